Context: an optimization exercise on an open-source flow, tuned for a short achievable clock period and few clock cycles. The choices shown serve that exercise and are no tape-out recipe.
Only simulation tests tie the RTL to the original design; equivalence was not proved.
The runs stand in the order in which they began. Some may have run side by side, so a run need not build on the results above it, and the first need not be the original design.
The series may have gaps, and a smaller design here may also do less where the tests do not look.
Power figures rest on the tool's default switching activity, not on a simulated workload.

### design/flow/run.sh
#!/bin/bash
# synth_recipe.tcl (not shown) runs the flow's synth.tcl, then flattens the netlist and writes it again
# the make line also repeats each setting of config.mk as NAME=value (left out here)
make -C /OpenROAD-flow-scripts/flow DESIGN_CONFIG=/design/flow/config.mk WORK_HOME=/design/flow/orfs CLKGATE_MAP_FILE= SYNTH_SCRIPT=/design/flow/synth_recipe.tcl finish
### design/flow/config.mk
export PLATFORM = sky130hd
export DESIGN_NAME = rast
export DESIGN_NICKNAME = rast
export VERILOG_FILES = /design/flow/design.v
export SDC_FILE = /design/flow/constraint.sdc
export NUM_CORES = 4
export LEC_CHECK = 0
export CAP_MARGIN = 20
export CORE_MARGIN = 2
export CORE_UTILIZATION = 40
export SLEW_MARGIN = 20
### design/flow/constraint.sdc
create_clock -name core_clock -period 12.5 [get_ports {clk}]
set_input_delay 2.5000 -clock core_clock [delete_from_list [all_inputs] [get_ports {clk}]]
set_output_delay 2.5000 -clock core_clock [all_outputs]
set_load 0.01 [all_outputs]
### design/flow/design.v
module rast #(
    parameter W = 320,
    parameter H = 240
) (
    input  wire        clk,
    input  wire        rst,
    input  wire        host_valid,
    input  wire        host_write,
    input  wire [5:0]  host_addr,
    input  wire [15:0] host_wdata,
    output wire        host_ready,
    output reg         host_rvalid,
    output reg  [15:0] host_rdata,
    output wire        px_valid,
    input  wire        px_ready,
    output wire [1:0]  px_kind,
    output wire [15:0] px_x,
    output wire [15:0] px_y,
    output wire [15:0] px_len,
    output wire [15:0] px_color
);
    localparam [1:0] K_PX = 2'd0, K_HRUN = 2'd1, K_VRUN = 2'd2;
    localparam [7:0] OP_PIXEL = 8'h01, OP_HLINE = 8'h02, OP_VLINE = 8'h03,
                     OP_LINE  = 8'h04, OP_RECT  = 8'h05, OP_FRECT = 8'h06,
                     OP_CIRCLE = 8'h08, OP_CIRCLEQ = 8'h09,
                     OP_FCIRCLE = 8'h0A, OP_FCIRCLEQ = 8'h0B,
                     OP_TRI = 8'h10, OP_FTRI = 8'h11;
    localparam [7:0] ST_SUCCESS = 8'd0, ST_BOUNDS = 8'd1, ST_ILLEGAL = 8'd4;
    localparam CW = 20;
    localparam [3:0] E_IDLE   = 4'd0,
                     E_SIMPLE = 4'd1,
                     E_RECT   = 4'd2,
                     E_FRECT  = 4'd3,
                     E_LINE   = 4'd4,
                     E_CIRC   = 4'd5,
                     E_TWAIT  = 4'd6,
                     E_TINIT  = 4'd7,
                     E_TDIV   = 4'd8,
                     E_TPREP  = 4'd9,
                     E_TROW   = 4'd10;
    reg [15:0] r_cmd, r_color;
    reg [7:0]  r_status;
    reg [15:0] r_x0, r_y0, r_x1, r_y1, r_x2, r_y2;
    reg [15:0] r_sw, r_sh, r_r, r_delta;
    wire signed [CW-1:0] sx0    = {{(CW-16){r_x0[15]}}, r_x0};
    wire signed [CW-1:0] sy0    = {{(CW-16){r_y0[15]}}, r_y0};
    wire signed [CW-1:0] sx1    = {{(CW-16){r_x1[15]}}, r_x1};
    wire signed [CW-1:0] sy1    = {{(CW-16){r_y1[15]}}, r_y1};
    wire signed [CW-1:0] sx2    = {{(CW-16){r_x2[15]}}, r_x2};
    wire signed [CW-1:0] sy2    = {{(CW-16){r_y2[15]}}, r_y2};
    wire signed [CW-1:0] ssw    = {{(CW-16){r_sw[15]}}, r_sw};
    wire signed [CW-1:0] ssh    = {{(CW-16){r_sh[15]}}, r_sh};
    wire signed [CW-1:0] sr     = {{(CW-16){r_r[15]}}, r_r};
    wire signed [CW-1:0] sdelta = {{(CW-16){r_delta[15]}}, r_delta};
    wire signed [CW-1:0] WS = W;
    wire signed [CW-1:0] HS = H;
    reg  [3:0] es;                   
    wire       eidle = (es == E_IDLE);
    reg hr;                          
    assign host_ready = hr;
    wire host_acc = host_valid && hr;
    wire [7:0] op = host_wdata[7:0];
    wire [3:0] qm = host_wdata[11:8];
    reg legal;
    always @(*) begin
        legal = 1'b0;
        if (host_wdata[15:12] == 4'd0) begin
            case (op)
                OP_PIXEL, OP_HLINE, OP_VLINE, OP_LINE, OP_RECT, OP_FRECT,
                OP_CIRCLE, OP_FCIRCLE, OP_TRI, OP_FTRI: legal = (qm == 4'd0);
                OP_CIRCLEQ:  legal = 1'b1;
                OP_FCIRCLEQ: legal = (qm[3:2] == 2'd0);
                default:     legal = 1'b0;
            endcase
        end
    end
    wire anchor_in = (sx0 >= 0) && (sx0 < WS) && (sy0 >= 0) && (sy0 < HS);
    wire anchor_op = (op == OP_PIXEL) || (op == OP_HLINE) || (op == OP_VLINE) ||
                     (op == OP_RECT) || (op == OP_FRECT);
    wire cmd_wr = host_acc && host_write && (host_addr == 6'h00);
    wire cmd_go = cmd_wr && legal && !(anchor_op && !anchor_in);
    always @(posedge clk) begin
        if (rst) begin
            host_rvalid <= 1'b0;
            host_rdata  <= 16'd0;
        end else begin
            host_rvalid <= host_acc && !host_write;
            if (host_acc && !host_write) begin
                case (host_addr)
                    6'h00: host_rdata <= r_cmd;
                    6'h01: host_rdata <= {8'd0, r_status};
                    6'h02: host_rdata <= W;
                    6'h03: host_rdata <= H;
                    6'h04: host_rdata <= 16'd0;
                    6'h05: host_rdata <= r_color;
                    6'h08: host_rdata <= r_x0;
                    6'h09: host_rdata <= r_y0;
                    6'h0A: host_rdata <= r_x1;
                    6'h0B: host_rdata <= r_y1;
                    6'h0C: host_rdata <= r_x2;
                    6'h0D: host_rdata <= r_y2;
                    6'h10: host_rdata <= r_sw;
                    6'h11: host_rdata <= r_sh;
                    6'h12: host_rdata <= r_r;
                    6'h15: host_rdata <= r_delta;
                    default: host_rdata <= 16'd0;
                endcase
            end
        end
    end
    always @(posedge clk) begin
        if (rst) begin
            r_cmd    <= 16'd0;
            r_status <= 8'd0;
            r_color  <= 16'd0;
            r_x0 <= 16'd0; r_y0 <= 16'd0; r_x1 <= 16'd0; r_y1 <= 16'd0;
            r_x2 <= 16'd0; r_y2 <= 16'd0;
            r_sw <= 16'd0; r_sh <= 16'd0; r_r <= 16'd0; r_delta <= 16'd0;
        end else if (host_acc && host_write) begin
            case (host_addr)
                6'h00: begin
                    r_cmd <= host_wdata;
                    if (!legal)                       r_status <= ST_ILLEGAL;
                    else if (anchor_op && !anchor_in) r_status <= ST_BOUNDS;
                    else                              r_status <= ST_SUCCESS;
                end
                6'h05: r_color <= host_wdata;
                6'h08: r_x0    <= host_wdata;
                6'h09: r_y0    <= host_wdata;
                6'h0A: r_x1    <= host_wdata;
                6'h0B: r_y1    <= host_wdata;
                6'h0C: r_x2    <= host_wdata;
                6'h0D: r_y2    <= host_wdata;
                6'h10: r_sw    <= host_wdata;
                6'h11: r_sh    <= host_wdata;
                6'h12: r_r     <= host_wdata;
                6'h15: r_delta <= host_wdata;
                default: ;
            endcase
        end
    end
    reg                 p_rempty;
    reg signed [CW-1:0] p_rw, p_rh, p_xr, p_yb;
    wire signed [CW-1:0] rect_xe = sx0 + ssw - 1;
    wire signed [CW-1:0] rect_ye = sy0 + ssh - 1;
    always @(posedge clk) begin
        p_rempty <= (ssw <= 0) || (ssh <= 0);
        p_rw     <= (rect_xe >= WS) ? WS - sx0 : ssw;
        p_rh     <= (rect_ye >= HS) ? HS - sy0 : ssh;
        p_xr     <= (rect_xe >= WS) ? WS - 1 : rect_xe;
        p_yb     <= (rect_ye >= HS) ? HS - 1 : rect_ye;
    end
    wire signed [CW-1:0] l0_a, l0_b, l0_cnt, l0_dy, l0_err, l0_dxmdy;
    wire signed [CW-1:0] l1_a, l1_b, l1_cnt, l1_dy, l1_err, l1_dxmdy;
    wire signed [CW-1:0] l2_a, l2_b, l2_cnt, l2_dy, l2_err, l2_dxmdy;
    wire l0_steep, l0_neg, l1_steep, l1_neg, l2_steep, l2_neg;
    rast_lsetup #(.CW(CW)) u_ls0 (.xa(sx0), .ya(sy0), .xb(sx1), .yb(sy1),
        .a0(l0_a), .b0(l0_b), .cnt(l0_cnt), .dy(l0_dy), .err0(l0_err),
        .dxmdy(l0_dxmdy), .steep(l0_steep), .yneg(l0_neg));
    rast_lsetup #(.CW(CW)) u_ls1 (.xa(sx1), .ya(sy1), .xb(sx2), .yb(sy2),
        .a0(l1_a), .b0(l1_b), .cnt(l1_cnt), .dy(l1_dy), .err0(l1_err),
        .dxmdy(l1_dxmdy), .steep(l1_steep), .yneg(l1_neg));
    rast_lsetup #(.CW(CW)) u_ls2 (.xa(sx2), .ya(sy2), .xb(sx0), .yb(sy0),
        .a0(l2_a), .b0(l2_b), .cnt(l2_cnt), .dy(l2_dy), .err0(l2_err),
        .dxmdy(l2_dxmdy), .steep(l2_steep), .yneg(l2_neg));
    reg signed [CW-1:0] p1_a, p1_b, p1_cnt, p1_dy, p1_err, p1_dxmdy;
    reg signed [CW-1:0] p2_a, p2_b, p2_cnt, p2_dy, p2_err, p2_dxmdy;
    reg                 p1_steep, p1_neg, p2_steep, p2_neg;
    always @(posedge clk) begin
        p1_a <= l1_a; p1_b <= l1_b; p1_cnt <= l1_cnt; p1_dy <= l1_dy;
        p1_err <= l1_err; p1_dxmdy <= l1_dxmdy; p1_steep <= l1_steep; p1_neg <= l1_neg;
        p2_a <= l2_a; p2_b <= l2_b; p2_cnt <= l2_cnt; p2_dy <= l2_dy;
        p2_err <= l2_err; p2_dxmdy <= l2_dxmdy; p2_steep <= l2_steep; p2_neg <= l2_neg;
    end
    wire g01 = sy0 > sy1, g02 = sy0 > sy2, g12 = sy1 > sy2;
    wire g10 = sy1 > sy0, g20 = sy2 > sy0, g21 = sy2 > sy1;
    wire s2  = g01 ? g02 : g12;
    reg  [1:0] i0, i1, i2;
    always @(*) begin
        case ({g01, s2})
            2'b00: begin i0 = 2'd0; i1 = 2'd1; i2 = 2'd2; end
            2'b01: begin
                if (g02) begin i0 = 2'd2; i1 = 2'd0; end else begin i0 = 2'd0; i1 = 2'd2; end
                i2 = 2'd1;
            end
            2'b10: begin
                if (g10) begin i0 = 2'd0; i1 = 2'd1; end else begin i0 = 2'd1; i1 = 2'd0; end
                i2 = 2'd2;
            end
            default: begin
                if (g12) begin i0 = 2'd2; i1 = 2'd1; end else begin i0 = 2'd1; i1 = 2'd2; end
                i2 = 2'd0;
            end
        endcase
    end
    function signed [CW-1:0] pick3;
        input [1:0] i;
        input signed [CW-1:0] a, b, c;
        pick3 = (i == 2'd0) ? a : (i == 2'd1) ? b : c;
    endfunction
    reg signed [CW-1:0] t_x0, t_y0, t_x1, t_y1, t_x2, t_y2;      
    always @(posedge clk) begin
        t_x0 <= pick3(i0, sx0, sx1, sx2); t_y0 <= pick3(i0, sy0, sy1, sy2);
        t_x1 <= pick3(i1, sx0, sx1, sx2); t_y1 <= pick3(i1, sy0, sy1, sy2);
        t_x2 <= pick3(i2, sx0, sx1, sx2); t_y2 <= pick3(i2, sy0, sy1, sy2);
    end
    reg                 q_flat, q_uempty, q_swen;
    reg signed [CW-1:0] q_minx, q_maxx, q_x0, q_x1, q_y0, q_y2, q_y1m1;
    reg [15:0]          q_n01, q_n02, q_n12, q_d01, q_d02, q_d12;
    reg                 q_neg01, q_neg02, q_neg12;
    wire signed [CW-1:0] t_dx01 = t_x1 - t_x0, t_dx02 = t_x2 - t_x0, t_dx12 = t_x2 - t_x1;
    wire signed [CW-1:0] t_mx01 = t_x0 - t_x1, t_mx02 = t_x0 - t_x2, t_mx12 = t_x1 - t_x2;
    wire signed [CW-1:0] t_dy01 = t_y1 - t_y0, t_dy02 = t_y2 - t_y0, t_dy12 = t_y2 - t_y1;
    wire signed [CW-1:0] t_min01 = (t_x0 < t_x1) ? t_x0 : t_x1;
    wire signed [CW-1:0] t_max01 = (t_x0 > t_x1) ? t_x0 : t_x1;
    always @(posedge clk) begin
        q_flat   <= (t_y0 == t_y2);
        q_uempty <= (t_y0 == t_y1);
        q_swen   <= (t_y1 != t_y2);
        q_minx   <= (t_min01 < t_x2) ? t_min01 : t_x2;
        q_maxx   <= (t_max01 > t_x2) ? t_max01 : t_x2;
        q_x0     <= t_x0;
        q_x1     <= t_x1;
        q_y0     <= t_y0;
        q_y2     <= t_y2;
        q_y1m1   <= t_y1 - 1;
        q_neg01  <= t_dx01[CW-1];
        q_neg02  <= t_dx02[CW-1];
        q_neg12  <= t_dx12[CW-1];
        q_n01    <= t_dx01[CW-1] ? t_mx01[15:0] : t_dx01[15:0];
        q_n02    <= t_dx02[CW-1] ? t_mx02[15:0] : t_dx02[15:0];
        q_n12    <= t_dx12[CW-1] ? t_mx12[15:0] : t_dx12[15:0];
        q_d01    <= t_dy01[15:0];
        q_d02    <= t_dy02[15:0];
        q_d12    <= t_dy12[15:0];
    end
    wire [15:0] q_nor = q_n01 | q_n02 | q_n12;
    reg  [4:0]  q_bits;
    integer bi;
    always @(*) begin
        q_bits = 5'd0;
        for (bi = 0; bi < 16; bi = bi + 1)
            if (q_nor[bi]) q_bits = bi + 1;
    end
    reg [7:0] c_op;
    reg [3:0] c_qm;
    reg                 E_v;
    reg [1:0]           E_k;
    reg signed [CW-1:0] E_x, E_y, E_n;
    reg                 go;              
    reg [1:0]           rk;
    reg signed [CW-1:0] fi;
    reg signed [CW-1:0] la, lb, lerr, lcnt, ldy, ldxmdy;
    reg                 lsteep, lneg;
    reg [1:0]           lseg;
    reg signed [CW-1:0] sg_x, sg_y, sg_f, sg_A, sg_B, sg_d;
    reg                 sgv;
    reg signed [CW-1:0] c_delta;
    reg                 pbv, cfirst;
    reg [8:0]           pb_x [0:3];      
    reg [7:0]           pb_y [0:3];      
    reg [3:0]           pb_xi, pb_yi;    
    reg signed [CW-1:0] pb_lx, pb_ly;    
    reg [8:0]           pe_x [0:7];
    reg [7:0]           pe_y [0:7];
    reg signed [CW-1:0] pe_n [0:3];
    reg [7:0]           pe_m;
    reg [4:0]           dv_i;
    reg [15:0]          dv_n01, dv_n02, dv_n12, dv_d01, dv_d02, dv_d12;
    reg [15:0]          dv_r01, dv_r02, dv_r12, dv_q01, dv_q02, dv_q12;
    reg signed [CW-1:0] ta, ta1, tb, tb1, ty;
    reg signed [CW-1:0] ta_s0, ta_s1, ta_rs, ta_rsd, ta_r;
    reg signed [CW-1:0] tb_s0, tb_s1, tb_rs, tb_rsd, tb_r;
    reg signed [CW-1:0] tc_s0, tc_s1, tc_rs, tc_rsd;           
    reg                 tup;
    wire l_aout = lsteep ? (la >= HS) : (la >= WS);
    wire l_bout = lneg ? (lb < 0) : (lsteep ? (lb >= WS) : (lb >= HS));
    wire l_term = l_aout || l_bout;
    wire l_last = l_term || (lcnt == 0);
    wire signed [CW-1:0] l_en = lerr - ldy;
    wire signed [CW-1:0] l_ep = lerr + ldxmdy;
    wire signed [CW-1:0] bx = eidle ? {CW{1'b0}} : sg_x;
    wire signed [CW-1:0] by = eidle ? sr : sg_y;
    wire signed [CW-1:0] bd = eidle ? {CW{1'b0}} : c_delta;
    wire signed [CW-1:0] b_xp = sx0 + bx, b_xm = sx0 - bx, b_xq = sx0 + by, b_xn = sx0 - by;
    wire signed [CW-1:0] b_yp = sy0 + by, b_ym = sy0 - by, b_yq = sy0 + bx, b_yn = sy0 - bx;
    function xon;
        input signed [CW-1:0] v;
        xon = (v >= 0) && (v < W);
    endfunction
    function yon;
        input signed [CW-1:0] v;
        yon = (v >= 0) && (v < H);
    endfunction
    wire sg_ge = (sg_f >= 0);
    wire c_fill = c_op[1];                   
    wire c_isq  = c_op[0];                   
    reg  [8:0] t_sx [0:7];
    reg  [7:0] t_sy [0:7];
    reg  [7:0] t_m;
    wire [3:0] fq = c_isq ? c_qm : 4'd3;
    always @(*) begin
        if (!c_isq && !c_fill) begin         
            t_sx[0] = pb_x[0]; t_sy[0] = pb_y[0]; t_m[0] = pb_xi[0] & pb_yi[0];
            t_sx[1] = pb_x[1]; t_sy[1] = pb_y[0]; t_m[1] = pb_xi[1] & pb_yi[0];
            t_sx[2] = pb_x[0]; t_sy[2] = pb_y[1]; t_m[2] = pb_xi[0] & pb_yi[1];
            t_sx[3] = pb_x[1]; t_sy[3] = pb_y[1]; t_m[3] = pb_xi[1] & pb_yi[1];
            t_sx[4] = pb_x[2]; t_sy[4] = pb_y[2]; t_m[4] = pb_xi[2] & pb_yi[2];
            t_sx[5] = pb_x[3]; t_sy[5] = pb_y[2]; t_m[5] = pb_xi[3] & pb_yi[2];
            t_sx[6] = pb_x[2]; t_sy[6] = pb_y[3]; t_m[6] = pb_xi[2] & pb_yi[3];
            t_sx[7] = pb_x[3]; t_sy[7] = pb_y[3]; t_m[7] = pb_xi[3] & pb_yi[3];
            if (cfirst) t_m = t_m & 8'b0011_0101;
        end else if (!c_fill) begin          
            t_sx[0] = pb_x[0]; t_sy[0] = pb_y[0]; t_m[0] = pb_xi[0] & pb_yi[0] & c_qm[2];
            t_sx[1] = pb_x[2]; t_sy[1] = pb_y[2]; t_m[1] = pb_xi[2] & pb_yi[2] & c_qm[2];
            t_sx[2] = pb_x[0]; t_sy[2] = pb_y[1]; t_m[2] = pb_xi[0] & pb_yi[1] & c_qm[1];
            t_sx[3] = pb_x[2]; t_sy[3] = pb_y[3]; t_m[3] = pb_xi[2] & pb_yi[3] & c_qm[1];
            t_sx[4] = pb_x[3]; t_sy[4] = pb_y[2]; t_m[4] = pb_xi[3] & pb_yi[2] & c_qm[3];
            t_sx[5] = pb_x[1]; t_sy[5] = pb_y[0]; t_m[5] = pb_xi[1] & pb_yi[0] & c_qm[3];
            t_sx[6] = pb_x[3]; t_sy[6] = pb_y[3]; t_m[6] = pb_xi[3] & pb_yi[3] & c_qm[0];
            t_sx[7] = pb_x[1]; t_sy[7] = pb_y[1]; t_m[7] = pb_xi[1] & pb_yi[1] & c_qm[0];
            if (cfirst) t_m = 8'd0;
        end else begin                       
            t_sx[0] = pb_x[0]; t_sy[0] = pb_y[1]; t_m[0] = pb_xi[0] & pb_yi[1] & (pb_ly > 0) & fq[0];
            t_sx[1] = pb_x[2]; t_sy[1] = pb_y[3]; t_m[1] = pb_xi[2] & pb_yi[3] & (pb_lx > 0) & fq[0];
            t_sx[2] = pb_x[1]; t_sy[2] = pb_y[1]; t_m[2] = pb_xi[1] & pb_yi[1] & (pb_ly > 0) & fq[1];
            t_sx[3] = pb_x[3]; t_sy[3] = pb_y[3]; t_m[3] = pb_xi[3] & pb_yi[3] & (pb_lx > 0) & fq[1];
            t_sx[4] = 9'd0; t_sy[4] = 8'd0; t_m[4] = 1'b0;
            t_sx[5] = 9'd0; t_sy[5] = 8'd0; t_m[5] = 1'b0;
            t_sx[6] = 9'd0; t_sy[6] = 8'd0; t_m[6] = 1'b0;
            t_sx[7] = 9'd0; t_sy[7] = 8'd0; t_m[7] = 1'b0;
            if (cfirst) t_m = c_isq ? 8'd0 : (t_m & 8'b0000_0001);
        end
    end
    wire [7:0] pe_low  = pe_m & (~pe_m + 8'd1);
    wire [7:0] pe_rest = pe_m & ~pe_low;
    wire       pe_take = (pe_rest == 8'd0);
    reg  [8:0] pe_ex;
    reg  [7:0] pe_ey;
    reg  signed [CW-1:0] pe_en;
    integer pi;
    always @(*) begin
        pe_ex = 9'd0; pe_ey = 8'd0; pe_en = {CW{1'b0}};
        for (pi = 0; pi < 8; pi = pi + 1) begin
            pe_ex = pe_ex | ({9{pe_low[pi]}} & pe_x[pi]);
            pe_ey = pe_ey | ({8{pe_low[pi]}} & pe_y[pi]);
        end
        for (pi = 0; pi < 4; pi = pi + 1)
            pe_en = pe_en | ({CW{pe_low[pi]}} & pe_n[pi]);
    end
    wire [16:0] dv_s01 = {dv_r01, dv_n01[dv_i]};
    wire [16:0] dv_s02 = {dv_r02, dv_n02[dv_i]};
    wire [16:0] dv_s12 = {dv_r12, dv_n12[dv_i]};
    wire        dv_g01 = dv_s01 >= {1'b0, dv_d01};
    wire        dv_g02 = dv_s02 >= {1'b0, dv_d02};
    wire        dv_g12 = dv_s12 >= {1'b0, dv_d12};
    wire [16:0] dv_t01 = dv_s01 - {1'b0, dv_d01};
    wire [16:0] dv_t02 = dv_s02 - {1'b0, dv_d02};
    wire [16:0] dv_t12 = dv_s12 - {1'b0, dv_d12};
    wire signed [CW-1:0] ta_u = ta_r + ta_rsd;
    wire signed [CW-1:0] tb_u = tb_r + tb_rsd;
    wire                 ta_c = (ta_u >= 0);
    wire                 tb_c = (tb_u >= 0);
    wire                 t_alt = (ta < tb);
    wire signed [CW-1:0] t_nab = tb1 - ta;
    wire signed [CW-1:0] t_nba = ta1 - tb;
    function signed [CW-1:0] ext16;
        input [15:0] v;
        ext16 = {{(CW-16){1'b0}}, v};
    endfunction
    always @(posedge clk) begin
        if (rst) begin
            es  <= E_IDLE;
            E_v <= 1'b0;
        end else begin
            E_v <= 1'b0;
            case (es)
            E_IDLE: begin
                if (cmd_go) begin
                    case (op)
                        OP_PIXEL, OP_HLINE, OP_VLINE: es <= E_SIMPLE;
                        OP_RECT:                      es <= E_RECT;
                        OP_FRECT:                     es <= E_FRECT;
                        OP_LINE, OP_TRI:              es <= E_LINE;
                        OP_FTRI:                      es <= E_TWAIT;
                        default:                      es <= E_CIRC;
                    endcase
                end
            end
            E_SIMPLE: if (go) begin
                E_v <= 1'b1;
                es  <= E_IDLE;
            end
            E_RECT: if (go) begin
                E_v <= !p_rempty;
                if (p_rempty || rk == 2'd3) es <= E_IDLE;
            end
            E_FRECT: if (go) begin
                E_v <= !p_rempty;
                if (p_rempty || fi == p_xr) es <= E_IDLE;
            end
            E_LINE: if (go) begin
                E_v <= !l_term;
                if (l_last && !(c_op == OP_TRI && lseg != 2'd2)) es <= E_IDLE;
            end
            E_CIRC: if (go) begin
                E_v <= (pe_m != 8'd0);
                if (pe_take && !pbv) es <= E_IDLE;
            end
            E_TWAIT: es <= E_TINIT;
            E_TINIT: if (go) begin
                if (q_flat) begin
                    E_v <= 1'b1;
                    es  <= E_IDLE;
                end else begin
                    es  <= (q_bits == 5'd0) ? E_TPREP : E_TDIV;
                end
            end
            E_TDIV: if (dv_i == 5'd0) es <= E_TPREP;
            E_TPREP: es <= E_TROW;
            E_TROW: if (go) begin
                E_v <= (ty < HS);
                if (ty >= HS || ty == q_y2) es <= E_IDLE;
            end
            default: es <= E_IDLE;
            endcase
        end
    end
    integer si;
    always @(posedge clk) begin
        if (eidle) begin
            c_op  <= op;
            c_qm  <= qm;
            c_delta <= (op == OP_FCIRCLEQ) ? sdelta : {CW{1'b0}};
            rk    <= 2'd0;
            fi    <= sx0;
            la <= l0_a; lb <= l0_b; lcnt <= l0_cnt; ldy <= l0_dy;
            lerr <= l0_err; ldxmdy <= l0_dxmdy; lsteep <= l0_steep; lneg <= l0_neg;
            lseg <= 2'd0;
            cfirst <= 1'b1;
            pbv    <= 1'b1;
            pe_m   <= 8'd0;
            sg_x <= 1;
            if (sr <= 1) begin
                sg_y <= sr - 1;
                sg_f <= 6 - 3 * sr;
                sg_A <= 9 - 2 * sr;
                sg_d <= sr - 2;
            end else begin
                sg_y <= sr;
                sg_f <= 4 - sr;
                sg_A <= 7 - 2 * sr;
                sg_d <= sr - 1;
            end
            sg_B <= 5;
            sgv  <= (sr > 0);
        end
        if (eidle || (es == E_CIRC && go && pe_take)) begin
            pb_x[0] <= b_xp[8:0]; pb_x[1] <= b_xm[8:0]; pb_x[2] <= b_xq[8:0]; pb_x[3] <= b_xn[8:0];
            pb_y[0] <= b_yp[7:0]; pb_y[1] <= b_ym[7:0]; pb_y[2] <= b_yq[7:0]; pb_y[3] <= b_yn[7:0];
            pb_xi <= {xon(b_xn), xon(b_xq), xon(b_xm), xon(b_xp)};
            pb_yi <= {yon(b_yn), yon(b_yq), yon(b_ym), yon(b_yp)};
            pb_lx <= 2 * bx + 1 + bd;
            pb_ly <= 2 * by + 1 + bd;
        end
        case (es)
        E_SIMPLE: if (go) begin
            E_x <= sx0; E_y <= sy0;
            case (c_op)
                OP_HLINE: begin E_k <= K_HRUN; E_n <= ssw; end
                OP_VLINE: begin E_k <= K_VRUN; E_n <= ssh; end
                default:  begin E_k <= K_PX;   E_n <= 1;   end
            endcase
        end
        E_RECT: if (go) begin
            case (rk)
                2'd0: begin E_k <= K_HRUN; E_x <= sx0;  E_y <= sy0;  E_n <= p_rw; end
                2'd1: begin E_k <= K_HRUN; E_x <= sx0;  E_y <= p_yb; E_n <= p_rw; end
                2'd2: begin E_k <= K_VRUN; E_x <= sx0;  E_y <= sy0;  E_n <= p_rh; end
                default: begin E_k <= K_VRUN; E_x <= p_xr; E_y <= sy0; E_n <= p_rh; end
            endcase
            rk <= rk + 1;
        end
        E_FRECT: if (go) begin
            E_k <= K_VRUN; E_x <= fi; E_y <= sy0; E_n <= p_rh;
            fi  <= fi + 1;
        end
        E_LINE: if (go) begin
            E_k <= K_PX; E_n <= 1;
            E_x <= lsteep ? lb : la;
            E_y <= lsteep ? la : lb;
            if (!l_last) begin
                la   <= la + 1;
                lcnt <= lcnt - 1;
                if (l_en < 0) begin
                    lb   <= lneg ? lb - 1 : lb + 1;
                    lerr <= l_ep;
                end else begin
                    lerr <= l_en;
                end
            end else if (lseg == 2'd0) begin
                la <= p1_a; lb <= p1_b; lcnt <= p1_cnt; ldy <= p1_dy;
                lerr <= p1_err; ldxmdy <= p1_dxmdy; lsteep <= p1_steep; lneg <= p1_neg;
                lseg <= 2'd1;
            end else begin
                la <= p2_a; lb <= p2_b; lcnt <= p2_cnt; ldy <= p2_dy;
                lerr <= p2_err; ldxmdy <= p2_dxmdy; lsteep <= p2_steep; lneg <= p2_neg;
                lseg <= 2'd2;
            end
        end
        E_CIRC: if (go) begin
            E_k <= c_fill ? K_VRUN : K_PX;
            E_x <= {{(CW-9){1'b0}}, pe_ex};
            E_y <= {{(CW-8){1'b0}}, pe_ey};
            E_n <= c_fill ? pe_en : 1;
            if (pe_take) begin
                if (pbv) begin
                    for (si = 0; si < 8; si = si + 1) begin
                        pe_x[si] <= t_sx[si];
                        pe_y[si] <= t_sy[si];
                    end
                    pe_n[0] <= pb_ly; pe_n[1] <= pb_lx; pe_n[2] <= pb_ly; pe_n[3] <= pb_lx;
                    pe_m <= t_m;
                end else begin
                    pe_m <= 8'd0;
                end
                cfirst <= 1'b0;
                pbv    <= sgv;
                sgv    <= sgv && (sg_d > 0);
                sg_x   <= sg_x + 1;
                sg_y   <= sg_ge ? sg_y - 1 : sg_y;
                sg_f   <= sg_f + (sg_ge ? sg_A : sg_B);
                sg_A   <= sg_A + (sg_ge ? 4 : 2);
                sg_B   <= sg_B + 2;
                sg_d   <= sg_d - (sg_ge ? 2 : 1);
            end else begin
                pe_m <= pe_rest;
            end
        end
        E_TINIT: begin
            E_k <= K_HRUN; E_x <= q_minx; E_y <= q_y0; E_n <= q_maxx - q_minx + 1;
            dv_i   <= q_bits - 1;
            dv_n01 <= q_n01; dv_n02 <= q_n02; dv_n12 <= q_n12;
            dv_d01 <= q_d01; dv_d02 <= q_d02; dv_d12 <= q_d12;
            dv_r01 <= 16'd0; dv_r02 <= 16'd0; dv_r12 <= 16'd0;
            dv_q01 <= 16'd0; dv_q02 <= 16'd0; dv_q12 <= 16'd0;
            ty  <= q_y0;
            tup <= !q_uempty;
            ta  <= q_uempty ? q_x1 : q_x0;
            ta1 <= q_uempty ? q_x1 + 1 : q_x0 + 1;
            tb  <= q_x0;
            tb1 <= q_x0 + 1;
            ta_r <= 0; tb_r <= 0;
        end
        E_TDIV: begin
            dv_i   <= dv_i - 1;
            dv_r01 <= dv_g01 ? dv_t01[15:0] : dv_s01[15:0];
            dv_r02 <= dv_g02 ? dv_t02[15:0] : dv_s02[15:0];
            dv_r12 <= dv_g12 ? dv_t12[15:0] : dv_s12[15:0];
            dv_q01 <= {dv_q01[14:0], dv_g01};
            dv_q02 <= {dv_q02[14:0], dv_g02};
            dv_q12 <= {dv_q12[14:0], dv_g12};
        end
        E_TPREP: begin
            tb_s0  <= q_neg02 ? -ext16(dv_q02) : ext16(dv_q02);
            tb_s1  <= q_neg02 ? -ext16(dv_q02) - 1 : ext16(dv_q02) + 1;
            tb_rs  <= ext16(dv_r02);
            tb_rsd <= ext16(dv_r02) - ext16(dv_d02);
            tc_s0  <= q_neg12 ? -ext16(dv_q12) : ext16(dv_q12);
            tc_s1  <= q_neg12 ? -ext16(dv_q12) - 1 : ext16(dv_q12) + 1;
            tc_rs  <= ext16(dv_r12);
            tc_rsd <= ext16(dv_r12) - ext16(dv_d12);
            if (q_uempty) begin
                ta_s0  <= q_neg12 ? -ext16(dv_q12) : ext16(dv_q12);
                ta_s1  <= q_neg12 ? -ext16(dv_q12) - 1 : ext16(dv_q12) + 1;
                ta_rs  <= ext16(dv_r12);
                ta_rsd <= ext16(dv_r12) - ext16(dv_d12);
            end else begin
                ta_s0  <= q_neg01 ? -ext16(dv_q01) : ext16(dv_q01);
                ta_s1  <= q_neg01 ? -ext16(dv_q01) - 1 : ext16(dv_q01) + 1;
                ta_rs  <= ext16(dv_r01);
                ta_rsd <= ext16(dv_r01) - ext16(dv_d01);
            end
        end
        E_TROW: if (go) begin
            E_k <= K_HRUN;
            E_x <= t_alt ? ta : tb;
            E_y <= ty;
            E_n <= t_alt ? t_nab : t_nba;
            ty  <= ty + 1;
            tb   <= tb  + (tb_c ? tb_s1 : tb_s0);
            tb1  <= tb1 + (tb_c ? tb_s1 : tb_s0);
            tb_r <= tb_c ? tb_u : tb_r + tb_rs;
            if (tup && ty == q_y1m1 && q_swen) begin
                tup    <= 1'b0;
                ta     <= q_x1;
                ta1    <= q_x1 + 1;
                ta_r   <= 0;
                ta_s0  <= tc_s0;
                ta_s1  <= tc_s1;
                ta_rs  <= tc_rs;
                ta_rsd <= tc_rsd;
            end else begin
                ta   <= ta  + (ta_c ? ta_s1 : ta_s0);
                ta1  <= ta1 + (ta_c ? ta_s1 : ta_s0);
                ta_r <= ta_c ? ta_u : ta_r + ta_rs;
            end
        end
        default: ;
        endcase
    end
    wire e_xin = (E_x >= 0) && (E_x < WS);
    wire e_yin = (E_y >= 0) && (E_y < HS);
    wire signed [CW-1:0] e_wmx = WS - E_x;
    wire signed [CW-1:0] e_hmy = HS - E_y;
    wire c_vis = E_v && e_xin && e_yin && ((E_k == K_PX) || (E_n > 0));
    reg  [8:0] c_len;
    always @(*) begin
        case (E_k)
            K_HRUN:  c_len = (E_n > e_wmx) ? e_wmx[8:0] : E_n[8:0];
            K_VRUN:  c_len = (E_n > e_hmy) ? e_hmy[8:0] : E_n[8:0];
            default: c_len = 9'd1;
        endcase
    end
    wire [27:0] c_item = {E_k, E_x[8:0], E_y[7:0], c_len};
    localparam QD = 8;
    reg [27:0] o_item;
    reg        ov;
    reg [27:0] qmem [0:QD-1];
    reg [2:0]  q_rp, q_wp;
    reg [3:0]  q_n;
    wire o_take = !ov || px_ready;
    wire q_pop  = o_take && (q_n != 4'd0);
    wire q_push = c_vis && !(o_take && (q_n == 4'd0));
    always @(posedge clk) begin
        if (rst) begin
            ov   <= 1'b0;
            q_rp <= 3'd0;
            q_wp <= 3'd0;
            q_n  <= 4'd0;
            go   <= 1'b1;
        end else begin
            if (o_take) begin
                if (q_n != 4'd0) begin
                    o_item <= qmem[q_rp];
                    ov     <= 1'b1;
                end else if (c_vis) begin
                    o_item <= c_item;
                    ov     <= 1'b1;
                end else begin
                    ov     <= 1'b0;
                end
            end
            if (q_push) begin
                qmem[q_wp] <= c_item;
                q_wp       <= q_wp + 1;
            end
            if (q_pop) q_rp <= q_rp + 1;
            q_n <= q_n + {3'd0, q_push} - {3'd0, q_pop};
            go  <= (q_n <= 4'd4);
        end
    end
    always @(posedge clk) begin
        if (rst)
            hr <= 1'b1;
        else if (cmd_go)
            hr <= 1'b0;
        else
            hr <= eidle && !E_v && (q_n == 4'd0) && (!ov || px_ready);
    end
    assign px_valid = ov;
    assign px_kind  = o_item[27:26];
    assign px_x     = {7'd0, o_item[25:17]};
    assign px_y     = {8'd0, o_item[16:9]};
    assign px_len   = {7'd0, o_item[8:0]};
    assign px_color = r_color;
endmodule
module rast_lsetup #(
    parameter CW = 20
) (
    input  wire signed [CW-1:0] xa, ya, xb, yb,
    output wire signed [CW-1:0] a0, b0, cnt, dy, err0, dxmdy,
    output wire                 steep, yneg
);
    wire signed [CW-1:0] dxr  = xb - xa;
    wire signed [CW-1:0] dyr  = yb - ya;
    wire signed [CW-1:0] ndxr = xa - xb;
    wire signed [CW-1:0] ndyr = ya - yb;
    wire signed [CW-1:0] adx  = dxr[CW-1] ? ndxr : dxr;
    wire signed [CW-1:0] ady  = dyr[CW-1] ? ndyr : dyr;
    wire signed [CW-1:0] amb  = adx - ady;
    wire signed [CW-1:0] bma  = ady - adx;
    assign steep = amb[CW-1];
    wire swap = steep ? dyr[CW-1] : dxr[CW-1];
    assign a0  = steep ? (swap ? yb : ya) : (swap ? xb : xa);
    assign b0  = steep ? (swap ? xb : xa) : (swap ? yb : ya);
    assign cnt = steep ? ady : adx;
    assign dy  = steep ? adx : ady;
    assign err0 = cnt >>> 1;
    assign dxmdy = steep ? bma : amb;
    wire signed [CW-1:0] md  = steep ? dxr : dyr;
    wire signed [CW-1:0] nmd = steep ? ndxr : ndyr;
    wire signed [CW-1:0] bd  = swap ? nmd : md;
    assign yneg = !(bd > 0);
endmodule
==> results of run 1 <==
cell usage in the layout (no fill, tap or decap), types with 148 or more instances in the layout:
| cell type | n |
|---|---|
| nand2_1 | 1641 |
| ha_1 | 1273 |
| a21oi_1 | 1265 |
| nor2_1 | 1206 |
| edfxtp_1 | 1177 |
| dfxtp_1 | 1040 |
| inv_1 | 1039 |
| o21ai_0 | 841 |
| xnor2_1 | 669 |
| mux2i_1 | 599 |
| nor3_1 | 403 |
| xor2_1 | 379 |
| a21o_1 | 331 |
| nand3_1 | 300 |
| clkbuf_16 | 280 |
| buf_4 | 256 |
| a31oi_1 | 208 |
| nor2b_1 | 195 |
| and3_1 | 189 |
| mux2_2 | 159 |
| nand2b_1 | 148 |
layout make-up:
class                   instances  area, µm²
well taps                    4994       6250
repair buffers                362       3070
diodes                         29       72.6
inverters                    1058       3990
clock inverters               107       1110
flip-flops and latches       2225      56300
multi-input cells           12500      87900
fillers                     36200     210000
clock buffers                 363       7580
power by group:
group          switching [W]  internal (W)  leakage [nW]  total, W
Clock                0.00332       0.00460          4.24   0.00792
Combinational        0.00667       0.00359          43.4    0.0103
Sequential          0.000819       0.00889          20.0   0.00971
Total                 0.0108        0.0171          67.6    0.0279
state kept, by name, indices dropped and copies added, names as in the netlist, 28 cells and up, named ones only:
signal / count
pe_y: 60
o_item: 28
pb_x: 34
qmem: 224
pb_y: 30
pe_n: 39
pe_x: 52
kinds of logic (layout without fill, tap and decap cells):
| family | Yosys count | after routing | share of synthesized area |
|---|---|---|---|
| buffers and inverters | 1936 | 1890 | 0.0497 |
| muxes | 879 | 879 | 0.0683 |
| xor gates and xnor gates | 1053 | 1053 | 0.0612 |
| DFF | 2225 | 2225 | 0.373 |
| other | 1 | 51 | 0.0000248 |
| and+or+nand+nor | 4836 | 4836 | 0.149 |
| AOI/OAI and AO/OA | 4329 | 4329 | 0.186 |
| adders and majority gates | 1339 | 1339 | 0.114 |
worst max-delay path by stage:
stage | start | to | cells after the start
6_report | r_x0[3]$_SDFFE_PP0P_ | lb[14]$_DFF_P_ | 20
5_1_grt | r_x0[3]$_SDFFE_PP0P_ | lb[14]$_DFF_P_ | 19
4_1_cts | r_x0[3]$_SDFFE_PP0P_ | lb[14]$_DFF_P_ | 19
3_5_place_dp | r_x0[3]$_SDFFE_PP0P_ | lb[10]$_DFF_P_ | 19
3_3_place_gp | r_x0[3]$_SDFFE_PP0P_ | lb[10]$_DFF_P_ | 19
2_1_floorplan | es[1]$_SDFFE_PP0P_ | ta1[0]$_DFFE_PP_ | 7
through the flow:
step,setup slack [ps],area [µm²]
6_report,4100,166000
5_1_grt,3770,166000
4_1_cts,4250,166000
3_5_place_dp,4340,157000
3_3_place_gp,4350,157000
2_1_floorplan,264,151000
layer usage:
layer  vias to the layer above  track usage  routed length, µm
met5                         -            0                325
met4                        34        0.145              33900
met3                      1395       0.0773              61900
met2                      6429        0.434             245000
met1                     63100        0.402             250000
li1                      59700            -                  -
==> flow_summary_export.csv, run 1 <==
group,metric,value,unit
run_status,status,"timing/DRC/antenna clean",
cts,cts_buffer_depth,4,
detailed_routing,wl_per_cell,27.3,µm
setup_path,r2r-end,"lb[14]$_DFF_P_",
yosys,synth_enable_flop_cells,1177,
setup_path,critPathTopFamily,"simple AND/OR/NAND/NOR gates",
cts,cts_tree,"built",
place,place_inst,21100,
min_path,min_from,"t_y2[0]$_DFF_P_",
setup_path,cp-start-kind,"flip-flop",
die,floorplan.initialDensity,0.402,
final_layout,drive_above_1_share,0.0702,
cts,clk_pin_slew,60,ps
die,dieArea,0.383,mm²
yosys,synth-async-reset-ratio,0,
timing,rsz0062_at_grt,"no",
timing,final-setup-viol-count,0,
yosys,synthCells,16600,
global_route,grt_pass1_wl,840000,µm
setup_path,timing.rr.start,"r_x0[3]$_SDFFE_PP0P_",
timing,timing.hold.ws,355,ps
global_route,grt_start_max_net_pins,184,
job,drv_cap,0,
place,gp_congestion,1.03,
setup_path,critical_path.max_stage_delay,750,ps
cts,clkLatencyLatePin,930,ps
detailed_routing,ant_nets,0,
yosys,avgSynthCellArea,9.11,µm²
final_layout,final_util,0.442,
setup_path,cp_max_fo,44,
min_path,hold_path_end,"q_y2[0]$_DFF_P_",
timing,clock.fmax,0.119,GHz
yosys,ys_top_cells_by_count,"1,647 x nand2_1, 1,273 x ha_1, 1,271 x a21oi_1",
pwr,peakVddDrop,0.000340,V
detailed_routing,vias,131000,
yosys,syn-cell-area,0.151,mm²
setup_path,worstSetupPathType,"flip-flop to flip-flop",
place,numPortBuffers,89,
min_path,whs_path_depth,0,
detailed_routing,route.detailed.drc,0,
cts,cts_setup_buffers,0,
yosys,ys_seq_area_frac,0.373,
yosys,yosysMostFrequentCell,"nand2_1",
die,ioPinCount,112,
yosys,netlist-cell-type-count,120,
timing,skew,49.0,ps
die,chipWidth,619,µm
final_layout,area_growth,9.99,%
cts,cts_root_buffer,"clkbuf_16",
pwr,power.leakage,67.6,nW
cts,cts_inserted_buffers,263,
yosys,synth_top_cell_by_area,"edfxtp_1",
global_route,grt_usage,0.296,
timing,setup_tns,0,ps
setup_path,worst-r2r-cell-count,20,
setup_path,cp_data_required_time,13280,ps
place,dp_hpwl,440000,µm
setup_path,worst_path_max_delay_cell,"mux2i_1",
setup_path,critPathBufInv,3,
final_layout,fin_cells,21600,
timing,hold_viol,0,
min_path,min_path_type,"flip-flop to flip-flop",
global_route,grt-ovfl-total,0,
timing,fin_crit,8400,ps
cts,ctsHoldBuffers,0,
detailed_routing,drtPass1Iterations,7,
yosys,synth_seq_cells,2225,
yosys,ys_warn_count,8,
die,core.rowCount,225,
cts,htree_num_levels,5,
timing,period_share,0.672,
setup_path,cp_data_arrival_time,9190,ps
setup_path,end_kind,"flip-flop",
global_route,antenna_found_initial,60,
detailed_routing,drt_iter0_drc,16600,
timing,slew_headroom,0.130,
pwr,power,0.0279,W
die,core_area,0.376,mm²
yosys,synthFlopType,"edfxtp_1",
detailed_routing,routed_wl,591000,µm
timing,slew_viol_final,0,
yosys,synthTopCellsByArea,"edfxtp_1 23%, dfxtp_1 14%, ha_1 11%, a21oi_1 4.2%, nand2_1 4.1%",
yosys,synth_top_area_share,0.234,
detailed_routing,drt-vias-per-instance,6.05,
die,fp.dieH,619,µm
pwr,power_density,168,mW/mm²
setup_path,crit_chain,"clkinv_1 -> ha_1 -> and3_1 -> a221oi_4 -> a211o_1 -> nand2_1 -> mux2i_1 -> inv_1 -> ha_1 -> a21o_1 -> a21o_1 -> a2111o_1 -> nand2_1 -> mux2i_1 -> or2_2 -> nor2_8 -> buf_4 -> mux4_2 -> and2_1 -> a221o_1",
setup_path,ff2ff_setup_slack,4100,ps
cts,clkSinkCount,2225,
cts,cts_resized,0,
timing,worst_pin_slew,1290,ps
final_layout,nNetsFinal,17700,
global_route,grt_pass1_vias,120000,
Testbench counts, summed over its fixed seeds: cycles 29,984.
==> run 2, diff against run 1 <==
--- a/design/flow/design.v
+++ b/design/flow/design.v
@@ -28,7 +28,8 @@
     localparam [7:0] ST_SUCCESS = 8'd0, ST_BOUNDS = 8'd1, ST_ILLEGAL = 8'd4;
-    localparam CW = 20;
+    localparam CW = 20;      
+    localparam EW = 24;      
     localparam [3:0] E_IDLE   = 4'd0,
-                     E_SIMPLE = 4'd1,
-                     E_RECT   = 4'd2,
-                     E_FRECT  = 4'd3,
+                     E_RECT   = 4'd1,
+                     E_FRECT  = 4'd2,
+                     E_LWAIT  = 4'd3,
                      E_LINE   = 4'd4,
@@ -39,3 +40,4 @@
                      E_TPREP  = 4'd9,
-                     E_TROW   = 4'd10;
+                     E_TROW   = 4'd10,
+                     E_LWAIT2 = 4'd11;
     reg [15:0] r_cmd, r_color;
@@ -56,2 +58,10 @@
     wire signed [CW-1:0] HS = H;
+    function xon;
+        input signed [CW-1:0] v;
+        xon = (v >= 0) && (v < W);
+    endfunction
+    function yon;
+        input signed [CW-1:0] v;
+        yon = (v >= 0) && (v < H);
+    endfunction
     reg  [3:0] es;                   
@@ -76,3 +86,3 @@
     end
-    wire anchor_in = (sx0 >= 0) && (sx0 < WS) && (sy0 >= 0) && (sy0 < HS);
+    wire anchor_in = xon(sx0) && yon(sy0);
     wire anchor_op = (op == OP_PIXEL) || (op == OP_HLINE) || (op == OP_VLINE) ||
@@ -141,12 +151,81 @@
     end
-    reg                 p_rempty;
-    reg signed [CW-1:0] p_rw, p_rh, p_xr, p_yb;
     wire signed [CW-1:0] rect_xe = sx0 + ssw - 1;
     wire signed [CW-1:0] rect_ye = sy0 + ssh - 1;
+    wire signed [CW-1:0] a_wmx   = WS - sx0;
+    wire signed [CW-1:0] a_hmy   = HS - sy0;
+    wire [8:0] a_hlen = (rect_xe >= WS) ? a_wmx[8:0] : ssw[8:0];    
+    wire [8:0] a_vlen = (rect_ye >= HS) ? a_hmy[8:0] : ssh[8:0];    
+    wire       a_swp  = (ssw > 0);
+    wire       a_shp  = (ssh > 0);
+    reg  [1:0] a_k;
+    reg  [8:0] a_len;
+    reg        a_v;
+    always @(*) begin
+        case (op)
+            OP_HLINE: begin a_k = K_HRUN; a_len = a_hlen; a_v = a_swp; end
+            OP_VLINE: begin a_k = K_VRUN; a_len = a_vlen; a_v = a_shp; end
+            OP_RECT:  begin a_k = K_HRUN; a_len = a_hlen; a_v = a_swp && a_shp; end
+            OP_FRECT: begin a_k = K_VRUN; a_len = a_vlen; a_v = a_swp && a_shp; end
+            default:  begin a_k = K_PX;   a_len = 9'd1;   a_v = (op == OP_PIXEL); end
+        endcase
+    end
+    wire [27:0] a_item = {a_k, sx0[8:0], sy0[7:0], a_len};
+    wire        a_rect_more  = a_swp && a_shp;
+    wire        a_frect_more = a_swp && a_shp && (ssw != 1) && (sx0 != W - 1);
+    reg [8:0] p_rw, p_rh, p_xr;
+    reg [7:0] p_yb;
+    always @(posedge clk) begin
+        p_rw <= a_hlen;
+        p_rh <= a_vlen;
+        p_xr <= (rect_xe >= WS) ? 9'd319 : rect_xe[8:0];
+        p_yb <= (rect_ye >= HS) ? 8'd239 : rect_ye[7:0];
+    end
+    wire        da0_sx, da0_sy, da0_zx, da0_zy, da1_sx, da1_sy, da1_zx, da1_zy;
+    wire        da2_sx, da2_sy, da2_zx, da2_zy;
+    wire signed [CW-1:0] da0_dx, da0_dy, da0_ndx, da0_ndy;
+    wire signed [CW-1:0] da1_dx, da1_dy, da1_ndx, da1_ndy;
+    wire signed [CW-1:0] da2_dx, da2_dy, da2_ndx, da2_ndy;
+    rast_lsa #(.CW(CW)) u_lsa0 (.xa(sx0), .ya(sy0), .xb(sx1), .yb(sy1),
+        .sx(da0_sx), .sy(da0_sy), .zx(da0_zx), .zy(da0_zy),
+        .dx(da0_dx), .dy(da0_dy), .ndx(da0_ndx), .ndy(da0_ndy));
+    rast_lsa #(.CW(CW)) u_lsa1 (.xa(sx1), .ya(sy1), .xb(sx2), .yb(sy2),
+        .sx(da1_sx), .sy(da1_sy), .zx(da1_zx), .zy(da1_zy),
+        .dx(da1_dx), .dy(da1_dy), .ndx(da1_ndx), .ndy(da1_ndy));
+    rast_lsa #(.CW(CW)) u_lsa2 (.xa(sx2), .ya(sy2), .xb(sx0), .yb(sy0),
+        .sx(da2_sx), .sy(da2_sy), .zx(da2_zx), .zy(da2_zy),
+        .dx(da2_dx), .dy(da2_dy), .ndx(da2_ndx), .ndy(da2_ndy));
+    reg         d0_sx, d0_sy, d0_zx, d0_zy, d1_sx, d1_sy, d1_zx, d1_zy;
+    reg         d2_sx, d2_sy, d2_zx, d2_zy;
+    reg signed [CW-1:0] d0_dx, d0_dy, d0_ndx, d0_ndy;
+    reg signed [CW-1:0] d1_dx, d1_dy, d1_ndx, d1_ndy;
+    reg signed [CW-1:0] d2_dx, d2_dy, d2_ndx, d2_ndy;
     always @(posedge clk) begin
-        p_rempty <= (ssw <= 0) || (ssh <= 0);
-        p_rw     <= (rect_xe >= WS) ? WS - sx0 : ssw;
-        p_rh     <= (rect_ye >= HS) ? HS - sy0 : ssh;
-        p_xr     <= (rect_xe >= WS) ? WS - 1 : rect_xe;
-        p_yb     <= (rect_ye >= HS) ? HS - 1 : rect_ye;
+        d0_sx <= da0_sx; d0_sy <= da0_sy; d0_zx <= da0_zx; d0_zy <= da0_zy;
+        d0_dx <= da0_dx; d0_dy <= da0_dy; d0_ndx <= da0_ndx; d0_ndy <= da0_ndy;
+        d1_sx <= da1_sx; d1_sy <= da1_sy; d1_zx <= da1_zx; d1_zy <= da1_zy;
+        d1_dx <= da1_dx; d1_dy <= da1_dy; d1_ndx <= da1_ndx; d1_ndy <= da1_ndy;
+        d2_sx <= da2_sx; d2_sy <= da2_sy; d2_zx <= da2_zx; d2_zy <= da2_zy;
+        d2_dx <= da2_dx; d2_dy <= da2_dy; d2_ndx <= da2_ndx; d2_ndy <= da2_ndy;
+    end
+    wire signed [CW-1:0] db0_adx, db0_ady, db0_amb, db0_bma;
+    wire signed [CW-1:0] db1_adx, db1_ady, db1_amb, db1_bma;
+    wire signed [CW-1:0] db2_adx, db2_ady, db2_amb, db2_bma;
+    rast_lsm #(.CW(CW)) u_lsm0 (.sx(d0_sx), .sy(d0_sy), .dx(d0_dx), .dy(d0_dy),
+        .ndx(d0_ndx), .ndy(d0_ndy), .adx(db0_adx), .ady(db0_ady), .amb(db0_amb), .bma(db0_bma));
+    rast_lsm #(.CW(CW)) u_lsm1 (.sx(d1_sx), .sy(d1_sy), .dx(d1_dx), .dy(d1_dy),
+        .ndx(d1_ndx), .ndy(d1_ndy), .adx(db1_adx), .ady(db1_ady), .amb(db1_amb), .bma(db1_bma));
+    rast_lsm #(.CW(CW)) u_lsm2 (.sx(d2_sx), .sy(d2_sy), .dx(d2_dx), .dy(d2_dy),
+        .ndx(d2_ndx), .ndy(d2_ndy), .adx(db2_adx), .ady(db2_ady), .amb(db2_amb), .bma(db2_bma));
+    reg         a0_sx, a0_sy, a0_zx, a0_zy, a1_sx, a1_sy, a1_zx, a1_zy;
+    reg         a2_sx, a2_sy, a2_zx, a2_zy;
+    reg signed [CW-1:0] a0_adx, a0_ady, a0_amb, a0_bma;
+    reg signed [CW-1:0] a1_adx, a1_ady, a1_amb, a1_bma;
+    reg signed [CW-1:0] a2_adx, a2_ady, a2_amb, a2_bma;
+    always @(posedge clk) begin
+        a0_sx <= d0_sx; a0_sy <= d0_sy; a0_zx <= d0_zx; a0_zy <= d0_zy;
+        a0_adx <= db0_adx; a0_ady <= db0_ady; a0_amb <= db0_amb; a0_bma <= db0_bma;
+        a1_sx <= d1_sx; a1_sy <= d1_sy; a1_zx <= d1_zx; a1_zy <= d1_zy;
+        a1_adx <= db1_adx; a1_ady <= db1_ady; a1_amb <= db1_amb; a1_bma <= db1_bma;
+        a2_sx <= d2_sx; a2_sy <= d2_sy; a2_zx <= d2_zx; a2_zy <= d2_zy;
+        a2_adx <= db2_adx; a2_ady <= db2_ady; a2_amb <= db2_amb; a2_bma <= db2_bma;
     end
@@ -156,22 +235,19 @@
     wire l0_steep, l0_neg, l1_steep, l1_neg, l2_steep, l2_neg;
-    rast_lsetup #(.CW(CW)) u_ls0 (.xa(sx0), .ya(sy0), .xb(sx1), .yb(sy1),
+    rast_lsb #(.CW(CW)) u_lsb0 (.xa(sx0), .ya(sy0), .xb(sx1), .yb(sy1),
+        .sx(a0_sx), .sy(a0_sy), .zx(a0_zx), .zy(a0_zy),
+        .adx(a0_adx), .ady(a0_ady), .amb(a0_amb), .bma(a0_bma),
         .a0(l0_a), .b0(l0_b), .cnt(l0_cnt), .dy(l0_dy), .err0(l0_err),
         .dxmdy(l0_dxmdy), .steep(l0_steep), .yneg(l0_neg));
-    rast_lsetup #(.CW(CW)) u_ls1 (.xa(sx1), .ya(sy1), .xb(sx2), .yb(sy2),
+    rast_lsb #(.CW(CW)) u_lsb1 (.xa(sx1), .ya(sy1), .xb(sx2), .yb(sy2),
+        .sx(a1_sx), .sy(a1_sy), .zx(a1_zx), .zy(a1_zy),
+        .adx(a1_adx), .ady(a1_ady), .amb(a1_amb), .bma(a1_bma),
         .a0(l1_a), .b0(l1_b), .cnt(l1_cnt), .dy(l1_dy), .err0(l1_err),
         .dxmdy(l1_dxmdy), .steep(l1_steep), .yneg(l1_neg));
-    rast_lsetup #(.CW(CW)) u_ls2 (.xa(sx2), .ya(sy2), .xb(sx0), .yb(sy0),
+    rast_lsb #(.CW(CW)) u_lsb2 (.xa(sx2), .ya(sy2), .xb(sx0), .yb(sy0),
+        .sx(a2_sx), .sy(a2_sy), .zx(a2_zx), .zy(a2_zy),
+        .adx(a2_adx), .ady(a2_ady), .amb(a2_amb), .bma(a2_bma),
         .a0(l2_a), .b0(l2_b), .cnt(l2_cnt), .dy(l2_dy), .err0(l2_err),
         .dxmdy(l2_dxmdy), .steep(l2_steep), .yneg(l2_neg));
-    reg signed [CW-1:0] p1_a, p1_b, p1_cnt, p1_dy, p1_err, p1_dxmdy;
-    reg signed [CW-1:0] p2_a, p2_b, p2_cnt, p2_dy, p2_err, p2_dxmdy;
-    reg                 p1_steep, p1_neg, p2_steep, p2_neg;
-    always @(posedge clk) begin
-        p1_a <= l1_a; p1_b <= l1_b; p1_cnt <= l1_cnt; p1_dy <= l1_dy;
-        p1_err <= l1_err; p1_dxmdy <= l1_dxmdy; p1_steep <= l1_steep; p1_neg <= l1_neg;
-        p2_a <= l2_a; p2_b <= l2_b; p2_cnt <= l2_cnt; p2_dy <= l2_dy;
-        p2_err <= l2_err; p2_dxmdy <= l2_dxmdy; p2_steep <= l2_steep; p2_neg <= l2_neg;
-    end
     wire g01 = sy0 > sy1, g02 = sy0 > sy2, g12 = sy1 > sy2;
-    wire g10 = sy1 > sy0, g20 = sy2 > sy0, g21 = sy2 > sy1;
+    wire g10 = sy1 > sy0;
     wire s2  = g01 ? g02 : g12;
@@ -201,3 +277,7 @@
     reg signed [CW-1:0] t_x0, t_y0, t_x1, t_y1, t_x2, t_y2;      
+    reg signed [CW-1:0] t_minx, t_maxx;
+    wire xg01 = sx0 > sx1, xg02 = sx0 > sx2, xg12 = sx1 > sx2;
     always @(posedge clk) begin
+        t_minx <= (!xg01 && !xg02) ? sx0 : (xg01 && !xg12) ? sx1 : sx2;
+        t_maxx <= (xg01 && xg02) ? sx0 : (!xg01 && xg12) ? sx1 : sx2;
         t_x0 <= pick3(i0, sx0, sx1, sx2); t_y0 <= pick3(i0, sy0, sy1, sy2);
@@ -213,4 +293,2 @@
     wire signed [CW-1:0] t_dy01 = t_y1 - t_y0, t_dy02 = t_y2 - t_y0, t_dy12 = t_y2 - t_y1;
-    wire signed [CW-1:0] t_min01 = (t_x0 < t_x1) ? t_x0 : t_x1;
-    wire signed [CW-1:0] t_max01 = (t_x0 > t_x1) ? t_x0 : t_x1;
     always @(posedge clk) begin
@@ -219,4 +297,4 @@
         q_swen   <= (t_y1 != t_y2);
-        q_minx   <= (t_min01 < t_x2) ? t_min01 : t_x2;
-        q_maxx   <= (t_max01 > t_x2) ? t_max01 : t_x2;
+        q_minx   <= t_minx;
+        q_maxx   <= t_maxx;
         q_x0     <= t_x0;
@@ -246,15 +324,18 @@
     reg [3:0] c_qm;
-    reg                 E_v;
-    reg [1:0]           E_k;
-    reg signed [CW-1:0] E_x, E_y, E_n;
     reg                 go;              
     reg [1:0]           rk;
-    reg signed [CW-1:0] fi;
-    reg signed [CW-1:0] la, lb, lerr, lcnt, ldy, ldxmdy;
+    reg [8:0]           fi;
+    reg signed [CW-1:0] la, lb, lcnt;
+    reg signed [EW-1:0] lerr, ldy, ldx, ldxmdy;
     reg                 lsteep, lneg;
+    reg [1:0]           lcc;             
+    wire                lcv = (lcc == 2'd2);
     reg [1:0]           lseg;
+    reg signed [EW-1:0] c8 [0:8];
+    reg signed [EW-1:0] c8m [0:8];
+    reg signed [EW-1:0] c2  [0:2];
     reg signed [CW-1:0] sg_x, sg_y, sg_f, sg_A, sg_B, sg_d;
     reg                 sgv;
-    reg signed [CW-1:0] c_delta;
-    reg                 pbv, cfirst;
+    reg signed [CW-1:0] c_1d, c_h0, c_k;      
+    reg                 pbv;
     reg [8:0]           pb_x [0:3];      
@@ -262,6 +343,7 @@
     reg [3:0]           pb_xi, pb_yi;    
-    reg signed [CW-1:0] pb_lx, pb_ly;    
+    reg                 pb_lxp, pb_lyp;  
+    reg [8:0]           pb_lxc, pb_lyc;  
     reg [8:0]           pe_x [0:7];
     reg [7:0]           pe_y [0:7];
-    reg signed [CW-1:0] pe_n [0:3];
+    reg [8:0]           pe_n [0:3];
     reg [7:0]           pe_m;
@@ -275,22 +357,68 @@
     reg                 tup;
-    wire l_aout = lsteep ? (la >= HS) : (la >= WS);
-    wire l_bout = lneg ? (lb < 0) : (lsteep ? (lb >= WS) : (lb >= HS));
+    reg                 rv;                                    
+    reg signed [CW-1:0] rx, ry, rn, re;         
+    wire signed [CW-1:0] l_alim = lsteep ? HS : WS;
+    wire signed [CW-1:0] l_blim = lsteep ? WS : HS;
+    wire l_aout = (la >= l_alim);
+    wire l_bout = lneg ? (lb < 0) : (lb >= l_blim);
     wire l_term = l_aout || l_bout;
-    wire l_last = l_term || (lcnt == 0);
-    wire signed [CW-1:0] l_en = lerr - ldy;
-    wire signed [CW-1:0] l_ep = lerr + ldxmdy;
-    wire signed [CW-1:0] bx = eidle ? {CW{1'b0}} : sg_x;
-    wire signed [CW-1:0] by = eidle ? sr : sg_y;
-    wire signed [CW-1:0] bd = eidle ? {CW{1'b0}} : c_delta;
-    wire signed [CW-1:0] b_xp = sx0 + bx, b_xm = sx0 - bx, b_xq = sx0 + by, b_xn = sx0 - by;
-    wire signed [CW-1:0] b_yp = sy0 + by, b_ym = sy0 - by, b_yq = sy0 + bx, b_yn = sy0 - bx;
-    function xon;
-        input signed [CW-1:0] v;
-        xon = (v >= 0) && (v < W);
-    endfunction
-    function yon;
-        input signed [CW-1:0] v;
-        yon = (v >= 0) && (v < H);
-    endfunction
-    wire sg_ge = (sg_f >= 0);
+    wire l_vis  = !l_term && (la >= 0) && (lb >= 0) && (lb < l_blim);
+    wire l_pre8 = (la < -7) || (lneg ? (lb >= l_blim + 7) : (lb < -7));
+    wire l_pre2  = (la < -1)  || (lneg ? (lb >= l_blim + 1)  : (lb < -1));
+    wire l_sk8 = lcv && l_pre8;
+    wire l_sk2  = lcv && !l_pre8 && l_pre2;
+    wire l_last = l_term || (l_sk8 ? (lcnt < 8) : l_sk2 ? (lcnt < 2) : (lcnt == 0));
+    wire signed [EW-1:0] l_en = lerr - ldy;
+    wire signed [EW-1:0] l_ep = lerr + ldxmdy;
+    reg signed [EW-1:0] k8_err, k2_err;
+    reg signed [CW-1:0] k8_b, k2_b;
+    reg signed [EW-1:0] k8_v [0:8];
+    reg signed [EW-1:0] k2_v  [0:2];
+    reg [8:0]           k8_h;
+    reg [2:0]           k2_h;
+    integer ki;
+    always @(*) begin
+        for (ki = 0; ki <= 8; ki = ki + 1) k8_v[ki] = lerr + c8[ki];
+        for (ki = 0; ki <= 2;  ki = ki + 1) k2_v[ki]  = lerr + c2[ki];
+        for (ki = 0; ki <= 8; ki = ki + 1)
+            k8_h[ki] = !k8_v[ki][EW-1] && (ki == 0 || k8_v[(ki == 0) ? 0 : ki - 1][EW-1]);
+        for (ki = 0; ki <= 2; ki = ki + 1)
+            k2_h[ki] = !k2_v[ki][EW-1] && (ki == 0 || k2_v[(ki == 0) ? 0 : ki - 1][EW-1]);
+        k8_err = {EW{1'b0}}; k8_b = {CW{1'b0}};
+        k2_err  = {EW{1'b0}}; k2_b  = {CW{1'b0}};
+        for (ki = 0; ki <= 8; ki = ki + 1) begin
+            k8_err = k8_err | ({EW{k8_h[ki]}} & k8_v[ki]);
+            k8_b   = k8_b   | ({CW{k8_h[ki]}} & (lneg ? lb - ki : lb + ki));
+        end
+        for (ki = 0; ki <= 2; ki = ki + 1) begin
+            k2_err = k2_err | ({EW{k2_h[ki]}} & k2_v[ki]);
+            k2_b   = k2_b   | ({CW{k2_h[ki]}} & (lneg ? lb - ki : lb + ki));
+        end
+    end
+    wire                 s1_ge = (sr <= 1);
+    wire signed [CW-1:0] s1_y  = s1_ge ? sr - 1 : sr;
+    wire signed [CW-1:0] s1_f  = s1_ge ? 6 - 3 * sr : 4 - sr;
+    wire signed [CW-1:0] s1_A  = s1_ge ? 9 - 2 * sr : 7 - 2 * sr;
+    wire signed [CW-1:0] s1_d  = s1_ge ? sr - 2 : sr - 1;
+    wire                 s1_v  = (sr > 0);
+    wire op_fq = (op == OP_FCIRCLEQ);
+    wire [8:0] bs_x0, bs_x1, bs_x2, bs_x3;
+    wire [7:0] bs_y0, bs_y1, bs_y2, bs_y3;
+    wire [3:0] bs_xi, bs_yi;
+    wire       bs_lxp, bs_lyp;
+    wire [8:0] bs_lxc, bs_lyc;
+    rast_cbuild #(.CW(CW), .W(W), .H(H)) u_bs (
+        .x0(sx0), .y0(sy0), .bx(sg_x), .by(sg_y), .c1d(c_1d), .ch0(c_h0), .ck(c_k),
+        .xp(bs_x0), .xm(bs_x1), .xq(bs_x2), .xn(bs_x3),
+        .yp(bs_y0), .ym(bs_y1), .yq(bs_y2), .yn(bs_y3),
+        .xi(bs_xi), .yi(bs_yi), .lxp(bs_lxp), .lyp(bs_lyp), .lxc(bs_lxc), .lyc(bs_lyc));
+    wire signed [CW-1:0] f_ypr = sy0 + sr, f_ymr = sy0 - sr, f_xpr = sx0 + sr, f_xmr = sx0 - sr;
+    wire signed [CW-1:0] f_len = 2 * sr + 1;
+    wire signed [CW-1:0] f_hmy = HS - sy0 + sr;
+    wire       f_x0i = xon(sx0), f_y0i = yon(sy0);
+    wire       f_v0 = f_x0i && yon(f_ypr);
+    wire       f_v1 = f_x0i && yon(f_ymr);
+    wire       f_v2 = xon(f_xpr) && f_y0i;
+    wire       f_v3 = xon(f_xmr) && f_y0i;
+    wire [8:0] f_lc = (f_ypr >= HS) ? f_hmy[8:0] : f_len[8:0];
     wire c_fill = c_op[1];                   
@@ -311,3 +439,2 @@
             t_sx[7] = pb_x[3]; t_sy[7] = pb_y[3]; t_m[7] = pb_xi[3] & pb_yi[3];
-            if (cfirst) t_m = t_m & 8'b0011_0101;
         end else if (!c_fill) begin          
@@ -321,8 +448,7 @@
             t_sx[7] = pb_x[1]; t_sy[7] = pb_y[1]; t_m[7] = pb_xi[1] & pb_yi[1] & c_qm[0];
-            if (cfirst) t_m = 8'd0;
         end else begin                       
-            t_sx[0] = pb_x[0]; t_sy[0] = pb_y[1]; t_m[0] = pb_xi[0] & pb_yi[1] & (pb_ly > 0) & fq[0];
-            t_sx[1] = pb_x[2]; t_sy[1] = pb_y[3]; t_m[1] = pb_xi[2] & pb_yi[3] & (pb_lx > 0) & fq[0];
-            t_sx[2] = pb_x[1]; t_sy[2] = pb_y[1]; t_m[2] = pb_xi[1] & pb_yi[1] & (pb_ly > 0) & fq[1];
-            t_sx[3] = pb_x[3]; t_sy[3] = pb_y[3]; t_m[3] = pb_xi[3] & pb_yi[3] & (pb_lx > 0) & fq[1];
+            t_sx[0] = pb_x[0]; t_sy[0] = pb_y[1]; t_m[0] = pb_xi[0] & pb_yi[1] & pb_lyp & fq[0];
+            t_sx[1] = pb_x[2]; t_sy[1] = pb_y[3]; t_m[1] = pb_xi[2] & pb_yi[3] & pb_lxp & fq[0];
+            t_sx[2] = pb_x[1]; t_sy[2] = pb_y[1]; t_m[2] = pb_xi[1] & pb_yi[1] & pb_lyp & fq[1];
+            t_sx[3] = pb_x[3]; t_sy[3] = pb_y[3]; t_m[3] = pb_xi[3] & pb_yi[3] & pb_lxp & fq[1];
             t_sx[4] = 9'd0; t_sy[4] = 8'd0; t_m[4] = 1'b0;
@@ -331,3 +457,2 @@
             t_sx[7] = 9'd0; t_sy[7] = 8'd0; t_m[7] = 1'b0;
-            if (cfirst) t_m = c_isq ? 8'd0 : (t_m & 8'b0000_0001);
         end
@@ -337,8 +462,9 @@
     wire       pe_take = (pe_rest == 8'd0);
+    wire       pb_free = pe_take || !pbv;
     reg  [8:0] pe_ex;
     reg  [7:0] pe_ey;
-    reg  signed [CW-1:0] pe_en;
+    reg  [8:0] pe_en;
     integer pi;
     always @(*) begin
-        pe_ex = 9'd0; pe_ey = 8'd0; pe_en = {CW{1'b0}};
+        pe_ex = 9'd0; pe_ey = 8'd0; pe_en = 9'd0;
         for (pi = 0; pi < 8; pi = pi + 1) begin
@@ -348,4 +474,5 @@
         for (pi = 0; pi < 4; pi = pi + 1)
-            pe_en = pe_en | ({CW{pe_low[pi]}} & pe_n[pi]);
+            pe_en = pe_en | ({9{pe_low[pi]}} & pe_n[pi]);
     end
+    wire sg_ge = (sg_f >= 0);
     wire [16:0] dv_s01 = {dv_r01, dv_n01[dv_i]};
@@ -361,2 +488,8 @@
     wire signed [CW-1:0] tb_u = tb_r + tb_rsd;
+    wire signed [CW-1:0] ta_v = ta_r + ta_rs;
+    wire signed [CW-1:0] tb_v = tb_r + tb_rs;
+    wire signed [CW-1:0] ta_n0 = ta + ta_s0, ta_n1 = ta + ta_s1;
+    wire signed [CW-1:0] ta1_n0 = ta1 + ta_s0, ta1_n1 = ta1 + ta_s1;
+    wire signed [CW-1:0] tb_n0 = tb + tb_s0, tb_n1 = tb + tb_s1;
+    wire signed [CW-1:0] tb1_n0 = tb1 + tb_s0, tb1_n1 = tb1 + tb_s1;
     wire                 ta_c = (ta_u >= 0);
@@ -366,2 +499,7 @@
     wire signed [CW-1:0] t_nba = ta1 - tb;
+    function signed [CW-1:0] sel2;
+        input c;
+        input signed [CW-1:0] a, b;
+        sel2 = ({CW{c}} & a) | ({CW{!c}} & b);
+    endfunction
     function signed [CW-1:0] ext16;
@@ -370,8 +508,43 @@
     endfunction
+    wire signed [CW-1:0] r_wmx = WS - rx;
+    wire        r_vis = rv && xon(rx) && yon(ry);
+    wire [8:0]  r_len = (re > WS) ? r_wmx[8:0] : rn[8:0];
+    reg        n_v;
+    reg [27:0] n_item;
+    always @(*) begin
+        n_v = 1'b0;
+        n_item = 28'd0;
+        case (es)
+            E_RECT: begin
+                n_v = go;
+                case (rk)
+                    2'd1:    n_item = {K_HRUN, sx0[8:0], p_yb,      p_rw};
+                    2'd2:    n_item = {K_VRUN, sx0[8:0], sy0[7:0],  p_rh};
+                    default: n_item = {K_VRUN, p_xr,     sy0[7:0],  p_rh};
+                endcase
+            end
+            E_FRECT: begin
+                n_v = go;
+                n_item = {K_VRUN, fi, sy0[7:0], p_rh};
+            end
+            E_LINE: begin
+                n_v = go && l_vis && !l_sk8 && !l_sk2;
+                n_item = lsteep ? {K_PX, lb[8:0], la[7:0], 9'd1} : {K_PX, la[8:0], lb[7:0], 9'd1};
+            end
+            E_CIRC: begin
+                n_v = go && (pe_m != 8'd0);
+                n_item = {c_fill ? K_VRUN : K_PX, pe_ex, pe_ey, c_fill ? pe_en : 9'd1};
+            end
+            default: begin
+                n_v = r_vis;
+                n_item = {K_HRUN, rx[8:0], ry[7:0], r_len};
+            end
+        endcase
+    end
     always @(posedge clk) begin
         if (rst) begin
-            es  <= E_IDLE;
-            E_v <= 1'b0;
+            es <= E_IDLE;
+            rv <= 1'b0;
         end else begin
-            E_v <= 1'b0;
+            rv <= 1'b0;
             case (es)
@@ -380,8 +553,8 @@
                     case (op)
-                        OP_PIXEL, OP_HLINE, OP_VLINE: es <= E_SIMPLE;
-                        OP_RECT:                      es <= E_RECT;
-                        OP_FRECT:                     es <= E_FRECT;
-                        OP_LINE, OP_TRI:              es <= E_LINE;
-                        OP_FTRI:                      es <= E_TWAIT;
-                        default:                      es <= E_CIRC;
+                        OP_PIXEL, OP_HLINE, OP_VLINE: es <= E_IDLE;
+                        OP_RECT:    es <= a_rect_more  ? E_RECT  : E_IDLE;
+                        OP_FRECT:   es <= a_frect_more ? E_FRECT : E_IDLE;
+                        OP_LINE, OP_TRI: es <= E_LWAIT;
+                        OP_FTRI:    es <= E_TWAIT;
+                        default:    es <= E_CIRC;
                     endcase
@@ -389,22 +562,8 @@
             end
-            E_SIMPLE: if (go) begin
-                E_v <= 1'b1;
-                es  <= E_IDLE;
-            end
-            E_RECT: if (go) begin
-                E_v <= !p_rempty;
-                if (p_rempty || rk == 2'd3) es <= E_IDLE;
-            end
-            E_FRECT: if (go) begin
-                E_v <= !p_rempty;
-                if (p_rempty || fi == p_xr) es <= E_IDLE;
-            end
-            E_LINE: if (go) begin
-                E_v <= !l_term;
-                if (l_last && !(c_op == OP_TRI && lseg != 2'd2)) es <= E_IDLE;
-            end
-            E_CIRC: if (go) begin
-                E_v <= (pe_m != 8'd0);
-                if (pe_take && !pbv) es <= E_IDLE;
-            end
+            E_RECT:  if (go && rk == 2'd3) es <= E_IDLE;
+            E_FRECT: if (go && fi == p_xr) es <= E_IDLE;
+            E_LWAIT: es <= E_LWAIT2;
+            E_LWAIT2: es <= E_LINE;
+            E_LINE:  if (go && l_last && !(c_op == OP_TRI && lseg != 2'd2)) es <= E_IDLE;
+            E_CIRC:  if (go && pe_take && !pbv && !sgv) es <= E_IDLE;
             E_TWAIT: es <= E_TINIT;
@@ -412,12 +571,12 @@
                 if (q_flat) begin
-                    E_v <= 1'b1;
-                    es  <= E_IDLE;
+                    rv <= 1'b1;
+                    es <= E_IDLE;
                 end else begin
-                    es  <= (q_bits == 5'd0) ? E_TPREP : E_TDIV;
+                    es <= (q_bits == 5'd0) ? E_TPREP : E_TDIV;
                 end
             end
-            E_TDIV: if (dv_i == 5'd0) es <= E_TPREP;
+            E_TDIV:  if (dv_i == 5'd0) es <= E_TPREP;
             E_TPREP: es <= E_TROW;
-            E_TROW: if (go) begin
-                E_v <= (ty < HS);
+            E_TROW:  if (go) begin
+                rv <= (ty < HS);
                 if (ty >= HS || ty == q_y2) es <= E_IDLE;
@@ -431,78 +590,69 @@
         if (eidle) begin
-            c_op  <= op;
-            c_qm  <= qm;
-            c_delta <= (op == OP_FCIRCLEQ) ? sdelta : {CW{1'b0}};
-            rk    <= 2'd0;
-            fi    <= sx0;
-            la <= l0_a; lb <= l0_b; lcnt <= l0_cnt; ldy <= l0_dy;
-            lerr <= l0_err; ldxmdy <= l0_dxmdy; lsteep <= l0_steep; lneg <= l0_neg;
-            lseg <= 2'd0;
-            cfirst <= 1'b1;
-            pbv    <= 1'b1;
-            pe_m   <= 8'd0;
+            c_op    <= op;
+            c_qm    <= qm;
+            rk      <= 2'd1;
+            fi      <= sx0[8:0] + 9'd1;
+            pe_x[0] <= sx0[8:0];  pe_y[0] <= f_ypr[7:0];
+            pe_x[1] <= sx0[8:0];  pe_y[1] <= f_ymr[7:0];
+            pe_x[2] <= f_xpr[8:0]; pe_y[2] <= sy0[7:0];
+            pe_x[3] <= f_xmr[8:0]; pe_y[3] <= sy0[7:0];
+            pe_n[1] <= f_lc;
+            if (op == OP_CIRCLE)
+                pe_m <= {4'd0, f_v3, f_v2, f_v1, f_v0};
+            else if (op == OP_FCIRCLE)
+                pe_m <= {6'd0, f_v1 && (f_len > 0), 1'b0};
+            else
+                pe_m <= 8'd0;
+            pbv  <= 1'b0;
             sg_x <= 1;
-            if (sr <= 1) begin
-                sg_y <= sr - 1;
-                sg_f <= 6 - 3 * sr;
-                sg_A <= 9 - 2 * sr;
-                sg_d <= sr - 2;
-            end else begin
-                sg_y <= sr;
-                sg_f <= 4 - sr;
-                sg_A <= 7 - 2 * sr;
-                sg_d <= sr - 1;
-            end
+            sg_y <= s1_y;
+            sg_f <= s1_f;
+            sg_A <= s1_A;
             sg_B <= 5;
-            sgv  <= (sr > 0);
-        end
-        if (eidle || (es == E_CIRC && go && pe_take)) begin
-            pb_x[0] <= b_xp[8:0]; pb_x[1] <= b_xm[8:0]; pb_x[2] <= b_xq[8:0]; pb_x[3] <= b_xn[8:0];
-            pb_y[0] <= b_yp[7:0]; pb_y[1] <= b_ym[7:0]; pb_y[2] <= b_yq[7:0]; pb_y[3] <= b_yn[7:0];
-            pb_xi <= {xon(b_xn), xon(b_xq), xon(b_xm), xon(b_xp)};
-            pb_yi <= {yon(b_yn), yon(b_yq), yon(b_ym), yon(b_yp)};
-            pb_lx <= 2 * bx + 1 + bd;
-            pb_ly <= 2 * by + 1 + bd;
+            sg_d <= s1_d;
+            sgv  <= s1_v;
+            c_1d <= op_fq ? sdelta + 1 : 1;
+            c_h0 <= HS - sy0;
+            c_k  <= op_fq ? HS - 1 - sy0 - sdelta : HS - 1 - sy0;
         end
         case (es)
-        E_SIMPLE: if (go) begin
-            E_x <= sx0; E_y <= sy0;
-            case (c_op)
-                OP_HLINE: begin E_k <= K_HRUN; E_n <= ssw; end
-                OP_VLINE: begin E_k <= K_VRUN; E_n <= ssh; end
-                default:  begin E_k <= K_PX;   E_n <= 1;   end
-            endcase
-        end
-        E_RECT: if (go) begin
-            case (rk)
-                2'd0: begin E_k <= K_HRUN; E_x <= sx0;  E_y <= sy0;  E_n <= p_rw; end
-                2'd1: begin E_k <= K_HRUN; E_x <= sx0;  E_y <= p_yb; E_n <= p_rw; end
-                2'd2: begin E_k <= K_VRUN; E_x <= sx0;  E_y <= sy0;  E_n <= p_rh; end
-                default: begin E_k <= K_VRUN; E_x <= p_xr; E_y <= sy0; E_n <= p_rh; end
-            endcase
-            rk <= rk + 1;
-        end
-        E_FRECT: if (go) begin
-            E_k <= K_VRUN; E_x <= fi; E_y <= sy0; E_n <= p_rh;
-            fi  <= fi + 1;
+        E_RECT:  if (go) rk <= rk + 1;
+        E_FRECT: if (go) fi <= fi + 1;
+        E_LWAIT2: begin
+            la <= l0_a; lb <= l0_b; lcnt <= l0_cnt;
+            ldy <= l0_dy; ldx <= l0_cnt; lerr <= l0_err; ldxmdy <= l0_dxmdy;
+            lsteep <= l0_steep; lneg <= l0_neg;
+            lseg <= 2'd0;
         end
         E_LINE: if (go) begin
-            E_k <= K_PX; E_n <= 1;
-            E_x <= lsteep ? lb : la;
-            E_y <= lsteep ? la : lb;
             if (!l_last) begin
-                la   <= la + 1;
-                lcnt <= lcnt - 1;
-                if (l_en < 0) begin
-                    lb   <= lneg ? lb - 1 : lb + 1;
-                    lerr <= l_ep;
+                if (l_sk8) begin
+                    la   <= la + 8;
+                    lcnt <= lcnt - 8;
+                    lb   <= k8_b;
+                    lerr <= k8_err;
+                end else if (l_sk2) begin
+                    la   <= la + 2;
+                    lcnt <= lcnt - 2;
+                    lb   <= k2_b;
+                    lerr <= k2_err;
                 end else begin
-                    lerr <= l_en;
+                    la   <= la + 1;
+                    lcnt <= lcnt - 1;
+                    if (l_en < 0) begin
+                        lb   <= lneg ? lb - 1 : lb + 1;
+                        lerr <= l_ep;
+                    end else begin
+                        lerr <= l_en;
+                    end
                 end
             end else if (lseg == 2'd0) begin
-                la <= p1_a; lb <= p1_b; lcnt <= p1_cnt; ldy <= p1_dy;
-                lerr <= p1_err; ldxmdy <= p1_dxmdy; lsteep <= p1_steep; lneg <= p1_neg;
+                la <= l1_a; lb <= l1_b; lcnt <= l1_cnt;
+                ldy <= l1_dy; ldx <= l1_cnt; lerr <= l1_err; ldxmdy <= l1_dxmdy;
+                lsteep <= l1_steep; lneg <= l1_neg;
                 lseg <= 2'd1;
             end else begin
-                la <= p2_a; lb <= p2_b; lcnt <= p2_cnt; ldy <= p2_dy;
-                lerr <= p2_err; ldxmdy <= p2_dxmdy; lsteep <= p2_steep; lneg <= p2_neg;
+                la <= l2_a; lb <= l2_b; lcnt <= l2_cnt;
+                ldy <= l2_dy; ldx <= l2_cnt; lerr <= l2_err; ldxmdy <= l2_dxmdy;
+                lsteep <= l2_steep; lneg <= l2_neg;
                 lseg <= 2'd2;
@@ -511,6 +661,2 @@
         E_CIRC: if (go) begin
-            E_k <= c_fill ? K_VRUN : K_PX;
-            E_x <= {{(CW-9){1'b0}}, pe_ex};
-            E_y <= {{(CW-8){1'b0}}, pe_ey};
-            E_n <= c_fill ? pe_en : 1;
             if (pe_take) begin
@@ -521,3 +667,3 @@
                     end
-                    pe_n[0] <= pb_ly; pe_n[1] <= pb_lx; pe_n[2] <= pb_ly; pe_n[3] <= pb_lx;
+                    pe_n[0] <= pb_lyc; pe_n[1] <= pb_lxc; pe_n[2] <= pb_lyc; pe_n[3] <= pb_lxc;
                     pe_m <= t_m;
@@ -526,11 +672,2 @@
                 end
-                cfirst <= 1'b0;
-                pbv    <= sgv;
-                sgv    <= sgv && (sg_d > 0);
-                sg_x   <= sg_x + 1;
-                sg_y   <= sg_ge ? sg_y - 1 : sg_y;
-                sg_f   <= sg_f + (sg_ge ? sg_A : sg_B);
-                sg_A   <= sg_A + (sg_ge ? 4 : 2);
-                sg_B   <= sg_B + 2;
-                sg_d   <= sg_d - (sg_ge ? 2 : 1);
             end else begin
@@ -538,5 +675,21 @@
             end
+            if (pb_free) begin
+                pbv <= sgv;
+                if (sgv) begin
+                    pb_x[0] <= bs_x0; pb_x[1] <= bs_x1; pb_x[2] <= bs_x2; pb_x[3] <= bs_x3;
+                    pb_y[0] <= bs_y0; pb_y[1] <= bs_y1; pb_y[2] <= bs_y2; pb_y[3] <= bs_y3;
+                    pb_xi <= bs_xi; pb_yi <= bs_yi;
+                    pb_lxp <= bs_lxp; pb_lyp <= bs_lyp; pb_lxc <= bs_lxc; pb_lyc <= bs_lyc;
+                    sgv  <= (sg_d > 0);
+                    sg_x <= sg_x + 1;
+                    sg_y <= sg_ge ? sg_y - 1 : sg_y;
+                    sg_f <= sg_f + (sg_ge ? sg_A : sg_B);
+                    sg_A <= sg_A + (sg_ge ? 4 : 2);
+                    sg_B <= sg_B + 2;
+                    sg_d <= sg_d - (sg_ge ? 2 : 1);
+                end
+            end
         end
         E_TINIT: begin
-            E_k <= K_HRUN; E_x <= q_minx; E_y <= q_y0; E_n <= q_maxx - q_minx + 1;
+            rx <= q_minx; ry <= q_y0; rn <= q_maxx - q_minx + 1; re <= q_maxx + 1;
             dv_i   <= q_bits - 1;
@@ -585,10 +738,10 @@
         E_TROW: if (go) begin
-            E_k <= K_HRUN;
-            E_x <= t_alt ? ta : tb;
-            E_y <= ty;
-            E_n <= t_alt ? t_nab : t_nba;
+            rx  <= t_alt ? ta : tb;
+            ry  <= ty;
+            rn  <= t_alt ? t_nab : t_nba;
+            re  <= t_alt ? tb1 : ta1;
             ty  <= ty + 1;
-            tb   <= tb  + (tb_c ? tb_s1 : tb_s0);
-            tb1  <= tb1 + (tb_c ? tb_s1 : tb_s0);
-            tb_r <= tb_c ? tb_u : tb_r + tb_rs;
+            tb   <= sel2(tb_c, tb_n1, tb_n0);
+            tb1  <= sel2(tb_c, tb1_n1, tb1_n0);
+            tb_r <= sel2(tb_c, tb_u, tb_v);
             if (tup && ty == q_y1m1 && q_swen) begin
@@ -603,5 +756,5 @@
             end else begin
-                ta   <= ta  + (ta_c ? ta_s1 : ta_s0);
-                ta1  <= ta1 + (ta_c ? ta_s1 : ta_s0);
-                ta_r <= ta_c ? ta_u : ta_r + ta_rs;
+                ta   <= sel2(ta_c, ta_n1, ta_n0);
+                ta1  <= sel2(ta_c, ta1_n1, ta1_n0);
+                ta_r <= sel2(ta_c, ta_u, ta_v);
             end
@@ -611,16 +764,11 @@
     end
-    wire e_xin = (E_x >= 0) && (E_x < WS);
-    wire e_yin = (E_y >= 0) && (E_y < HS);
-    wire signed [CW-1:0] e_wmx = WS - E_x;
-    wire signed [CW-1:0] e_hmy = HS - E_y;
-    wire c_vis = E_v && e_xin && e_yin && ((E_k == K_PX) || (E_n > 0));
-    reg  [8:0] c_len;
-    always @(*) begin
-        case (E_k)
-            K_HRUN:  c_len = (E_n > e_wmx) ? e_wmx[8:0] : E_n[8:0];
-            K_VRUN:  c_len = (E_n > e_hmy) ? e_hmy[8:0] : E_n[8:0];
-            default: c_len = 9'd1;
-        endcase
+    always @(posedge clk) begin
+        if (es != E_LINE || (go && l_last))
+            lcc <= 2'd0;
+        else if (lcc != 2'd2)
+            lcc <= lcc + 1;
+        for (ki = 0; ki <= 8; ki = ki + 1) c8m[ki] <= ki * ldx;
+        for (ki = 0; ki <= 8; ki = ki + 1) c8[ki] <= c8m[ki] - 8 * ldy;
+        for (ki = 0; ki <= 2;  ki = ki + 1) c2[ki]  <= ki * ldx - 2 * ldy;
     end
-    wire [27:0] c_item = {E_k, E_x[8:0], E_y[7:0], c_len};
     localparam QD = 8;
@@ -633,4 +781,10 @@
     wire q_pop  = o_take && (q_n != 4'd0);
-    wire q_push = c_vis && !(o_take && (q_n == 4'd0));
+    wire q_push = n_v && !(o_take && (q_n == 4'd0));
     always @(posedge clk) begin
+        if (n_v) qmem[q_wp] <= n_item;       
+        if (hr) begin
+            o_item <= a_item;
+        end else if (o_take) begin
+            o_item <= (q_n != 4'd0) ? qmem[q_rp] : n_item;
+        end
         if (rst) begin
@@ -642,18 +796,8 @@
         end else begin
-            if (o_take) begin
-                if (q_n != 4'd0) begin
-                    o_item <= qmem[q_rp];
-                    ov     <= 1'b1;
-                end else if (c_vis) begin
-                    o_item <= c_item;
-                    ov     <= 1'b1;
-                end else begin
-                    ov     <= 1'b0;
-                end
-            end
-            if (q_push) begin
-                qmem[q_wp] <= c_item;
-                q_wp       <= q_wp + 1;
-            end
-            if (q_pop) q_rp <= q_rp + 1;
+            if (hr)
+                ov <= cmd_go && a_v;
+            else if (o_take)
+                ov <= (q_n != 4'd0) || n_v;
+            if (q_push) q_wp <= q_wp + 1;
+            if (q_pop)  q_rp <= q_rp + 1;
             q_n <= q_n + {3'd0, q_push} - {3'd0, q_pop};
@@ -668,3 +812,3 @@
         else
-            hr <= eidle && !E_v && (q_n == 4'd0) && (!ov || px_ready);
+            hr <= eidle && !rv && (q_n == 4'd0) && (!ov || px_ready);
     end
@@ -677,3 +821,3 @@
 endmodule
-module rast_lsetup #(
+module rast_lsa #(
     parameter CW = 20
@@ -681,2 +825,36 @@
     input  wire signed [CW-1:0] xa, ya, xb, yb,
+    output wire                 sx, sy, zx, zy,
+    output wire signed [CW-1:0] dx, dy, ndx, ndy
+);
+    assign dx  = xb - xa;
+    assign dy  = yb - ya;
+    assign ndx = xa - xb;
+    assign ndy = ya - yb;
+    assign sx = dx[CW-1];
+    assign sy = dy[CW-1];
+    assign zx = (xa == xb);
+    assign zy = (ya == yb);
+endmodule
+module rast_lsm #(
+    parameter CW = 20
+) (
+    input  wire                 sx, sy,
+    input  wire signed [CW-1:0] dx, dy, ndx, ndy,
+    output wire signed [CW-1:0] adx, ady, amb, bma
+);
+    assign adx = sx ? ndx : dx;
+    assign ady = sy ? ndy : dy;
+    wire signed [CW-1:0] s_pp = dx - dy;
+    wire signed [CW-1:0] s_pn = dx + dy;
+    wire signed [CW-1:0] s_np = ndx - dy;
+    wire signed [CW-1:0] s_nn = ndx + dy;
+    assign amb = sx ? (sy ? s_nn : s_np) : (sy ? s_pn : s_pp);
+    assign bma = sx ? (sy ? s_pp : s_pn) : (sy ? s_np : s_nn);
+endmodule
+module rast_lsb #(
+    parameter CW = 20
+) (
+    input  wire signed [CW-1:0] xa, ya, xb, yb,
+    input  wire                 sx, sy, zx, zy,
+    input  wire signed [CW-1:0] adx, ady, amb, bma,
     output wire signed [CW-1:0] a0, b0, cnt, dy, err0, dxmdy,
@@ -684,12 +862,4 @@
 );
-    wire signed [CW-1:0] dxr  = xb - xa;
-    wire signed [CW-1:0] dyr  = yb - ya;
-    wire signed [CW-1:0] ndxr = xa - xb;
-    wire signed [CW-1:0] ndyr = ya - yb;
-    wire signed [CW-1:0] adx  = dxr[CW-1] ? ndxr : dxr;
-    wire signed [CW-1:0] ady  = dyr[CW-1] ? ndyr : dyr;
-    wire signed [CW-1:0] amb  = adx - ady;
-    wire signed [CW-1:0] bma  = ady - adx;
     assign steep = amb[CW-1];
-    wire swap = steep ? dyr[CW-1] : dxr[CW-1];
+    wire swap = steep ? sy : sx;
     assign a0  = steep ? (swap ? yb : ya) : (swap ? xb : xa);
@@ -700,6 +870,36 @@
     assign dxmdy = steep ? bma : amb;
-    wire signed [CW-1:0] md  = steep ? dxr : dyr;
-    wire signed [CW-1:0] nmd = steep ? ndxr : ndyr;
-    wire signed [CW-1:0] bd  = swap ? nmd : md;
-    assign yneg = !(bd > 0);
+    wire mneg  = steep ? sx : sy;
+    wire mzero = steep ? zx : zy;
+    assign yneg = !(swap ? mneg : (!mneg && !mzero));
+endmodule
+module rast_cbuild #(
+    parameter CW = 20,
+    parameter W = 320,
+    parameter H = 240
+) (
+    input  wire signed [CW-1:0] x0, y0, bx, by, c1d, ch0, ck,
+    output wire [8:0] xp, xm, xq, xn,
+    output wire [7:0] yp, ym, yq, yn,
+    output wire [3:0] xi, yi,
+    output wire       lxp, lyp,
+    output wire [8:0] lxc, lyc
+);
+    wire signed [CW-1:0] WS = W;
+    wire signed [CW-1:0] HS = H;
+    wire signed [CW-1:0] vxp = x0 + bx, vxm = x0 - bx, vxq = x0 + by, vxn = x0 - by;
+    wire signed [CW-1:0] vyp = y0 + by, vym = y0 - by, vyq = y0 + bx, vyn = y0 - bx;
+    assign xp = vxp[8:0]; assign xm = vxm[8:0]; assign xq = vxq[8:0]; assign xn = vxn[8:0];
+    assign yp = vyp[7:0]; assign ym = vym[7:0]; assign yq = vyq[7:0]; assign yn = vyn[7:0];
+    assign xi = {(vxn >= 0) && (vxn < WS), (vxq >= 0) && (vxq < WS),
+                 (vxm >= 0) && (vxm < WS), (vxp >= 0) && (vxp < WS)};
+    assign yi = {(vyn >= 0) && (vyn < HS), (vyq >= 0) && (vyq < HS),
+                 (vym >= 0) && (vym < HS), (vyp >= 0) && (vyp < HS)};
+    wire signed [CW-1:0] vlx = 2 * bx + c1d;
+    wire signed [CW-1:0] vly = 2 * by + c1d;
+    wire signed [CW-1:0] hmx = ch0 + bx;      
+    wire signed [CW-1:0] hmy = ch0 + by;      
+    assign lxp = (vlx > 0);
+    assign lyp = (vly > 0);
+    assign lxc = (bx > ck) ? hmx[8:0] : vlx[8:0];
+    assign lyc = (by > ck) ? hmy[8:0] : vly[8:0];
 endmodule
--- a/design/flow/config.mk
+++ b/design/flow/config.mk
@@ -7,2 +7,3 @@
 export LEC_CHECK = 0
+export ABC_CLOCK_PERIOD_IN_PS = 3000
 export CAP_MARGIN = 20
@@ -10,2 +11,3 @@
 export CORE_UTILIZATION = 40
+export SETUP_SLACK_MARGIN = 5
 export SLEW_MARGIN = 20
==> run 2 against run 1 <==
  * Still clean on timing, DRC and antenna
  * Total power increased by 48%
  * Register-to-register slack improved by 2100 ps
  * Clock power increased by 29%
  * Critical path type unchanged
  * Critical endpoint is now lb[10]$_DFFE_PP_
  * Highest routed layer unchanged
==> flow_summary_export.csv, run 2 <==
group,metric,value,unit
final_layout,final_area,0.223,mm²
final_layout,fill_cells,48900,
cts,clkSinkCount,2824,
detailed_routing,drt-vias-per-instance,6.06,
cts,cts_resized,0,
die,dieArea,0.512,mm²
die,chipWidth,715,µm
detailed_routing,wl_per_cell,27.9,µm
timing,setup_tns,0,ps
place,dp_hpwl,629000,µm
pwr,power.leakage,89.3,nW
setup_path,cp_data_required_time,13220,ps
yosys,synthTopCellsByArea,"edfxtp_1 19%, dfxtp_1 16%, ha_1 12%, xnor2_1 4.7%, a21oi_1 4.1%",
pwr,p_int,0.0237,W
timing,period_share,0.501,
pwr,swShare,0.428,
final_layout,drive_above_1_share,0.0694,
yosys,avgSynthCellArea,8.90,µm²
yosys,ys_top_cells_by_count,"2,148 x nand2_1, 2,016 x ha_1, 1,880 x nor2_1",
pwr,power_frac_comb,0.466,
timing,hold_viol,0,
die,core_area,0.505,mm²
global_route,grt_start_max_net_pins,153,
final_layout,reg.largest.list,"qmem: 224 flops, c8: 195 flops, c8m: 83 flops",
setup_path,cp_max_fo,19,
global_route,grt_pass1_wl,1170000,µm
min_path,min_path_type,"flip-flop to flip-flop",
yosys,synthCells,22700,
pwr,peakVddDrop,0.000252,V
pwr,seq_power_share,0.288,
place,gp_congestion,1.02,
setup_path,cp_data_arrival_time,6980,ps
detailed_routing,vias,179000,
final_layout,area_growth,10.2,%
pwr,power_density,186,mW/mm²
yosys,ys_warn_count,13,
cts,clk_pin_slew,70,ps
setup_path,end_kind,"flip-flop",
place,placed_cell_area,0.212,mm²
final_layout,nNetsFinal,24800,
final_layout,mostFrequentLayoutCells,"2,139 x nand2_1, 2,016 x ha_1, 1,861 x nor2_1",
yosys,netlist-cell-type-count,112,
global_route,grt-ovfl-total,0,
final_layout,final_common_cell,"nand2_1",
timing,skew,89.9,ps
yosys,synthFlopType,"dfxtp_1",
yosys,synth_seq_cells,2824,
place,numPortBuffers,89,
pwr,clock_power_share,0.246,
final_layout,largest-register,"qmem",
setup_path,crit_chain,"ha_1 -> a211oi_1 -> o21a_1 -> o31ai_1 -> a211oi_1 -> a21o_1 -> xnor2_1 -> nor2_4 -> buf_4 -> a221oi_1 -> o21ai_0 -> a221oi_1 -> a32oi_1 -> o22a_1",
final_layout,multi_input_area,0.125,mm²
setup_path,critical_path.max_stage_delay,930,ps
timing,fin_crit,6260,ps
yosys,synth_top_area_share,0.186,
setup_path,cp-start-kind,"flip-flop",
detailed_routing,ant_nets,0,
run_status,status,"timing/DRC/antenna clean",
timing,slew_viol_final,0,
setup_path,worstSetupPathType,"flip-flop to flip-flop",
timing,slew_headroom,0.0896,
timing,timing.hold.ws,305,ps
yosys,yosysMostFrequentCell,"nand2_1",
yosys,synth-async-reset-ratio,0,
cts,cts_buffer_depth,4,
cts,cts_inserted_buffers,327,
cts,cts_tree,"built",
detailed_routing,route.detailed.drc,0,
detailed_routing,drtPass1Iterations,9,
final_layout,seq_area,0.0691,mm²
timing,worst_pin_slew,1360,ps
die,core.rowCount,261,
die,fp.dieH,715,µm
timing,rsz0062_at_grt,"no",
cts,cts_root_buffer,"clkbuf_16",
cts,cts_setup_buffers,0,
cts,htree_num_levels,5,
yosys,synth_enable_flop_cells,1250,
pwr,p_sw,0.0177,W
detailed_routing,routed_wl,827000,µm
yosys,synth_top_cell_by_area,"edfxtp_1",
yosys,syn-cell-area,0.202,mm²
detailed_routing,drt_iter0_drc,22300,
die,floorplan.initialDensity,0.401,
global_route,antenna_found_initial,81,
cts,clkLatencyLatePin,1040,ps
global_route,grt_usage,0.309,
final_layout,largest_reg_flops,224,
setup_path,worst_path_max_delay_cell,"xnor2_1",
timing,final-setup-viol-count,0,
global_route,grt_pass1_vias,164000,
timing,clock.fmax,0.160,GHz
die,ioPinCount,112,
yosys,ys_seq_area_frac,0.341,
cts,ctsHoldBuffers,0,
job,drv_cap,0,
run 2: worst paths after layout:
check / slack, ps / startpoint / to / cells past startpoint
worst max-delay path: 6240 / lerr[3]$_DFFE_PP_ / lb[10]$_DFFE_PP_ / 14
worst min-delay path: 300 / t_maxx[7]$_DFF_P_ / q_maxx[7]$_DFF_P_ / 0
worst min register to register: 300 / t_maxx[7]$_DFF_P_ / q_maxx[7]$_DFF_P_ / 0
worst max register to register: 6240 / lerr[3]$_DFFE_PP_ / lb[10]$_DFFE_PP_ / 14
run 2: cell type report:
cell class,count,share of cell area
Multi-Input combinational cell,17500,0.559
Antenna cell,37,0.000415
Clock inverter,152,0.00812
Tap cell,6706,0.0376
Clock buffer,455,0.0422
Sequential cell,2824,0.310
Timing Repair Buffer,536,0.0194
Inverter,1407,0.0238
run 2: cell families after synthesis:
logic type                 after synthesis  synth area share
and+or+nand+nor                       6650             0.151
xor gates and xnor gates              1617            0.0701
DFF                                   2824             0.341
muxes                                  874            0.0571
adders and majority gates             2142             0.137
buffers and inverters                 2446            0.0461
AOI/OAI and AO/OA                     6186             0.197
other                                    1         0.0000185
run 2: power by group through the flow:
stage / combinational [W] / sequential, W / clock (W)
floorplan: 0.0128 / 0.0115 / 0
global placement: 0.0185 / 0.0121 / 0
detailed placement: 0.0186 / 0.0121 / 0
CTS: 0.0187 / 0.0119 / 0.0103
global route: 0.0206 / 0.0120 / 0.0106
finish: 0.0193 / 0.0119 / 0.0102
run 2: metrics by stage:
stage                     total power [W]   util  std cells  setup WS, ps
final                              0.0414  0.442      29600          6240
after CTS                          0.0409  0.442      29600          6390
after global routing               0.0432  0.442      29600          6050
after global placement             0.0306  0.419      29000          5530
after detailed placement           0.0307  0.419      29000          5600
after floorplan                    0.0243      -      22800          5690
run 2: critical path, delay by kind of cell (launching register included):
kind / cells / cell delay [ps]
buf+inv: 1 / 370
simple gates: 1 / 280
xor+xnor: 1 / 930
fa+ha+maj: 1 / 560
flops: 1 / 750
compound gates: 10 / 3060
run 2: layer usage:
layer | vias to the layer above | wire (µm) | track usage | part of all wire
met4 | 24 | 42300 | 0.136 | 0.051
li1 | 82100 | - | - | -
met3 | 1612 | 84300 | 0.0699 | 0.10
met5 | - | 159 | 0 | 0.00019
met2 | 8979 | 340000 | 0.451 | 0.41
met1 | 86700 | 360000 | 0.435 | 0.44
Testbench counts for the RTL of run 2, summed over its fixed seeds: cycles 28,018.

[what the ideal ports hide]
No port has a modelled driver above. Below, the same layouts with a new extraction and two added sets of constraints.
Step 1: set_driving_cell puts a clkbuf_16 on clk and a buf_2 on each other input, an assumption about the parent block.
Step 2 adds t to the input delays and takes it off the output delays; t is the mean of the earliest and latest rising clock arrival at the registers after step 1. Input paths then give back, and output paths get back, about the clock's delay inside the block.
Three values: ideal, step 1, step 2; two values: the first two.
| run | t, ns | setup WS [ns] | worst hold slack (ns) | worst register clock-pin slew, ns |
|---|---|---|---|---|
| run 1 | 1.024 | 4.096 / 4.096 / 4.096 | 0.355 / 0.355 / 0.355 | 0.08 / 0.08 |
| run 2 | 1.117 | 6.239 / 6.239 / 5.330 | 0.305 / 0.305 / 0.305 | 0.08 / 0.08 |
After both steps setup and hold are still met in every run listed. For run 2, which loses most, drivers alone change the setup slack by 0.000 ns; drivers and shift together by -0.909 ns.
